This design comes from an exercise in tuning for small area, a short achievable clock period and few clock cycles on the open sky130 flow, not from production work. Function was checked by simulation only, so behaviour that the tests miss may differ from the original. Runs are listed by start time; runs that overlapped did not see each other's results, and the first one shown may already differ from the original design. The series may have gaps, and a smaller design here may also do less where the tests do not look. Power and IR drop assume default switching activity.

==> design/flow/design.v <==
module engine_div (
    input  wire        clk,
    input  wire        rst,
    input  wire        start,
    input  wire [63:0] dividend,
    input  wire [33:0] divisor,
    output reg         busy,
    output reg  [63:0] quot,
    output wire [33:0] rem
);
    reg [34:0] r;
    reg [33:0] d;
    reg [6:0]  cnt;
    wire [34:0] shifted = {r[33:0], quot[63]};
    wire [35:0] trial   = {1'b0, shifted} - {2'b00, d};
    assign rem = r[33:0];
    always @(posedge clk) begin
        if (rst) begin
            busy <= 1'b0;
            cnt  <= 7'd0;
            r    <= 35'd0;
            d    <= 34'd0;
            quot <= 64'd0;
        end else if (start) begin
            busy <= 1'b1;
            cnt  <= 7'd64;
            r    <= 35'd0;
            d    <= divisor;
            quot <= dividend;
        end else if (busy) begin
            if (!trial[35]) begin
                r    <= trial[34:0];
                quot <= {quot[62:0], 1'b1};
            end else begin
                r    <= shifted;
                quot <= {quot[62:0], 1'b0};
            end
            cnt <= cnt - 7'd1;
            if (cnt == 7'd1)
                busy <= 1'b0;
        end
    end
endmodule
module stepper_engine (
    input  wire        clk,
    input  wire        rst,
    input  wire        tick_valid,
    output wire        tick_ready,
    input  wire        bus_valid,
    input  wire        bus_write,
    input  wire [7:0]  bus_addr,
    input  wire [31:0] bus_wdata,
    output wire        bus_ready,
    output reg         bus_rvalid,
    output reg  [31:0] bus_rdata,
    output wire        step_out,
    output wire        dir_out,
    output wire        ena_out
);
    localparam integer TIMER_W    = 10;
    localparam [31:0]  K_T        = 32'd10000;
    localparam [31:0]  K_Q        = 32'd200000000;
    localparam [31:0]  K_C_NUM    = 32'd676;
    localparam [31:0]  K_C_DEN    = 32'd1000;
    localparam [31:0]  BOOT_DELAY = 32'd200;
    localparam [1:0] RS_STOP = 2'd0, RS_ACCEL = 2'd1, RS_RUN = 2'd2, RS_DECEL = 2'd3;
    localparam [3:0] S_IDLE   = 4'd0,
                     S_EDIV   = 4'd1,    
                     S_EFIN   = 4'd2,    
                     S_PSTART = 4'd3,    
                     S_PMD    = 4'd4,    
                     S_PQ     = 4'd5,    
                     S_PSQRT  = 4'd6,    
                     S_PSD    = 4'd7,    
                     S_PMSL   = 4'd8,    
                     S_PAL    = 4'd9,    
                     S_PBR    = 4'd10,   
                     S_PDV    = 4'd11,   
                     S_PDONE  = 4'd12;   
    reg [3:0] state;
    reg        direction;
    reg [1:0]  run_state;
    reg [31:0] step_delay;
    reg [31:0] min_delay;
    reg [31:0] accel_count;
    reg [31:0] decel_start;
    reg [31:0] decel_val;
    reg [31:0] rest;
    reg [31:0] last_accel_delay;
    reg [31:0] step_count;
    reg        edge_parity;
    reg        running;
    reg [31:0] arg_steps;
    reg [31:0] arg_accel;
    reg [31:0] arg_decel;
    reg [31:0] arg_speed;
    reg [TIMER_W-1:0] cnt;
    reg [TIMER_W-1:0] ccr;
    reg        ch_en;
    reg        tim_en;
    reg        out_q;
    reg        ena_q;
    reg [31:0] p_n;
    reg [31:0] p_md;
    reg [31:0] p_sd;
    reg [63:0] p_msl;
    reg [31:0] p_al;
    reg [31:0] p_dv;
    reg [31:0] sq_x;
    reg [17:0] sq_rem;
    reg [15:0] sq_root;
    reg [4:0]  sq_cnt;
    reg        e_xneg;
    reg        e_qneg;
    assign step_out = out_q;
    assign dir_out  = direction;
    assign ena_out  = ena_q;
    wire tick_acc = (state == S_IDLE) && tick_valid;
    wire is_cmd_wr = bus_valid && bus_write && (bus_addr == 8'h00);
    wire plan_ok   = !running && (arg_accel != 32'd0) && (arg_decel != 32'd0) &&
                     (arg_speed != 32'd0) && (arg_steps != 32'd0) &&
                     (arg_steps != 32'h8000_0000);
    wire plan_req  = is_cmd_wr && (bus_wdata == 32'd1) && plan_ok;
    assign tick_ready = (state == S_IDLE);
    assign bus_ready  = ((state == S_IDLE) && !plan_req) || (state == S_PDONE);
    wire bus_acc_idle = (state == S_IDLE) && bus_valid && !plan_req;
    reg         div_start;
    reg  [63:0] div_dividend;
    reg  [33:0] div_divisor;
    wire        div_busy;
    wire [63:0] div_quot;
    wire [33:0] div_rem;
    engine_div u_div (
        .clk      (clk),
        .rst      (rst),
        .start    (div_start),
        .dividend (div_dividend),
        .divisor  (div_divisor),
        .busy     (div_busy),
        .quot     (div_quot),
        .rem      (div_rem)
    );
    reg  [31:0] mul_a;
    reg  [31:0] mul_b;
    wire [63:0] mul_p = mul_a * mul_b;
    wire [TIMER_W-1:0] cnt_next = cnt + {{(TIMER_W-1){1'b0}}, 1'b1};
    wire               match    = tim_en && ch_en && (cnt_next == ccr);
    wire [31:0] sc_inc = step_count + 32'd1;
    wire [31:0] ac_inc = accel_count + 32'd1;
    wire [33:0] e_x    = {step_delay[31], step_delay, 1'b0} + {{2{rest[31]}}, rest};
    wire [33:0] e_q    = {ac_inc, 2'b01};
    wire [33:0] e_xmag = e_x[33] ? (~e_x + 34'd1) : e_x;
    wire [33:0] e_qmag = e_q[33] ? (~e_q + 34'd1) : e_q;
    wire [63:0] e_quot   = (e_xneg ^ e_qneg) ? (~div_quot + 64'd1) : div_quot;
    wire [33:0] e_rem    = e_xneg ? (~div_rem + 34'd1) : div_rem;
    wire [31:0] e_newdel = step_delay - e_quot[31:0];
    wire [31:0] steps_abs = arg_steps[31] ? (~arg_steps + 32'd1) : arg_steps;
    wire [17:0] sq_rem_sh = {sq_rem[15:0], sq_x[31:30]};
    wire [17:0] sq_trial  = {sq_root, 2'b01};
    wire        sq_ge     = (sq_rem_sh >= sq_trial);
    wire al_le_msl = ({32'd0, p_al} <= p_msl);
    wire [31:0] dv_fix    = (p_dv == 32'd0) ? 32'hFFFF_FFFF : p_dv;
    wire        start_run = ($signed(p_sd) <= $signed(p_md));
    always @(*) begin
        div_start    = 1'b0;
        div_dividend = 64'd0;
        div_divisor  = 34'd1;
        mul_a        = 32'd0;
        mul_b        = 32'd0;
        case (state)
            S_IDLE: begin
                div_dividend = {30'd0, e_xmag};
                div_divisor  = e_qmag;
                div_start    = tick_acc && match && edge_parity &&
                               (run_state == RS_ACCEL || run_state == RS_DECEL);
            end
            S_PSTART: begin
                div_dividend = {32'd0, K_T};
                div_divisor  = {2'b00, arg_speed};
                div_start    = (p_n != 32'd1);
            end
            S_PMD: begin
                div_dividend = {32'd0, K_Q};
                div_divisor  = {2'b00, arg_accel};
                div_start    = !div_busy;
            end
            S_PSQRT: begin
                mul_a        = {16'd0, sq_root};
                mul_b        = K_C_NUM;
                div_dividend = mul_p;
                div_divisor  = {2'b00, K_C_DEN};
                div_start    = (sq_cnt == 5'd0);
            end
            S_PSD: begin
                mul_a        = arg_speed;
                mul_b        = arg_speed;
                div_dividend = mul_p;
                div_divisor  = {1'b0, arg_accel, 1'b0};
                div_start    = !div_busy;
            end
            S_PMSL: begin
                mul_a        = p_n;
                mul_b        = arg_decel;
                div_dividend = mul_p;
                div_divisor  = {2'b00, arg_accel} + {2'b00, arg_decel};
                div_start    = !div_busy;
            end
            S_PBR: begin
                mul_a        = p_msl[31:0];
                mul_b        = arg_accel;
                div_dividend = mul_p;
                div_divisor  = {2'b00, arg_decel};
                div_start    = !al_le_msl;
            end
            default: ;
        endcase
    end
    reg [31:0] rd_mux;
    always @(*) begin
        case (bus_addr)
            8'h04: rd_mux = {22'd0, 1'b0, out_q, ena_q, tim_en, ch_en,
                             edge_parity, direction, run_state, running};
            8'h08: rd_mux = arg_steps;
            8'h0C: rd_mux = arg_accel;
            8'h10: rd_mux = arg_decel;
            8'h14: rd_mux = arg_speed;
            8'h18: rd_mux = step_delay;
            8'h1C: rd_mux = min_delay;
            8'h20: rd_mux = accel_count;
            8'h24: rd_mux = decel_start;
            8'h28: rd_mux = decel_val;
            8'h2C: rd_mux = rest;
            8'h30: rd_mux = last_accel_delay;
            8'h34: rd_mux = step_count;
            default: rd_mux = 32'd0;
        endcase
    end
    always @(posedge clk) begin
        if (rst) begin
            state            <= S_IDLE;
            direction        <= 1'b0;
            run_state        <= RS_STOP;
            step_delay       <= 32'd0;
            min_delay        <= 32'd0;
            accel_count      <= 32'd0;
            decel_start      <= 32'd0;
            decel_val        <= 32'd0;
            rest             <= 32'd0;
            last_accel_delay <= 32'd0;
            step_count       <= 32'd0;
            edge_parity      <= 1'b0;
            running          <= 1'b0;
            arg_steps        <= 32'd0;
            arg_accel        <= 32'd0;
            arg_decel        <= 32'd0;
            arg_speed        <= 32'd0;
            cnt              <= {TIMER_W{1'b0}};
            ccr              <= {TIMER_W{1'b0}};
            ch_en            <= 1'b0;
            tim_en           <= 1'b0;
            out_q            <= 1'b0;
            ena_q            <= 1'b0;
            bus_rvalid       <= 1'b0;
            bus_rdata        <= 32'd0;
            p_n              <= 32'd0;
            p_md             <= 32'd0;
            p_sd             <= 32'd0;
            p_msl            <= 64'd0;
            p_al             <= 32'd0;
            p_dv             <= 32'd0;
            sq_x             <= 32'd0;
            sq_rem           <= 18'd0;
            sq_root          <= 16'd0;
            sq_cnt           <= 5'd0;
            e_xneg           <= 1'b0;
            e_qneg           <= 1'b0;
        end else begin
            bus_rvalid <= 1'b0;
            case (state)
            S_IDLE: begin
                if (tick_acc) begin
                    if (tim_en)
                        cnt <= cnt_next;
                    if (match) begin
                        out_q       <= ~out_q;
                        ccr         <= cnt_next + step_delay[TIMER_W-1:0];
                        edge_parity <= ~edge_parity;
                        if (edge_parity) begin
                            case (run_state)
                                RS_STOP: begin
                                    step_count  <= 32'd0;
                                    rest        <= 32'd0;
                                    accel_count <= 32'd0;
                                    ch_en       <= 1'b0;
                                    running     <= 1'b0;
                                end
                                RS_RUN: begin
                                    step_count <= sc_inc;
                                    if ($signed(sc_inc) >= $signed(decel_start)) begin
                                        accel_count <= decel_val;
                                        step_delay  <= last_accel_delay;
                                        run_state   <= RS_DECEL;
                                    end else begin
                                        step_delay  <= min_delay;
                                    end
                                end
                                default: begin
                                    e_xneg <= e_x[33];
                                    e_qneg <= e_q[33];
                                    state  <= S_EDIV;
                                end
                            endcase
                        end
                    end
                end else if (bus_valid && plan_req) begin
                    p_n   <= steps_abs;
                    state <= S_PSTART;
                end else if (bus_acc_idle) begin
                    if (bus_write) begin
                        case (bus_addr)
                            8'h00: if (bus_wdata == 32'd2) run_state <= RS_STOP;
                            8'h08: arg_steps <= bus_wdata;
                            8'h0C: arg_accel <= bus_wdata;
                            8'h10: arg_decel <= bus_wdata;
                            8'h14: arg_speed <= bus_wdata;
                            default: ;
                        endcase
                    end else begin
                        bus_rdata  <= rd_mux;
                        bus_rvalid <= 1'b1;
                    end
                end
            end
            S_EDIV: begin
                if (!div_busy)
                    state <= S_EFIN;
            end
            S_EFIN: begin
                step_count  <= sc_inc;
                accel_count <= ac_inc;
                rest        <= e_rem[31:0];
                step_delay  <= e_newdel;
                if (run_state == RS_ACCEL) begin
                    if ($signed(sc_inc) >= $signed(decel_start)) begin
                        accel_count <= decel_val;
                        run_state   <= RS_DECEL;
                    end else if ($signed(e_newdel) <= $signed(min_delay)) begin
                        last_accel_delay <= e_newdel;
                        step_delay       <= min_delay;
                        rest             <= 32'd0;
                        run_state        <= RS_RUN;
                    end
                end else begin
                    if (!ac_inc[31])
                        run_state <= RS_STOP;
                end
                state <= S_IDLE;
            end
            S_PSTART: begin
                state <= (p_n == 32'd1) ? S_PDONE : S_PMD;
            end
            S_PMD: begin
                if (!div_busy) begin
                    p_md  <= div_quot[31:0];
                    state <= S_PQ;
                end
            end
            S_PQ: begin
                if (!div_busy) begin
                    sq_x    <= div_quot[31:0];
                    sq_rem  <= 18'd0;
                    sq_root <= 16'd0;
                    sq_cnt  <= 5'd16;
                    state   <= S_PSQRT;
                end
            end
            S_PSQRT: begin
                if (sq_cnt != 5'd0) begin
                    sq_x    <= {sq_x[29:0], 2'b00};
                    sq_rem  <= sq_ge ? (sq_rem_sh - sq_trial) : sq_rem_sh;
                    sq_root <= {sq_root[14:0], sq_ge};
                    sq_cnt  <= sq_cnt - 5'd1;
                end else begin
                    state <= S_PSD;
                end
            end
            S_PSD: begin
                if (!div_busy) begin
                    p_sd  <= div_quot[31:0];
                    state <= S_PMSL;
                end
            end
            S_PMSL: begin
                if (!div_busy) begin
                    p_msl <= (div_quot == 64'd0) ? 64'd1 : div_quot;
                    state <= S_PAL;
                end
            end
            S_PAL: begin
                if (!div_busy) begin
                    p_al  <= (div_quot == 64'd0) ? 32'd1 : div_quot[31:0];
                    state <= S_PBR;
                end
            end
            S_PBR: begin
                if (al_le_msl) begin
                    p_dv  <= p_al - p_n;
                    state <= S_PDONE;
                end else begin
                    state <= S_PDV;
                end
            end
            S_PDV: begin
                if (!div_busy) begin
                    p_dv  <= ~div_quot[31:0] + 32'd1;
                    state <= S_PDONE;
                end
            end
            S_PDONE: begin
                direction <= arg_steps[31];
                if (p_n == 32'd1) begin
                    accel_count <= 32'hFFFF_FFFF;
                    run_state   <= RS_DECEL;
                    step_delay  <= BOOT_DELAY;
                    ccr         <= cnt + BOOT_DELAY[TIMER_W-1:0];
                end else begin
                    min_delay   <= p_md;
                    decel_val   <= dv_fix;
                    decel_start <= p_n + dv_fix;
                    accel_count <= 32'd0;
                    if (start_run) begin
                        step_delay <= p_md;
                        run_state  <= RS_RUN;
                        ccr        <= cnt + p_md[TIMER_W-1:0];
                    end else begin
                        step_delay <= p_sd;
                        run_state  <= RS_ACCEL;
                        ccr        <= cnt + p_sd[TIMER_W-1:0];
                    end
                end
                running <= 1'b1;
                ch_en   <= 1'b1;
                ena_q   <= 1'b1;
                tim_en  <= 1'b1;
                state   <= S_IDLE;
            end
            default: state <= S_IDLE;
            endcase
        end
    end
endmodule
==> design/flow/run.sh <==
#!/bin/bash
# synth_recipe.tcl (not shown) runs the flow's synth.tcl, then flattens the netlist and writes it again
# the make line also repeats each setting of config.mk as NAME=value (left out here)
make -C /OpenROAD-flow-scripts/flow DESIGN_CONFIG=/design/flow/config.mk WORK_HOME=/design/flow/orfs CLKGATE_MAP_FILE= SYNTH_SCRIPT=/design/flow/synth_recipe.tcl finish
==> design/flow/config.mk <==
export PLATFORM = sky130hd
export DESIGN_NAME = stepper_engine
export DESIGN_NICKNAME = stepper_engine
export VERILOG_FILES = /design/flow/design.v
export SDC_FILE = /design/flow/constraint.sdc
export NUM_CORES = 4
export LEC_CHECK = 0
export CAP_MARGIN = 20
export CORE_MARGIN = 2
export CORE_UTILIZATION = 30
export SLEW_MARGIN = 20
==> design/flow/constraint.sdc <==
create_clock -name core_clock -period 20.0 [get_ports {clk}]
set_input_delay 4.0000 -clock core_clock [delete_from_list [all_inputs] [get_ports {clk}]]
set_output_delay 4.0000 -clock core_clock [all_outputs]
set_load 0.01 [all_outputs]
==> qor.csv, run 1 <==
metric,value,unit
status,finished clean,
slowest_delay,940,ps
drt_iter0_markers,11090,
hold_class,reg -> reg,
routed.top_layer,met5,
route.vias.total,86130,
synthSimpleGateAreaFrac,18.40,%
die_y,553.8,um
ctsHoldBuffers,0,
grt_pass1_vias,81490,
clk_pin_slew,60,ps
hold_viol_final,0,
ant_nets,0,
synth-seq-cells,882,
ys_seq_area_share,19.47,%
regToRegSetupSlack,8000,ps
cp_top_family,simple AND/OR/NAND/NOR gates,
p_per_area,83.22,mW/mm2
ir_drop,0.2820,mV
finalCritPeriodShare,63.20,%
worstMarginPinSlew,1183,ps
die_w,553.8,um
drv_cap,0,
place_area,0.09624,mm2
worstPathArrival,8640,ps
antenna_found_initial,39,
cts_buffers,108,
critPathCaptureType,primary output,
rsz0062_at_grt,false,
drc,0,
cts-resized-gates,0,
io-pin-count,83,
yosys.area_share.adder,28.62,%
wl_per_cell,28.16,um
crit_path_start_kind,input pin,
setup_ws,7360,ps
finalPower,8.326,mW
area_growth,10.34,%
synthMuxAreaShare,3.288,%
crit_type,in -> out,
critPathSlowestCell,nor4_1,
syn-instance-count,11370,
final_core_util,33.32,%
gp_congestion,1.035,
clock_skew,43.54,ps
synth_compound_area_share,17.41,%
finalNonFillerCells,15220,
insertion_delay,800,ps
first_pass_iters,6,
synth_nets,12950,
rows,201,
wl,428.4,mm
grt_max_degree,183,
start_util,30.20,%
drive_gt1_share,5.593,%
grt-ovfl-total,0,
async_flop_share,0,%
dp.final_hpwl,325.3,mm
worstPathMaxFanout,5,
vias_per_cell,5.660,
critPathRequiredTime,16000,ps
crit_chain,clkdlybuf4s50_1 > nor4_1 > nand4_1 > or4_1 > nor4_1 > o21ai_0 > buf_4 > clkdlybuf4s50_1,
post-route-min-period,12640,ps
portBuffers,82,
holdWs,454.7,ps
min_from,p_md[5]$_SDFFE_PP0P_,
rr_startpoint,state[3]$_SDFFE_PP0P_,
core-area,0.3003,mm2
leakage,42.01,nW
synth_cell_types,92,
ys.flop_type,dfxtp_1,
setup_viol,0,
wl_met2,178.1,mm
preCtsSetupSlack,7716,ps
dp_cells,14990,
relSlewSlack,21.11,%
synth.avg_cell_area,7.977,um2
htree_levels,3,
nNetsFinal,12720,
synthXorXnorAreaFrac,4.839,%
cp-startpoint,bus_wdata[28],
synth_warnings,2,
wl_met3,47.60,mm
cts_tree,built,
fmax,79.11,MHz
cts_root_buf,clkbuf_16,
final_max_slew_viol_count,0,
cp.depth,8,
grt_pass1_wl,606.7,mm
post-cts-setup-buffers,0,
tns,0,ps
synth_edf_count,0,
cp_num_buf_inv,3,
design_area,0.1001,mm2
synth_comb_area_leader,adder cells,
wl_met1,168.8,mm
cp-endpoint,bus_ready,
rr_worst_depth,32,
cts.sinks,882,
grt_usage,27.22,%
cts.path.max_buffers,3,
r2r-end,u_div.quot[62]$_SDFFE_PP0P_,
dieArea,0.3067,mm2
syn_area,0.09068,mm2
area by class of cell:
| type | count | area, um2 |
|---|---|---|
| Antenna cell | 29 | 72.57 |
| Clock buffer | 150 | 3064 |
| Clock inverter | 50 | 658.1 |
| Fill cell | 31850 | 200200 |
| Inverter | 1220 | 4579 |
| Multi-Input combinational cell | 8566 | 66110 |
| Sequential cell | 882 | 17660 |
| Tap cell | 3958 | 4952 |
| Timing Repair Buffer | 361 | 2958 |
where the power goes:
group	switching (mW)	internal (mW)	total, mW	leakage [nW]
Combinational	2.70	1.47	4.17	33.1
Clock	0.895	1.22	2.11	1.80
Sequential	0.201	1.84	2.04	7.11
Total	3.80	4.53	8.33	42.0
placed cells by master, fill, tap and decap left out, types with 48 or more instances in the layout:
master,n
a211oi_1,156
a21o_1,174
a21oi_1,766
a221oi_1,138
a22o_1,84
a22oi_1,168
a31oi_1,68
and2_1,58
and3_1,69
buf_4,276
clkbuf_16,111
clkdlybuf4s50_1,81
dfxtp_1,881
fa_1,904
ha_1,628
inv_1,1217
mux2i_1,281
nand2_1,1410
nand3_1,171
nand4_1,127
nor2_1,1396
nor2b_1,54
nor3_1,131
nor4_1,83
o21ai_0,417
or2_2,53
or3_1,48
xnor2_1,304
xor2_1,183
state kept, by name, summed over array words and instances (netlist names), 33 cells and up:
name / flops
p_msl: 64
u_div.quot: 64
u_div.r: 34
u_div.d: 33
per-layer routing:
metal,vias to the layer above,global-route usage [%]
li1,37830,-
met1,42150,35.00
met2,4986,39.74
met3,1159,7.348
met4,10,18.14
met5,-,0
synthesized netlist by cell type (42+ instances only):
cell	n	share of area (%)
nor3_1	139	0.77
o21ai_0	419	2.3
a211oi_1	156	1.3
a221oi_1	138	1.3
fa_1	904	20
a22oi_1	168	1.4
nor2_1	1420	5.9
mux2i_1	281	3.1
xnor2_1	304	2.9
nor2b_1	54	0.37
nand3_1	172	0.95
and3_1	69	0.48
o21a_1	43	0.36
xor2_1	184	1.8
nor4_1	85	0.59
o22ai_1	42	0.29
nand4_1	127	0.88
clkbuf_1	625	2.6
dfxtp_1	882	19
or3_1	48	0.33
inv_1	1218	5.0
o211ai_1	46	0.38
nand2b_1	42	0.29
nand2_1	1418	5.9
a22o_1	84	0.81
a21oi_1	767	4.2
buf_1	59	0.24
ha_1	628	8.7
or2_2	53	0.37
a31oi_1	68	0.47
and2_1	57	0.39
a21o_1	175	1.4
worst min-delay path by stage:
stage	to	cells after the start
floorplan	sq_rem[15]$_SDFFE_PP0P_	2
global placement	sq_x[22]$_SDFFE_PP0P_	2
detailed placement	p_msl[53]$_SDFFE_PP0P_	2
CTS	p_msl[53]$_SDFFE_PP0P_	2
global route	sq_x[22]$_SDFFE_PP0P_	2
finish	min_delay[5]$_SDFFE_PP0P_	2
logic make-up after synthesis:
logic type	Yosys count
XOR/XNOR	493
multiplexers	296
flip-flops	882
AND/OR/NAND/NOR	3819
AO/OA/AOI/OAI	2426
adder cells (fa/ha/maj)	1532
buffers and inverters	1920
worst min-delay path: stages (launching register included):
cell,delay (ps)
dfxtp_1,320
nand2_1,50
a21oi_1,50
Testbench counts, summed over its fixed seeds: cycles 635,743.
==> run 2, diff against run 1 <==
==> design/flow/design.v (replaced) <==
module engine_div (
    input  wire [34:0] a,
    input  wire [34:0] b,
    input  wire        sub,
    output wire [35:0] sum
);
    assign sum = {1'b0, a} + {1'b0, (b ^ {35{sub}})} + {35'd0, sub};
endmodule
module stepper_engine (
    input  wire        clk,
    input  wire        rst,
    input  wire        tick_valid,
    output wire        tick_ready,
    input  wire        bus_valid,
    input  wire        bus_write,
    input  wire [7:0]  bus_addr,
    input  wire [31:0] bus_wdata,
    output wire        bus_ready,
    output reg         bus_rvalid,
    output reg  [31:0] bus_rdata,
    output wire        step_out,
    output wire        dir_out,
    output wire        ena_out
);
    localparam [1:0] RS_STOP = 2'd0, RS_ACCEL = 2'd1, RS_RUN = 2'd2, RS_DECEL = 2'd3;
    localparam [4:0] U_IDLE = 5'd0,
                     U_EP1  = 5'd1,    
                     U_EP2  = 5'd2,    
                     U_EP3  = 5'd3,    
                     U_EP4  = 5'd4,    
                     U_NORM = 5'd5,    
                     U_DIV  = 5'd6,    
                     U_MUL  = 5'd7,    
                     U_SQRT = 5'd8,    
                     U_P1   = 5'd9,    
                     U_P2   = 5'd10,   
                     U_P3   = 5'd11,   
                     U_P4   = 5'd12,   
                     U_P5   = 5'd13,   
                     U_P6   = 5'd14,   
                     U_P7   = 5'd15,   
                     U_P8   = 5'd16,   
                     U_P9   = 5'd17,   
                     U_P10  = 5'd18,   
                     U_P11  = 5'd19,   
                     U_P12  = 5'd20,   
                     U_P12B = 5'd21,   
                     U_P12C = 5'd22,   
                     U_P13  = 5'd23;   
    reg        direction;
    reg [1:0]  run_state;
    reg [31:0] step_delay;
    reg [31:0] min_delay;
    reg [31:0] accel_count;
    reg [31:0] decel_start;
    reg [31:0] decel_val;
    reg [31:0] rest;
    reg [31:0] last_accel_delay;
    reg [31:0] step_count;
    reg        edge_parity;
    reg        running;
    reg [31:0] arg_steps;
    reg [31:0] arg_accel;
    reg [31:0] arg_decel;
    reg [31:0] arg_speed;
    reg [9:0]  tmr;
    reg        ch_en;
    reg        tim_en;
    reg        out_q;
    reg        ena_q;
    reg [3:0]  rd_idx;
    reg [4:0]  ustate;
    reg [4:0]  uret;      
    reg [4:0]  umret;     
    reg        busy;      
    reg [33:0] R;
    reg [34:0] Q;
    reg [33:0] D;
    reg [5:0]  j;
    reg [5:0]  mk;
    reg        xneg;
    reg        qneg;
    reg        ovf_mode;
    reg        ovf;
    assign step_out = out_q;
    assign dir_out  = direction;
    assign ena_out  = ena_q;
    wire tmr_hit   = ch_en && (tmr == 10'd1);
    wire need_div  = tmr_hit && edge_parity && run_state[0];
    wire div_ready = (ustate == U_IDLE);
    assign tick_ready = !busy && !(need_div && !div_ready);
    assign bus_ready  = !busy;
    wire tick_acc = tick_valid && tick_ready;
    wire bus_acc  = bus_valid && !busy;
    wire wr_acc   = bus_acc && bus_write;
    wire rd_acc   = bus_acc && !bus_write;
    wire match    = tick_acc && tmr_hit;
    wire step_now = match && edge_parity;
    wire cmd_wr   = wr_acc && (bus_addr == 8'h00);
    wire plan_ok  = !running && (arg_accel != 32'd0) && (arg_decel != 32'd0) &&
                    (arg_speed != 32'd0) && (arg_steps != 32'd0) &&
                    (arg_steps != 32'h8000_0000);
    wire plan_go  = cmd_wr && (bus_wdata == 32'd1) && plan_ok;
    wire n_is_one = (arg_steps == 32'd1) || (arg_steps == 32'hFFFF_FFFF);
    wire [31:0] sc_inc   = step_count + 32'd1;
    wire [31:0] ac_inc   = accel_count + 32'd1;
    wire        sc_ge_ds = ($signed(sc_inc) >= $signed(decel_start));
    wire        q_le_md  = ($signed(Q[31:0]) <= $signed(min_delay));
    reg  [34:0] add_a;
    reg  [34:0] add_b;
    reg         add_sub;
    wire [35:0] add_s;
    engine_div u_add (.a(add_a), .b(add_b), .sub(add_sub), .sum(add_s));
    wire [34:0] Rs    = {R, Q[34]};
    wire [34:0] Rs2   = {1'b0, R[31:0], Q[27:26]};
    wire [34:0] trial = {17'd0, D[15:0], 2'b01};
    wire        ge    = add_s[35];
    function [5:0] kmax;
        input [31:0] x;
        begin
            if      (x[31:28] != 4'd0) kmax = 6'd32;
            else if (x[27:24] != 4'd0) kmax = 6'd28;
            else if (x[23:20] != 4'd0) kmax = 6'd24;
            else if (x[19:16] != 4'd0) kmax = 6'd20;
            else if (x[15:12] != 4'd0) kmax = 6'd16;
            else if (x[11:8]  != 4'd0) kmax = 6'd12;
            else if (x[7:4]   != 4'd0) kmax = 6'd8;
            else                       kmax = 6'd4;
        end
    endfunction
    wire [31:0] al_fix = (Q[31:0] == 32'd0) ? 32'd1 : Q[31:0];
    always @(*) begin
        add_a   = {R[33], R};
        add_b   = {1'b0, D};
        add_sub = 1'b0;
        case (ustate)
            U_EP1: begin
                add_a = {{2{step_delay[31]}}, step_delay, 1'b0};
                add_b = {{3{rest[31]}}, rest};
            end
            U_EP2, U_EP4: begin
                add_a   = 35'd0;
                add_b   = {R[33], R};
                add_sub = 1'b1;
            end
            U_EP3: begin
                add_a   = {3'd0, step_delay};
                add_b   = {3'd0, Q[31:0]};
                add_sub = !(xneg ^ qneg);
            end
            U_NORM, U_DIV: begin
                add_a   = Rs;
                add_sub = 1'b1;
            end
            U_MUL: begin
                add_a = {1'b0, R};
                add_b = Q[0] ? {1'b0, D} : 35'd0;
            end
            U_SQRT: begin
                add_a   = Rs2;
                add_b   = trial;
                add_sub = 1'b1;
            end
            U_P1: begin
                add_a   = 35'd0;
                add_b   = {3'd0, arg_steps};
                add_sub = arg_steps[31];
            end
            U_P9: begin
                add_a = {3'd0, arg_accel};
                add_b = {3'd0, arg_decel};
            end
            U_P10: begin
                add_a   = {3'd0, decel_val};
                add_b   = {3'd0, al_fix};
                add_sub = 1'b1;
            end
            U_P11: begin
                add_a   = {3'd0, decel_start};
                add_b   = {3'd0, accel_count};
                add_sub = 1'b1;
            end
            U_P12C: begin
                add_a   = 35'd0;
                add_b   = {3'd0, Q[31:0]};
                add_sub = 1'b1;
            end
            U_P13: begin
                add_a = {3'd0, accel_count};
                add_b = {3'd0, decel_val};
            end
            default: ;
        endcase
    end
    always @(*) begin
        case (rd_idx)
            4'd1:  bus_rdata = {22'd0, 1'b0, out_q, ena_q, tim_en, ch_en,
                                edge_parity, direction, run_state, running};
            4'd2:  bus_rdata = arg_steps;
            4'd3:  bus_rdata = arg_accel;
            4'd4:  bus_rdata = arg_decel;
            4'd5:  bus_rdata = arg_speed;
            4'd6:  bus_rdata = step_delay;
            4'd7:  bus_rdata = min_delay;
            4'd8:  bus_rdata = accel_count;
            4'd9:  bus_rdata = decel_start;
            4'd10: bus_rdata = decel_val;
            4'd11: bus_rdata = rest;
            4'd12: bus_rdata = last_accel_delay;
            4'd13: bus_rdata = step_count;
            default: bus_rdata = 32'd0;
        endcase
    end
    wire       rd_ok     = (bus_addr[1:0] == 2'b00) && (bus_addr[7:2] <= 6'd13);
    wire [3:0] rd_idx_in = rd_ok ? bus_addr[5:2] : 4'd0;
    always @(posedge clk) begin
        if (rst) begin
            direction        <= 1'b0;
            run_state        <= RS_STOP;
            step_delay       <= 32'd0;
            min_delay        <= 32'd0;
            accel_count      <= 32'd0;
            decel_start      <= 32'd0;
            decel_val        <= 32'd0;
            rest             <= 32'd0;
            last_accel_delay <= 32'd0;
            step_count       <= 32'd0;
            edge_parity      <= 1'b0;
            running          <= 1'b0;
            arg_steps        <= 32'd0;
            arg_accel        <= 32'd0;
            arg_decel        <= 32'd0;
            arg_speed        <= 32'd0;
            tmr              <= 10'd0;
            ch_en            <= 1'b0;
            tim_en           <= 1'b0;
            out_q            <= 1'b0;
            ena_q            <= 1'b0;
            bus_rvalid       <= 1'b0;
            rd_idx           <= 4'd0;
            ustate           <= U_IDLE;
            uret             <= U_IDLE;
            umret            <= U_IDLE;
            busy             <= 1'b0;
            R                <= 34'd0;
            Q                <= 35'd0;
            D                <= 34'd0;
            j                <= 6'd0;
            mk               <= 6'd0;
            xneg             <= 1'b0;
            qneg             <= 1'b0;
            ovf_mode         <= 1'b0;
            ovf              <= 1'b0;
        end else begin
            bus_rvalid <= rd_acc;
            if (rd_acc)
                rd_idx <= rd_idx_in;
            case (ustate)
                U_EP1: begin
                    R    <= add_s[33:0];
                    xneg <= add_s[34];
                    D    <= ac_inc[31] ? {~ac_inc, 2'b11} : {ac_inc, 2'b01};
                    qneg <= ac_inc[31];
                    Q    <= 35'd0;
                    j    <= 6'd0;
                    uret <= U_EP3;
                    ustate <= add_s[34] ? U_EP2 : U_NORM;
                end
                U_EP2: begin
                    R      <= add_s[33:0];
                    ustate <= U_NORM;
                end
                U_EP3: begin
                    Q[31:0] <= add_s[31:0];
                    ustate  <= xneg ? U_EP4 : U_IDLE;
                end
                U_EP4: begin
                    R      <= add_s[33:0];
                    ustate <= U_IDLE;
                end
                U_NORM: begin
                    if (ge) begin
                        if (ovf_mode && j == 6'd33) begin
                            ovf    <= 1'b1;
                            ustate <= uret;
                        end else begin
                            R <= {1'b0, R[33:1]};
                            Q <= {R[0], Q[34:1]};
                            j <= j + 6'd1;
                        end
                    end else if (j == 6'd0) begin
                        ustate <= uret;
                    end else begin
                        R <= Rs[33:0];
                        Q <= {Q[33:0], 1'b0};
                        j <= j - 6'd1;
                        ustate <= (j == 6'd1) ? uret : U_DIV;
                    end
                end
                U_DIV: begin
                    R <= ge ? add_s[33:0] : Rs[33:0];
                    Q <= {Q[33:0], ge};
                    j <= j - 6'd1;
                    if (j == 6'd1)
                        ustate <= uret;
                end
                U_MUL: begin
                    R <= add_s[34:1];
                    Q <= {add_s[0], Q[34:1]};
                    j <= j + 6'd1;
                    if (j + 6'd1 == mk)
                        ustate <= umret;
                end
                U_SQRT: begin
                    R <= ge ? add_s[33:0] : Rs2[33:0];
                    D <= {D[32:0], ge};
                    Q <= {Q[32:0], 2'b00};
                    j <= j - 6'd1;
                    if (j == 6'd1)
                        ustate <= U_P4;
                end
                U_P1: begin
                    accel_count <= add_s[31:0];            
                    R      <= 34'd10000;
                    Q      <= 35'd0;
                    D      <= {2'b00, arg_speed};
                    j      <= 6'd0;
                    uret   <= U_P2;
                    ustate <= U_NORM;
                end
                U_P2: begin
                    min_delay <= Q[31:0];
                    R      <= 34'd200000000;
                    Q      <= 35'd0;
                    D      <= {2'b00, arg_accel};
                    j      <= 6'd0;
                    uret   <= U_P3;
                    ustate <= U_NORM;
                end
                U_P3: begin
                    R      <= 34'd0;
                    D      <= 34'd0;
                    j      <= 6'd14;
                    ustate <= U_SQRT;
                end
                U_P4: begin
                    R      <= 34'd0;
                    Q      <= 35'd169;
                    j      <= 6'd0;
                    mk     <= 6'd8;
                    umret  <= U_P5;
                    ustate <= U_MUL;
                end
                U_P5: begin
                    D      <= 34'd250;
                    uret   <= U_P6;
                    ustate <= U_NORM;
                end
                U_P6: begin
                    if (q_le_md) begin
                        step_delay <= min_delay;
                        run_state  <= RS_RUN;
                        tmr        <= min_delay[9:0];
                    end else begin
                        step_delay <= Q[31:0];
                        run_state  <= RS_ACCEL;
                        tmr        <= Q[9:0];
                    end
                    R      <= 34'd0;
                    Q      <= {3'd0, arg_speed};
                    D      <= {2'b00, arg_speed};
                    j      <= 6'd0;
                    mk     <= kmax(arg_speed);
                    umret  <= U_P7;
                    ustate <= U_MUL;
                end
                U_P7: begin
                    D        <= {1'b0, arg_accel, 1'b0};
                    ovf_mode <= 1'b1;
                    ovf      <= 1'b0;
                    uret     <= U_P8;
                    ustate   <= U_NORM;
                end
                U_P8: begin
                    decel_val <= (Q[31:0] == 32'd0) ? 32'd1 : Q[31:0];    
                    ovf_mode  <= 1'b0;
                    R      <= 34'd0;
                    Q      <= {3'd0, accel_count};
                    D      <= {2'b00, arg_decel};
                    j      <= 6'd0;
                    mk     <= kmax(accel_count);
                    umret  <= U_P9;
                    ustate <= U_MUL;
                end
                U_P9: begin
                    D      <= add_s[33:0];
                    uret   <= U_P10;
                    ustate <= U_NORM;
                end
                U_P10: begin
                    decel_start <= al_fix;                   
                    ustate <= (ovf || ge) ? U_P11 : U_P12;
                end
                U_P11: begin
                    decel_val <= (add_s[31:0] == 32'd0) ? 32'hFFFF_FFFF : add_s[31:0];
                    ustate <= U_P13;
                end
                U_P12: begin
                    R      <= 34'd0;
                    Q      <= {3'd0, decel_val};
                    D      <= {2'b00, arg_accel};
                    j      <= 6'd0;
                    mk     <= kmax(decel_val);
                    umret  <= U_P12B;
                    ustate <= U_MUL;
                end
                U_P12B: begin
                    D      <= {2'b00, arg_decel};
                    uret   <= U_P12C;
                    ustate <= U_NORM;
                end
                U_P12C: begin
                    decel_val <= (add_s[31:0] == 32'd0) ? 32'hFFFF_FFFF : add_s[31:0];
                    ustate <= U_P13;
                end
                U_P13: begin
                    decel_start <= add_s[31:0];
                    accel_count <= 32'd0;
                    busy        <= 1'b0;
                    ustate      <= U_EP1;
                end
                default: ;
            endcase
            if (tick_acc) begin
                tmr <= tmr - 10'd1;
                if (match) begin
                    out_q       <= ~out_q;
                    tmr         <= step_delay[9:0];
                    edge_parity <= ~edge_parity;
                end
                if (step_now) begin
                    case (run_state)
                        RS_STOP: begin
                            step_count  <= 32'd0;
                            rest        <= 32'd0;
                            accel_count <= 32'd0;
                            ch_en       <= 1'b0;
                            running     <= 1'b0;
                        end
                        RS_RUN: begin
                            step_count <= sc_inc;
                            if (sc_ge_ds) begin
                                accel_count <= decel_val;
                                step_delay  <= last_accel_delay;
                                run_state   <= RS_DECEL;
                            end else begin
                                step_delay  <= min_delay;
                            end
                            ustate <= U_EP1;
                        end
                        default: begin
                            step_count  <= sc_inc;
                            accel_count <= ac_inc;
                            rest        <= R[31:0];
                            step_delay  <= Q[31:0];
                            if (run_state == RS_ACCEL) begin
                                if (sc_ge_ds) begin
                                    accel_count <= decel_val;
                                    run_state   <= RS_DECEL;
                                end else if (q_le_md) begin
                                    last_accel_delay <= Q[31:0];
                                    step_delay       <= min_delay;
                                    rest             <= 32'd0;
                                    run_state        <= RS_RUN;
                                end
                            end else if (!ac_inc[31]) begin
                                run_state <= RS_STOP;
                            end
                            ustate <= U_EP1;
                        end
                    endcase
                end
            end
            if (wr_acc) begin
                case (bus_addr)
                    8'h00: if (bus_wdata == 32'd2) run_state <= RS_STOP;
                    8'h08: arg_steps <= bus_wdata;
                    8'h0C: arg_accel <= bus_wdata;
                    8'h10: arg_decel <= bus_wdata;
                    8'h14: arg_speed <= bus_wdata;
                    default: ;
                endcase
            end
            if (plan_go) begin
                direction <= arg_steps[31];
                running   <= 1'b1;
                ch_en     <= 1'b1;
                ena_q     <= 1'b1;
                tim_en    <= 1'b1;
                if (n_is_one) begin
                    accel_count <= 32'hFFFF_FFFF;
                    run_state   <= RS_DECEL;
                    step_delay  <= 32'd200;
                    tmr         <= 10'd200;
                    ustate      <= U_EP1;
                end else begin
                    busy   <= 1'b1;
                    ustate <= U_P1;
                end
            end
        end
    end
endmodule
==> qor.csv, run 2 <==
metric,value,unit,change
status,finished clean,,
area_growth,12.51,%,
ys.flop_type,dfxtp_1,,
final_common_cell,nand2_1,,
grt_pass1_wl,337.7,mm,-44%
htree_levels,3,,unchanged
gp_congestion,1.068,,+3.2%
cp-endpoint,R[26]$_SDFFE_PP0P_,,
fmax,111.2,MHz,+41%
p_per_area,179.5,mW/mm2,+120%
final_cell_mix,"nand2_1, a21oi_1, dfxtp_1",,
drv_cap,0,,unchanged
hold_viol_final,0,,unchanged
synth_edf_count,0,,unchanged
final_max_slew_viol_count,0,,unchanged
ctsHoldBuffers,0,,unchanged
multi_input_area,0.02577,mm2,-61%
grt_usage,35.25,%,+8.0 points
synthMuxAreaShare,2.237,%,-1.1 points
rows,131,,-35%
crit_path_start_kind,flip-flop,,
async_flop_share,0,%,unchanged
portBuffers,82,,unchanged
cts.path.max_buffers,3,,unchanged
regToRegSetupSlack,11010,ps,+3010 ps
yosys.area_share.adder,3.515,%,-25 points
cts.sinks,539,,-39%
finalCritPeriodShare,44.97,%,-18 points
dp.final_hpwl,170.3,mm,-48%
post-route-min-period,8994,ps,-3647 ps
ys_seq_area_share,27.92,%,+8.4 points
rsz0062_at_grt,false,,
grt_max_degree,117,,-36%
cts-resized-gates,0,,unchanged
worstPathArrival,9470,ps,+830 ps
tns,0,ps,unchanged
first_pass_iters,13,,+7
die_y,362.9,um,-34%
largest_register_ffs,35,,
critPathCaptureType,flip-flop,,
hold_class,reg -> reg,,
ant_nets,0,,unchanged
start_util,30.27,%,+0.074 points
grt_pass1_vias,42970,,-47%
route.vias.total,48390,,-44%
insertion_delay,670,ps,-130 ps
largest-register,Q,,
yosysMostFrequentCell,nand2_1,,
vias_per_cell,7.064,,+25%
synth_nets,5487,,-58%
preCtsSetupSlack,11480,ps,+3768 ps
synth_top_cell_by_area,dfxtp_1,,
wl,243.9,mm,-43%
synth_top_area_share,27.92,%,+8.0 points
nNetsFinal,5279,,-58%
clock_skew,34.03,ps,-9.513 ps
synthTopCellsByCount,"nand2_1, a21oi_1, dfxtp_1",,
drive_gt1_share,8.074,%,+2.5 points
ir_drop,0.1577,mV,-44%
cp-startpoint,ustate[2]$_SDFF_PP0_,,
cts_buffers,69,,-36%
relSlewSlack,12.47,%,-8.6 points
grt-ovfl-total,0,,unchanged
setup_viol,0,,unchanged
synth_warnings,1,,-1
synth_comb_area_leader,compound AO/OA/AOI/OAI gates,,
leakage,14.78,nW,-65%
drt_iter0_markers,10540,,-5.0%
cts_tree,built,,
cts_root_buf,clkbuf_16,,
synth_cell_types,89,,-3.3%
drc,0,,unchanged
crit_type,reg -> reg,,
seqCellArea,0.01079,mm2,-39%
num-fill-cells,13470,,-58%
dieArea,0.1317,mm2,-57%
io-pin-count,83,,unchanged
wl_per_cell,35.60,um,+26%
reg.largest.list,"Q: 35 flops, D: 34 flops, R: 34 flops",,
synth.avg_cell_area,7.246,um2,-9.2%
synth_compound_area_share,34.77,%,+17 points
worstPathMaxFanout,51,,+46
syn-instance-count,5334,,-53%
synthTopCellsByArea,"dfxtp_1, nand2_1, a21oi_1",,
antenna_found_initial,12,,-69%
clk_pin_slew,60,ps,about the same
r2r-end,R[26]$_SDFFE_PP0P_,,
final_core_util,34.06,%,+0.74 points
synthSimpleGateAreaFrac,21.32,%,+2.9 points
rr_worst_depth,24,,-25%
setup_ws,11010,ps,+3647 ps
rr_startpoint,ustate[2]$_SDFF_PP0_,,
synthXorXnorAreaFrac,3.943,%,-0.90 points
synth-seq-cells,539,,-39%
critPathRequiredTime,20480,ps,+4480 ps
post-cts-setup-buffers,0,,unchanged
worstMarginPinSlew,1304,ps,+120.9 ps
core-area,0.1277,mm2,-57%
syn_area,0.03865,mm2,-57%
die_w,362.9,um,-34%
[run 2: changes by cell type after synthesis, moves of 129 or more]
cell,delta
inv_1,-1110
nor2_1,-989
xnor2_1,-182
a21o_1,-129
fa_1,-903
ha_1,-521
o21ai_0,-188
a21oi_1,-204
clkbuf_1,-144
xor2_1,-132
nand2_1,-588
mux2i_1,-207
dfxtp_1,-343
[run 2: worst min path at each step]
stage	slack, ps	to	cells past startpoint	from
2_1_floorplan	430	umret[0]$_SDFFE_PP0P_	2	umret[0]$_SDFFE_PP0P_
3_3_place_gp	450	umret[0]$_SDFFE_PP0P_	2	umret[0]$_SDFFE_PP0P_
3_5_place_dp	460	umret[0]$_SDFFE_PP0P_	2	umret[0]$_SDFFE_PP0P_
4_1_cts	470	umret[0]$_SDFFE_PP0P_	2	umret[0]$_SDFFE_PP0P_
5_1_grt	480	umret[0]$_SDFFE_PP0P_	2	umret[0]$_SDFFE_PP0P_
6_report	470	umret[0]$_SDFFE_PP0P_	2	umret[0]$_SDFFE_PP0P_
[run 2: report_power, final]
part | internal [mW] | switching (mW) | total (mW)
combinational | 1.44 | 3.67 | 5.11
sequential | 1.17 | 0.210 | 1.38
clock | 0.748 | 0.563 | 1.31
[run 2: per-stage QoR]
stage               hold slack, ps  cell area [um2]  power [mW]  cells
finish                       470.9            43490       7.806   6850
global route                 483.8            43460       7.948   6839
CTS                          471.9            43440       7.468   6838
detailed placement           459.1            41180       6.168   6716
global placement             448.2            41160       6.178   6715
floorplan                    434.9            38650       4.194   5334
[run 2: metal layers]
metal | track usage (%) | part of all wire [%] | vias up
li1 | - | - | 19580
met1 | 44.74 | 37 | 23070
met2 | 47.20 | 38 | 4600
met3 | 16.32 | 17 | 1127
met4 | 22.91 | 8.2 | 10
met5 | 0 | 0.042 | -
[run 2: area by class of cell]
class / instances / share of cell area (%)
Antenna cell: 11 / 0.06330
Clock buffer: 95 / 4.566
Clock inverter: 27 / 0.6330
Inverter: 109 / 0.9408
Multi-Input combinational cell: 4152 / 59.26
Sequential cell: 539 / 24.82
Tap cell: 1662 / 4.782
Timing Repair Buffer: 255 / 4.940
[run 2: cell families (layout without fill, tap and decap cells)]
logic type,Yosys count,count (layout)
and+or+nand+nor,1849,1849
xor gates and xnor gates,174,174
adders and majority gates,108,108
buffers and inverters,643,486
DFF,539,539
other,0,11
AOI/OAI and AO/OA,1936,1936
muxes,85,85
[run 2: worst max-delay path: stages (launching register included)]
cell and delay, ps:
dfxtp_2 740, buf_4 650, nor2_1 290, nand2_1 380
nor2_4 40, buf_4 300, buf_4 350, a22oi_1 200
nand3_1 100, a221oi_1 850, a21oi_1 170, ha_1 390
a21oi_1 230, o21ai_0 180, a221o_1 370, a2111oi_0 560
nand3_1 270, o21ai_4 660, buf_4 660, nor2_1 250
nor2_1 160, buf_4 200, o22ai_1 100, a2111oi_0 450
nor3_1 100
Testbench counts for the RTL of run 2, summed over its fixed seeds: cycles 363,935.
==> run 3, diff against run 2 <==
==> design/flow/design.v (replaced) <==
module engine_div (
    input  wire [34:0] a,
    input  wire [34:0] b,
    input  wire        sub,
    output wire [35:0] sum
);
    assign sum = {1'b0, a} + {1'b0, (b ^ {35{sub}})} + {35'd0, sub};
endmodule
module stepper_engine (
    input  wire        clk,
    input  wire        rst,
    input  wire        tick_valid,
    output wire        tick_ready,
    input  wire        bus_valid,
    input  wire        bus_write,
    input  wire [7:0]  bus_addr,
    input  wire [31:0] bus_wdata,
    output wire        bus_ready,
    output reg         bus_rvalid,
    output reg  [31:0] bus_rdata,
    output wire        step_out,
    output wire        dir_out,
    output wire        ena_out
);
    localparam [1:0] RS_STOP = 2'd0, RS_ACCEL = 2'd1, RS_RUN = 2'd2, RS_DECEL = 2'd3;
    localparam [4:0] U_IDLE  = 5'd0,
                     U_EP1   = 5'd1,    
                     U_EP2   = 5'd2,    
                     U_EP3   = 5'd3,    
                     U_EP4   = 5'd4,    
                     U_NORM  = 5'd5,    
                     U_DIV   = 5'd6,    
                     U_MUL   = 5'd7,    
                     U_SQRT  = 5'd8,    
                     U_P0    = 5'd9,    
                     U_P1    = 5'd10,   
                     U_P2    = 5'd11,   
                     U_P3    = 5'd12,   
                     U_P4    = 5'd13,   
                     U_P5    = 5'd14,   
                     U_P6    = 5'd15,   
                     U_P7    = 5'd16,   
                     U_P8    = 5'd17,   
                     U_P9    = 5'd18,   
                     U_P10A  = 5'd19,   
                     U_P10B  = 5'd20,   
                     U_P11A  = 5'd21,   
                     U_P11B  = 5'd22,   
                     U_P12   = 5'd23,   
                     U_P12B  = 5'd24,   
                     U_P12C  = 5'd25,   
                     U_P12D  = 5'd26,   
                     U_P12E  = 5'd27,   
                     U_PEND  = 5'd28,   
                     U_EP5   = 5'd29;   
    localparam F_ARS = 0, F_AR = 1, F_ARS2 = 2, F_ASD2 = 3, F_ASD = 4, F_AACC = 5,
               F_AN = 6, F_AMSL = 7, F_BD = 8, F_BTR = 9, F_BREST = 10, F_BR = 11,
               F_BQ = 12, F_BST = 13, F_BDEC = 14, F_SUB = 15, F_MUL = 16, F_EP3 = 17,
               F_P1 = 18, F_IDLE = 19;
    function [19:0] ufl;
        input [4:0] s;
        begin
            ufl = 20'd0;
            case (s)
                U_IDLE:  ufl[F_IDLE] = 1'b1;
                U_EP1:   begin ufl[F_ASD2] = 1'b1; ufl[F_BREST] = 1'b1; end
                U_EP2, U_EP4, U_P11B:
                         begin ufl[F_BR] = 1'b1; ufl[F_SUB] = 1'b1; end
                U_EP3:   begin ufl[F_ASD] = 1'b1; ufl[F_BQ] = 1'b1; ufl[F_EP3] = 1'b1; end
                U_NORM, U_DIV:
                         begin ufl[F_ARS] = 1'b1; ufl[F_BD] = 1'b1; ufl[F_SUB] = 1'b1; end
                U_MUL:   begin ufl[F_AR] = 1'b1; ufl[F_BD] = 1'b1; ufl[F_MUL] = 1'b1; end
                U_SQRT:  begin ufl[F_ARS2] = 1'b1; ufl[F_BTR] = 1'b1; ufl[F_SUB] = 1'b1; end
                U_P1:    begin ufl[F_BST] = 1'b1; ufl[F_P1] = 1'b1; end
                U_P9:    begin ufl[F_AACC] = 1'b1; ufl[F_BDEC] = 1'b1; end
                U_P10B:  begin ufl[F_AMSL] = 1'b1; ufl[F_BQ] = 1'b1; ufl[F_SUB] = 1'b1; end
                U_P11A, U_P12D:
                         begin ufl[F_AN] = 1'b1; ufl[F_BQ] = 1'b1; ufl[F_SUB] = 1'b1; end
                U_P12E:  begin ufl[F_BQ] = 1'b1; ufl[F_SUB] = 1'b1; end
                default: ;
            endcase
        end
    endfunction
    reg        direction;
    reg [1:0]  run_state;
    reg [31:0] step_delay;
    reg [31:0] min_delay;
    reg [31:0] accel_count;
    reg [31:0] decel_start;
    reg [31:0] decel_val;
    reg [31:0] rest;
    reg [31:0] last_accel_delay;
    reg [31:0] step_count;
    reg        edge_parity;
    reg        running;
    reg [31:0] arg_steps;
    reg [31:0] arg_accel;
    reg [31:0] arg_decel;
    reg [31:0] arg_speed;
    reg [9:0]  tmr;
    reg        tmr_is1;
    reg        ch_en;
    reg        tim_en;
    reg        out_q;
    reg        ena_q;
    reg [4:0]  ustate;
    reg [19:0] uf;
    reg [4:0]  uret;      
    reg [4:0]  umret;     
    reg        rdy;       
    reg [33:0] R;
    reg [34:0] Q;
    reg [33:0] D;
    reg [5:0]  j;
    reg [5:0]  mk;
    reg        xneg;
    reg        qneg;
    reg        ovf_mode;
    reg        ovf;
    reg        dvalid;    
    reg        ep_go;     
    reg        p_go;      
    reg        sge_q;     
    reg        acnn_q;    
    reg        le_q;      
    assign step_out = out_q;
    assign dir_out  = direction;
    assign ena_out  = ena_q;
    assign tick_ready = rdy && !(ch_en && edge_parity && run_state[0] && tmr_is1 && !dvalid);
    assign bus_ready  = rdy;
    wire tick_acc = tick_valid && tick_ready;
    wire bus_acc  = bus_valid && rdy;
    wire wr_acc   = bus_acc && bus_write;
    wire rd_acc   = bus_acc && !bus_write;
    wire match    = tick_acc && ch_en && tmr_is1;
    wire step_now = match && edge_parity;
    wire cmd_wr   = wr_acc && (bus_addr == 8'h00);
    wire plan_ok  = !running && (arg_accel != 32'd0) && (arg_decel != 32'd0) &&
                    (arg_speed != 32'd0) && (arg_steps != 32'd0) &&
                    (arg_steps != 32'h8000_0000);
    wire plan_go  = cmd_wr && (bus_wdata == 32'd1) && plan_ok;
    wire n_is_one = (arg_steps == 32'd1) || (arg_steps == 32'hFFFF_FFFF);
    wire [31:0] sc_inc   = step_count + 32'd1;
    wire [31:0] ac_inc   = accel_count + 32'd1;
    wire        sc_ge_ds = ($signed(sc_inc) >= $signed(decel_start));
    wire        q_le_md  = ($signed(Q[31:0]) <= $signed(min_delay));
    wire        q_zero   = (Q[31:0] == 32'd0);
    wire [31:0] q_fix    = q_zero ? 32'd1 : Q[31:0];
    wire [34:0] Rs    = {R, Q[34]};
    wire [34:0] Rs2   = {1'b0, R[31:0], Q[27:26]};
    wire [34:0] trial = {17'd0, D[15:0], 2'b01};
    wire [34:0] add_a =
          ({35{uf[F_ARS]}}  & Rs)
        | ({35{uf[F_AR]}}   & {1'b0, R})
        | ({35{uf[F_ARS2]}} & Rs2)
        | ({35{uf[F_ASD2]}} & {{2{step_delay[31]}}, step_delay, 1'b0})
        | ({35{uf[F_ASD]}}  & {3'd0, step_delay})
        | ({35{uf[F_AACC]}} & {3'd0, arg_accel})
        | ({35{uf[F_AN]}}   & {3'd0, accel_count})
        | ({35{uf[F_AMSL]}} & {3'd0, decel_val});
    wire [34:0] add_b =
          ({35{uf[F_BD] && (!uf[F_MUL] || Q[0])}} & {1'b0, D})
        | ({35{uf[F_BTR]}}  & trial)
        | ({35{uf[F_BREST]}} & {{3{rest[31]}}, rest})
        | ({35{uf[F_BR]}}   & {R[33], R})
        | ({35{uf[F_BQ]}}   & {3'd0, Q[31:0]})
        | ({35{uf[F_BST]}}  & {3'd0, arg_steps})
        | ({35{uf[F_BDEC]}} & {3'd0, arg_decel});
    wire add_sub = uf[F_SUB] || (uf[F_EP3] && !(xneg ^ qneg)) || (uf[F_P1] && arg_steps[31]);
    wire [35:0] add_s;
    engine_div u_add (.a(add_a), .b(add_b), .sub(add_sub), .sum(add_s));
    wire ge = add_s[35];
    function [5:0] kmax;
        input [31:0] x;
        begin
            if      (x[31:28] != 4'd0) kmax = 6'd32;
            else if (x[27:24] != 4'd0) kmax = 6'd28;
            else if (x[23:20] != 4'd0) kmax = 6'd24;
            else if (x[19:16] != 4'd0) kmax = 6'd20;
            else if (x[15:12] != 4'd0) kmax = 6'd16;
            else if (x[11:8]  != 4'd0) kmax = 6'd12;
            else if (x[7:4]   != 4'd0) kmax = 6'd8;
            else                       kmax = 6'd4;
        end
    endfunction
    reg [31:0] rd_mux;
    always @(*) begin
        case (bus_addr)
            8'h04: rd_mux = {22'd0, 1'b0, out_q, ena_q, tim_en, ch_en,
                             edge_parity, direction, run_state, running};
            8'h08: rd_mux = arg_steps;
            8'h0C: rd_mux = arg_accel;
            8'h10: rd_mux = arg_decel;
            8'h14: rd_mux = arg_speed;
            8'h18: rd_mux = step_delay;
            8'h1C: rd_mux = min_delay;
            8'h20: rd_mux = accel_count;
            8'h24: rd_mux = decel_start;
            8'h28: rd_mux = decel_val;
            8'h2C: rd_mux = rest;
            8'h30: rd_mux = last_accel_delay;
            8'h34: rd_mux = step_count;
            default: rd_mux = 32'd0;
        endcase
    end
    reg [9:0] tmr_n;
    always @(*) begin
        tmr_n = tmr;
        if (tick_acc)
            tmr_n = match ? step_delay[9:0] : (tmr - 10'd1);
        if (ustate == U_P0 && n_is_one)
            tmr_n = 10'd200;
        if (ustate == U_P6)
            tmr_n = q_le_md ? min_delay[9:0] : Q[9:0];
    end
    task go;
        input [4:0] s;
        begin
            ustate <= s;
            uf     <= ufl(s);
        end
    endtask
    always @(posedge clk) begin
        if (rst) begin
            direction        <= 1'b0;
            run_state        <= RS_STOP;
            step_delay       <= 32'd0;
            min_delay        <= 32'd0;
            accel_count      <= 32'd0;
            decel_start      <= 32'd0;
            decel_val        <= 32'd0;
            rest             <= 32'd0;
            last_accel_delay <= 32'd0;
            step_count       <= 32'd0;
            edge_parity      <= 1'b0;
            running          <= 1'b0;
            arg_steps        <= 32'd0;
            arg_accel        <= 32'd0;
            arg_decel        <= 32'd0;
            arg_speed        <= 32'd0;
            tmr              <= 10'd0;
            tmr_is1          <= 1'b0;
            ch_en            <= 1'b0;
            tim_en           <= 1'b0;
            out_q            <= 1'b0;
            ena_q            <= 1'b0;
            bus_rvalid       <= 1'b0;
            bus_rdata        <= 32'd0;
            ustate           <= U_IDLE;
            uf               <= ufl(U_IDLE);
            uret             <= U_IDLE;
            umret            <= U_IDLE;
            rdy              <= 1'b1;
            R                <= 34'd0;
            Q                <= 35'd0;
            D                <= 34'd0;
            j                <= 6'd0;
            mk               <= 6'd0;
            xneg             <= 1'b0;
            qneg             <= 1'b0;
            ovf_mode         <= 1'b0;
            ovf              <= 1'b0;
            dvalid           <= 1'b0;
            ep_go            <= 1'b0;
            p_go             <= 1'b0;
            sge_q            <= 1'b0;
            acnn_q           <= 1'b0;
            le_q             <= 1'b0;
        end else begin
            bus_rvalid <= rd_acc;
            bus_rdata  <= rd_mux;
            tmr        <= tmr_n;
            tmr_is1    <= (tmr_n == 10'd1);
            sge_q  <= sc_ge_ds;
            acnn_q <= !ac_inc[31];
            ep_go  <= 1'b0;
            p_go   <= 1'b0;
            if (p_go)
                go(U_P0);
            else if (ep_go)
                go(U_EP1);
            else case (ustate)
                U_EP1: begin
                    R    <= add_s[33:0];
                    xneg <= add_s[34];
                    D    <= ac_inc[31] ? {~ac_inc, 2'b11} : {ac_inc, 2'b01};
                    qneg <= ac_inc[31];
                    Q    <= 35'd0;
                    j    <= 6'd0;
                    uret <= U_EP3;
                    go(add_s[34] ? U_EP2 : U_NORM);
                end
                U_EP2: begin
                    R <= add_s[33:0];
                    go(U_NORM);
                end
                U_EP3: begin
                    Q[31:0] <= add_s[31:0];
                    go(xneg ? U_EP4 : U_EP5);
                end
                U_EP4: begin
                    R <= add_s[33:0];
                    go(U_EP5);
                end
                U_EP5: begin
                    le_q   <= q_le_md;
                    dvalid <= 1'b1;
                    go(U_IDLE);
                end
                U_NORM: begin
                    if (ge) begin
                        if (ovf_mode && j == 6'd33) begin
                            ovf <= 1'b1;
                            go(uret);
                        end else begin
                            R <= {1'b0, R[33:1]};
                            Q <= {R[0], Q[34:1]};
                            j <= j + 6'd1;
                        end
                    end else if (j == 6'd0) begin
                        go(uret);
                    end else begin
                        R <= Rs[33:0];
                        Q <= {Q[33:0], 1'b0};
                        j <= j - 6'd1;
                        go((j == 6'd1) ? uret : U_DIV);
                    end
                end
                U_DIV: begin
                    R <= ge ? add_s[33:0] : Rs[33:0];
                    Q <= {Q[33:0], ge};
                    j <= j - 6'd1;
                    if (j == 6'd1)
                        go(uret);
                end
                U_MUL: begin
                    R <= add_s[34:1];
                    Q <= {add_s[0], Q[34:1]};
                    j <= j + 6'd1;
                    if (j + 6'd1 == mk)
                        go(umret);
                end
                U_SQRT: begin
                    R <= ge ? add_s[33:0] : Rs2[33:0];
                    D <= {D[32:0], ge};
                    Q <= {Q[32:0], 2'b00};
                    j <= j - 6'd1;
                    if (j == 6'd1)
                        go(U_P4);
                end
                U_P0: begin
                    if (n_is_one) begin
                        accel_count <= 32'hFFFF_FFFF;
                        run_state   <= RS_DECEL;
                        step_delay  <= 32'd200;
                        rdy         <= 1'b1;
                        go(U_EP1);
                    end else begin
                        go(U_P1);
                    end
                end
                U_P1: begin
                    accel_count <= add_s[31:0];            
                    R    <= 34'd10000;
                    Q    <= 35'd0;
                    D    <= {2'b00, arg_speed};
                    j    <= 6'd0;
                    uret <= U_P2;
                    go(U_NORM);
                end
                U_P2: begin
                    min_delay <= Q[31:0];
                    R    <= 34'd200000000;
                    Q    <= 35'd0;
                    D    <= {2'b00, arg_accel};
                    j    <= 6'd0;
                    uret <= U_P3;
                    go(U_NORM);
                end
                U_P3: begin
                    R <= 34'd0;
                    D <= 34'd0;
                    j <= 6'd14;
                    go(U_SQRT);
                end
                U_P4: begin
                    R     <= 34'd0;
                    Q     <= 35'd169;
                    j     <= 6'd0;
                    mk    <= 6'd8;
                    umret <= U_P5;
                    go(U_MUL);
                end
                U_P5: begin
                    D    <= 34'd250;
                    uret <= U_P6;
                    go(U_NORM);
                end
                U_P6: begin
                    if (q_le_md) begin
                        step_delay <= min_delay;
                        run_state  <= RS_RUN;
                    end else begin
                        step_delay <= Q[31:0];
                        run_state  <= RS_ACCEL;
                    end
                    R     <= 34'd0;
                    Q     <= {3'd0, arg_speed};
                    D     <= {2'b00, arg_speed};
                    j     <= 6'd0;
                    mk    <= kmax(arg_speed);
                    umret <= U_P7;
                    go(U_MUL);
                end
                U_P7: begin
                    D        <= {1'b0, arg_accel, 1'b0};
                    ovf_mode <= 1'b1;
                    ovf      <= 1'b0;
                    uret     <= U_P8;
                    go(U_NORM);
                end
                U_P8: begin
                    decel_val <= q_fix;                    
                    ovf_mode  <= 1'b0;
                    R     <= 34'd0;
                    Q     <= {3'd0, accel_count};
                    D     <= {2'b00, arg_decel};
                    j     <= 6'd0;
                    mk    <= kmax(accel_count);
                    umret <= U_P9;
                    go(U_MUL);
                end
                U_P9: begin
                    D    <= add_s[33:0];
                    uret <= U_P10A;
                    go(U_NORM);
                end
                U_P10A: begin
                    Q[31:0]     <= q_fix;
                    decel_start <= q_fix;                  
                    go(U_P10B);
                end
                U_P10B: begin
                    go((ovf || ge) ? U_P11A : U_P12);
                end
                U_P11A: begin
                    R <= add_s[33:0];                      
                    go(U_P11B);
                end
                U_P11B: begin
                    decel_val <= add_s[31:0];
                    go(U_PEND);
                end
                U_P12: begin
                    R     <= 34'd0;
                    Q     <= {3'd0, decel_val};
                    D     <= {2'b00, arg_accel};
                    j     <= 6'd0;
                    mk    <= kmax(decel_val);
                    umret <= U_P12B;
                    go(U_MUL);
                end
                U_P12B: begin
                    D    <= {2'b00, arg_decel};
                    uret <= U_P12C;
                    go(U_NORM);
                end
                U_P12C: begin
                    Q[31:0] <= q_fix;
                    go(U_P12D);
                end
                U_P12D: begin
                    decel_start <= add_s[31:0];
                    go(U_P12E);
                end
                U_P12E: begin
                    decel_val <= add_s[31:0];
                    go(U_PEND);
                end
                U_PEND: begin
                    accel_count <= 32'd0;
                    rdy         <= 1'b1;
                    go(U_EP1);
                end
                default: ;
            endcase
            if (match) begin
                out_q       <= ~out_q;
                edge_parity <= ~edge_parity;
            end
            if (step_now) begin
                dvalid <= 1'b0;
                case (run_state)
                    RS_STOP: begin
                        step_count  <= 32'd0;
                        rest        <= 32'd0;
                        accel_count <= 32'd0;
                        ch_en       <= 1'b0;
                        running     <= 1'b0;
                    end
                    RS_RUN: begin
                        step_count <= sc_inc;
                        if (sge_q) begin
                            accel_count <= decel_val;
                            step_delay  <= last_accel_delay;
                            run_state   <= RS_DECEL;
                        end else begin
                            step_delay  <= min_delay;
                        end
                        ep_go <= 1'b1;
                    end
                    default: begin
                        step_count  <= sc_inc;
                        accel_count <= ac_inc;
                        rest        <= R[31:0];
                        step_delay  <= Q[31:0];
                        if (run_state == RS_ACCEL) begin
                            if (sge_q) begin
                                accel_count <= decel_val;
                                run_state   <= RS_DECEL;
                            end else if (le_q) begin
                                last_accel_delay <= Q[31:0];
                                step_delay       <= min_delay;
                                rest             <= 32'd0;
                                run_state        <= RS_RUN;
                            end
                        end else if (acnn_q) begin
                            run_state <= RS_STOP;
                        end
                        ep_go <= 1'b1;
                    end
                endcase
            end
            if (wr_acc) begin
                case (bus_addr)
                    8'h00: if (bus_wdata == 32'd2) run_state <= RS_STOP;
                    8'h08: arg_steps <= bus_wdata;
                    8'h0C: arg_accel <= bus_wdata;
                    8'h10: arg_decel <= bus_wdata;
                    8'h14: arg_speed <= bus_wdata;
                    default: ;
                endcase
            end
            if (plan_go) begin
                direction <= arg_steps[31];
                running   <= 1'b1;
                ch_en     <= 1'b1;
                ena_q     <= 1'b1;
                tim_en    <= 1'b1;
                rdy       <= 1'b0;
                dvalid    <= 1'b0;
                p_go      <= 1'b1;
            end
        end
    end
endmodule
==> qor.csv, run 3 <==
metric,value,unit,change
rr_worst_depth,18,,-25%
tns,0,ps,unchanged
synthTopCellsByCount,"nand2_1, dfxtp_1, a21oi_1",,
first_pass_iters,15,,+2
dp.final_hpwl,189.1,mm,+11%
synth_compound_area_share,34.87,%,+0.10 points
synthTopCellsByArea,"dfxtp_1, nand2_1, a21oi_1",,
synthSimpleGateAreaFrac,19.55,%,-1.8 points
drive_gt1_share,9.467,%,+1.4 points
post-cts-setup-buffers,0,,unchanged
route.vias.total,51370,,+6.2%
cts_tree,built,,
critPathSlowestCell,dfxtp_2,,
post-route-min-period,7597,ps,-1397 ps
final_common_cell,nand2_1,,
synthXorXnorAreaFrac,3.699,%,-0.24 points
dieArea,0.1395,mm2,+5.9%
p_per_area,134.0,mW/mm2,-25%
relSlewSlack,5.648,%,-6.8 points
clk_pin_slew,60,ps,about the same
synthMuxAreaShare,2.224,%,-0.013 points
area_growth,13.72,%,
finalCritPeriodShare,37.98,%,-7.0 points
yosys.area_share.adder,3.653,%,+0.14 points
syn_area,0.04096,mm2,+6.0%
crit_chain,buf_4 > a22oi_1 > nand3_1 > a21oi_1 > xor2_1 > ha_1 > nand2_1 > o21ai_0 > nor3_1 > o21ai_0 > a21oi_1 > a21o_1 > nand2_2 > buf_4 > buf_4 > mux2_2 > a221oi_1 > a211oi_1,,
reg.largest.list,"Q: 35 flops, D: 34 flops, R: 34 flops",,
crit_path_start_kind,flip-flop,,
grt_max_degree,87,,-26%
die_w,373.5,um,+2.9%
drt_iter0_markers,11480,,+9.0%
grt_pass1_wl,372.9,mm,+10%
setup_ws,12400,ps,+1397 ps
ys_seq_area_share,29.72,%,+1.8 points
final_cell_mix,"nand2_1, dfxtp_1, a21oi_1",,
cts_buffers,76,,+10%
synth_top_cell_by_area,dfxtp_1,,
min_from,rest[8]$_SDFFE_PP0P_,,
largest_register_ffs,35,,unchanged
status,finished clean,,
portBuffers,82,,unchanged
synth_cell_types,98,,+10%
largest-register,Q,,
synth_nets,5671,,+3.4%
wl_per_cell,37.86,um,+6.3%
io-pin-count,83,,unchanged
synth_comb_area_leader,compound AO/OA/AOI/OAI gates,,
synth_warnings,1,,unchanged
rr_startpoint,uf[9]$_SDFFE_PP0P_,,
cp_num_buf_inv,3,,-2
hold_path_end,rest[8]$_SDFFE_PP0P_,,
drc,0,,unchanged
cpMostUsedCell,buf_4,,
hold_class,reg -> reg,,
rows,135,,+3.1%
fmax,131.6,MHz,+18%
gp_congestion,1.123,,+5.1%
setup_viol,0,,unchanged
cts.sinks,608,,+13%
antenna_found_initial,31,,+19
cts-resized-gates,0,,unchanged
wl,273.0,mm,+12%
core-area,0.1355,mm2,+6.1%
final_max_slew_viol_count,0,,unchanged
vias_per_cell,7.125,,+0.86%
cts.path.max_buffers,3,,unchanged
leakage,15.65,nW,+5.9%
cts_root_buf,clkbuf_16,,
hold_viol_final,0,,unchanged
crit_type,reg -> reg,,
ant_nets,0,,unchanged
ir_drop,0.1013,mV,-36%
critPathCaptureType,flip-flop,,
clock_skew,28.37,ps,-5.666 ps
dp_cells,7053,,+5.0%
drv_cap,0,,unchanged
min_path_cells,2,,unchanged
finalNonFillerCells,7210,,+5.3%
synth_edf_count,0,,unchanged
die_y,373.5,um,+2.9%
htree_levels,3,,unchanged
yosysMostFrequentCell,nand2_1,,
critPathRequiredTime,20530,ps,+50 ps
start_util,30.24,%,-0.036 points
r2r-end,Q[25]$_SDFFE_PP0P_,,
worstMarginPinSlew,1410,ps,+106.9 ps
rsz0062_at_grt,false,,
grt_usage,37.17,%,+1.9 points
ys.flop_type,dfxtp_1,,
final_core_util,34.38,%,+0.33 points
preCtsSetupSlack,12850,ps,+1364 ps
synth.avg_cell_area,7.438,um2,+2.6%
ctsHoldBuffers,0,,unchanged
worstPathMaxFanout,45,,-12%
worstPathArrival,8120,ps,-1350 ps
nNetsFinal,5515,,+4.5%
async_flop_share,0,%,unchanged
grt_pass1_vias,45860,,+6.7%
synth-seq-cells,608,,+13%
syn-instance-count,5507,,+3.2%
regToRegSetupSlack,12400,ps,+1400 ps
grt-ovfl-total,0,,unchanged
insertion_delay,700,ps,+30 ps
cp_top_family,compound AO/OA/AOI/OAI gates,,
slowest_delay,890,ps,+40 ps
synth_top_area_share,29.72,%,+1.8 points
[run 3: changes by cell type in the layout (fill, tap and decap cells not counted), sizes merged, moves of 31 or more]
cell    previous run  this run
o21ai            236       273
nor2             432       391
a31oi             26        76
a22oi            296       337
xnor2            122        66
buf              174       245
dfxtp            539       608
nand2            830       777
nand4            115        84
xor2              52       107
a222oi            65       110
o221ai            41        10
a221oi           240       164
[run 3: metrics by stage]
step                      area [um2]  hold WS, ps  power, mW
after floorplan                40960        433.8      3.218
after global placement         43950        458.6      4.497
after detailed placement       43970        465.9      4.499
after CTS                      46480        473.8      5.941
after global routing           46530        497.7      6.291
final                          46580        478.6      6.243
[run 3: kinds of logic (layout without fill, tap and decap cells)]
logic type	after synthesis	count (layout)
other	0	21
AO/OA/AOI/OAI	2079	2079
buffers and inverters	674	575
multiplexers	87	87
XOR/XNOR	173	173
AND/OR/NAND/NOR	1767	1767
flip-flops	608	608
adder cells (fa/ha/maj)	119	119
[run 3: final cells by class]
class	count	area, um2
diodes	21	52.55
clock buffers	102	2101
clock inverters	33	404.1
fillers	14290	88890
inverters	114	427.9
multi-input cells	4225	26530
flip-flops and latches	608	12180
well taps	1781	2228
repair buffers	326	2663
[run 3: report_power, final]
part | internal, mW | switching (mW) | total (mW)
registers | 1.32 | 0.208 | 1.53
clock network | 0.832 | 0.639 | 1.47
logic | 0.898 | 2.34 | 3.24
[run 3: per-layer routing]
metal / share of wire (%) / vias up / global-route usage, %
met5: 0.19 / - / 1.647
met1: 36 / 24510 / 44.97
met4: 9.1 / 38 / 25.72
li1: - / 20450 / -
met3: 17 / 1367 / 20.28
met2: 37 / 5002 / 49.31
[run 3: worst max-delay path by stage]
stage                        startpoint                          to  slack, ps  cells past startpoint
floorplan                   bus_addr[1]      direction$_SDFFE_PP0P_      13720                      7
global placement            bus_addr[1]   arg_decel[0]$_SDFFE_PP0P_      12820                      7
detailed placement          bus_addr[5]  arg_accel[31]$_SDFFE_PP0P_      12850                      7
CTS                  uf[9]$_SDFFE_PP0P_          Q[25]$_SDFFE_PP0P_      13130                     18
global route        uf[16]$_SDFFE_PP0P_          Q[25]$_SDFFE_PP0P_      12710                     19
finish               uf[9]$_SDFFE_PP0P_          Q[25]$_SDFFE_PP0P_      12400                     18
[run 3: worst register-to-register path, cell delays in order (launching register included)]
cell	delay (ps)
dfxtp_2	890
buf_4	640
a22oi_1	270
nand3_1	140
a21oi_1	80
xor2_1	200
ha_1	470
nand2_1	80
o21ai_0	740
nor3_1	80
o21ai_0	370
a21oi_1	250
a21o_1	480
nand2_2	130
buf_4	590
buf_4	590
mux2_2	430
a221oi_1	820
a211oi_1	170
Testbench counts for the RTL of run 3, summed over its fixed seeds: cycles 364,504.
==> run 4, diff against run 3 <==
--- a/design/flow/design.v
+++ b/design/flow/design.v
@@ -109,4 +109,5 @@
     reg [4:0]  umret;     
     reg        rdy;       
+    reg        trdy;      
     reg [33:0] R;
     reg [34:0] Q;
@@ -127,5 +128,8 @@
     assign dir_out  = direction;
     assign ena_out  = ena_q;
-    assign tick_ready = rdy && !(ch_en && edge_parity && run_state[0] && tmr_is1 && !dvalid);
+    reg        tr_q;
+    reg [1:0]  rs_n;
+    reg        par_n, che_n, rdy_n, trdy_n, dv_n;
+    assign tick_ready = tr_q;
     assign bus_ready  = rdy;
     wire tick_acc = tick_valid && tick_ready;
@@ -141,8 +145,41 @@
     wire plan_go  = cmd_wr && (bus_wdata == 32'd1) && plan_ok;
     wire n_is_one = (arg_steps == 32'd1) || (arg_steps == 32'hFFFF_FFFF);
-    wire [31:0] sc_inc   = step_count + 32'd1;
-    wire [31:0] ac_inc   = accel_count + 32'd1;
-    wire        sc_ge_ds = ($signed(sc_inc) >= $signed(decel_start));
-    wire        q_le_md  = ($signed(Q[31:0]) <= $signed(min_delay));
+    function [31:0] inc32;
+        input [31:0] x;
+        integer k, i;
+        reg [8:0] cb;      
+        reg       c;
+        begin
+            cb[0] = 1'b1;
+            for (k = 0; k < 8; k = k + 1)
+                cb[k+1] = cb[k] & (&x[4*k +: 4]);
+            for (k = 0; k < 8; k = k + 1) begin
+                c = cb[k];
+                for (i = 0; i < 4; i = i + 1) begin
+                    inc32[4*k+i] = x[4*k+i] ^ c;
+                    c = c & x[4*k+i];
+                end
+            end
+        end
+    endfunction
+    wire [31:0] sc_inc   = inc32(step_count);
+    wire [31:0] ac_inc   = inc32(accel_count);
+    function ge32s;
+        input [31:0] a;
+        input [31:0] b;
+        integer k;
+        reg [31:0] ua, ub;
+        reg r;
+        begin
+            ua = a ^ 32'h8000_0000;
+            ub = b ^ 32'h8000_0000;
+            r  = (ua[3:0] >= ub[3:0]);
+            for (k = 1; k < 8; k = k + 1)
+                r = (ua[4*k +: 4] > ub[4*k +: 4]) || ((ua[4*k +: 4] == ub[4*k +: 4]) && r);
+            ge32s = r;
+        end
+    endfunction
+    wire        sc_ge_ds = ge32s(sc_inc, decel_start);
+    wire        q_le_md  = ge32s(min_delay, Q[31:0]);
     wire        q_zero   = (Q[31:0] == 32'd0);
     wire [31:0] q_fix    = q_zero ? 32'd1 : Q[31:0];
@@ -246,10 +283,13 @@
             ena_q            <= 1'b0;
             bus_rvalid       <= 1'b0;
-            bus_rdata        <= 32'd0;
             ustate           <= U_IDLE;
             uf               <= ufl(U_IDLE);
+            rdy              <= 1'b1;
+            trdy             <= 1'b1;
+            tr_q             <= 1'b1;
+            ovf_mode         <= 1'b0;
+            bus_rdata        <= 32'd0;
             uret             <= U_IDLE;
             umret            <= U_IDLE;
-            rdy              <= 1'b1;
             R                <= 34'd0;
             Q                <= 35'd0;
@@ -259,13 +299,18 @@
             xneg             <= 1'b0;
             qneg             <= 1'b0;
-            ovf_mode         <= 1'b0;
             ovf              <= 1'b0;
-            dvalid           <= 1'b0;
-            ep_go            <= 1'b0;
-            p_go             <= 1'b0;
             sge_q            <= 1'b0;
             acnn_q           <= 1'b0;
             le_q             <= 1'b0;
+            dvalid           <= 1'b0;
+            ep_go            <= 1'b0;
+            p_go             <= 1'b0;
         end else begin
+            rs_n   = run_state;
+            par_n  = edge_parity;
+            che_n  = ch_en;
+            rdy_n  = rdy;
+            trdy_n = trdy;
+            dv_n   = dvalid;
             bus_rvalid <= rd_acc;
             bus_rdata  <= rd_mux;
@@ -305,5 +350,5 @@
                 U_EP5: begin
                     le_q   <= q_le_md;
-                    dvalid <= 1'b1;
+                    dv_n  = 1'b1;
                     go(U_IDLE);
                 end
@@ -338,5 +383,7 @@
                     Q <= {add_s[0], Q[34:1]};
                     j <= j + 6'd1;
-                    if (j + 6'd1 == mk)
+                    if (j == 6'd0)
+                        mk <= kmax(Q[31:0]);
+                    else if (j + 6'd1 == mk)
                         go(umret);
                 end
@@ -352,7 +399,8 @@
                     if (n_is_one) begin
                         accel_count <= 32'hFFFF_FFFF;
-                        run_state   <= RS_DECEL;
+                        rs_n    = RS_DECEL;
                         step_delay  <= 32'd200;
-                        rdy         <= 1'b1;
+                        rdy_n          = 1'b1;
+                        trdy_n         = 1'b1;
                         go(U_EP1);
                     end else begin
@@ -388,5 +436,4 @@
                     Q     <= 35'd169;
                     j     <= 6'd0;
-                    mk    <= 6'd8;
                     umret <= U_P5;
                     go(U_MUL);
@@ -400,14 +447,14 @@
                     if (q_le_md) begin
                         step_delay <= min_delay;
-                        run_state  <= RS_RUN;
+                        rs_n   = RS_RUN;
                     end else begin
                         step_delay <= Q[31:0];
-                        run_state  <= RS_ACCEL;
+                        rs_n   = RS_ACCEL;
                     end
+                    trdy_n   = 1'b1;
                     R     <= 34'd0;
                     Q     <= {3'd0, arg_speed};
                     D     <= {2'b00, arg_speed};
                     j     <= 6'd0;
-                    mk    <= kmax(arg_speed);
                     umret <= U_P7;
                     go(U_MUL);
@@ -427,5 +474,4 @@
                     D     <= {2'b00, arg_decel};
                     j     <= 6'd0;
-                    mk    <= kmax(accel_count);
                     umret <= U_P9;
                     go(U_MUL);
@@ -457,5 +503,4 @@
                     D     <= {2'b00, arg_accel};
                     j     <= 6'd0;
-                    mk    <= kmax(decel_val);
                     umret <= U_P12B;
                     go(U_MUL);
@@ -480,5 +525,5 @@
                 U_PEND: begin
                     accel_count <= 32'd0;
-                    rdy         <= 1'b1;
+                    rdy_n          = 1'b1;
                     go(U_EP1);
                 end
@@ -487,8 +532,8 @@
             if (match) begin
                 out_q       <= ~out_q;
-                edge_parity <= ~edge_parity;
+                par_n  = ~edge_parity;
             end
             if (step_now) begin
-                dvalid <= 1'b0;
+                dv_n  = 1'b0;
                 case (run_state)
                     RS_STOP: begin
@@ -496,5 +541,5 @@
                         rest        <= 32'd0;
                         accel_count <= 32'd0;
-                        ch_en       <= 1'b0;
+                        che_n        = 1'b0;
                         running     <= 1'b0;
                     end
@@ -504,5 +549,5 @@
                             accel_count <= decel_val;
                             step_delay  <= last_accel_delay;
-                            run_state   <= RS_DECEL;
+                            rs_n    = RS_DECEL;
                         end else begin
                             step_delay  <= min_delay;
@@ -518,13 +563,13 @@
                             if (sge_q) begin
                                 accel_count <= decel_val;
-                                run_state   <= RS_DECEL;
+                                rs_n    = RS_DECEL;
                             end else if (le_q) begin
                                 last_accel_delay <= Q[31:0];
                                 step_delay       <= min_delay;
                                 rest             <= 32'd0;
-                                run_state        <= RS_RUN;
+                                rs_n         = RS_RUN;
                             end
                         end else if (acnn_q) begin
-                            run_state <= RS_STOP;
+                            rs_n  = RS_STOP;
                         end
                         ep_go <= 1'b1;
@@ -534,5 +579,5 @@
             if (wr_acc) begin
                 case (bus_addr)
-                    8'h00: if (bus_wdata == 32'd2) run_state <= RS_STOP;
+                    8'h00: if (bus_wdata == 32'd2) rs_n  = RS_STOP;
                     8'h08: arg_steps <= bus_wdata;
                     8'h0C: arg_accel <= bus_wdata;
@@ -545,11 +590,20 @@
                 direction <= arg_steps[31];
                 running   <= 1'b1;
-                ch_en     <= 1'b1;
+                che_n      = 1'b1;
                 ena_q     <= 1'b1;
                 tim_en    <= 1'b1;
-                rdy       <= 1'b0;
-                dvalid    <= 1'b0;
+                rdy_n        = 1'b0;
+                trdy_n       = 1'b0;
+                dv_n     = 1'b0;
                 p_go      <= 1'b1;
             end
+            run_state   <= rs_n;
+            edge_parity <= par_n;
+            ch_en       <= che_n;
+            rdy         <= rdy_n;
+            trdy        <= trdy_n;
+            dvalid      <= dv_n;
+            tr_q <= trdy_n && !(che_n && par_n && (tmr_n == 10'd1) &&
+                                (!rdy_n || (rs_n[0] && !dv_n)));
         end
     end
==> design/flow/flow/run.sh (new file) <==
#!/bin/bash
# Standard layout (standard.sh: standard synthesis, floorplan, placement,
# CTS, routing), with the timing repair pushed harder:
#  - the repair aims for a slack margin well below the 20 ns period, since the
#    design's paths are far shorter than the period and would otherwise be left
#    with the slow gates abc picked;
#  - the repair may change a gate's footprint when it resizes it;
#  - ports are buffered with buf_2 instead of the default delay buffer.
# make's output goes to standard_make.log; each ORFS step also logs under orfs/logs.
set -euo pipefail
export SETUP_SLACK_MARGIN=14.3
bash standard.sh MATCH_CELL_FOOTPRINT=0 "BUFFER_PORTS_ARGS=-buffer_cell sky130_fd_sc_hd__buf_2" finish > standard_make.log 2>&1
==> design/flow/standard.sh (new file) <==
#!/bin/bash
# synth_recipe.tcl (not shown) runs the flow's synth.tcl, then flattens the netlist and writes it again
# the make line also repeats each setting of config.mk as NAME=value (left out here)
make -C /OpenROAD-flow-scripts/flow DESIGN_CONFIG=/design/flow/config.mk WORK_HOME=/design/flow/orfs CLKGATE_MAP_FILE= SYNTH_SCRIPT=/design/flow/synth_recipe.tcl "${@:-finish}"
--- a/design/flow/config.mk
+++ b/design/flow/config.mk
@@ -8,4 +8,8 @@
 export CAP_MARGIN = 20
 export CORE_MARGIN = 2
-export CORE_UTILIZATION = 30
+export CORE_UTILIZATION = 40
+export CTS_CLUSTER_DIAMETER = 80
+export CTS_CLUSTER_SIZE = 20
+export PLACE_DENSITY = 0.5
 export SLEW_MARGIN = 20
+export TNS_END_PERCENT = 100
removed: design/flow/run.sh
==> qor.csv, run 4 <==
metric,value,unit,change
rr_startpoint,Q[30]$_SDFFE_PP0P_,,
worstPathArrival,6600,ps,-1520 ps
io-pin-count,83,,unchanged
setup_ws,13980,ps,+1574 ps
crit_type,reg -> reg,,
syn_area,0.04089,mm2,-0.16%
synth_cell_types,94,,-4.1%
cts_tree,built,,
synthSimpleGateAreaFrac,19.00,%,-0.55 points
cts.path.max_buffers,3,,unchanged
worstPathMaxFanout,13,,-71%
synth_comb_area_leader,compound AO/OA/AOI/OAI gates,,
nNetsFinal,5543,,+0.51%
grt_max_degree,85,,-2.3%
reg.largest.list,"Q: 35 flops, D: 34 flops, R: 34 flops",,
synth_edf_count,0,,unchanged
preCtsSetupSlack,12400,ps,-452.8 ps
synthTopCellsByCount,"nand2_1, dfxtp_1, a21oi_1",,
htree_levels,2,,-1
die_y,323.7,um,-13%
clock_skew,42.79,ps,+14.42 ps
yosysMostFrequentCell,nand2_1,,
critPathSlowestCell,nor2_1,,
dp.final_hpwl,176.9,mm,-6.5%
async_flop_share,0,%,unchanged
tns,0,ps,unchanged
ctsHoldBuffers,0,,unchanged
min_from,last_accel_delay[18]$_SDFFE_PP0P_,,
rows,117,,-13%
drv_cap,1,,+1
synth_warnings,1,,unchanged
crit_path_start_kind,flip-flop,,
ant_nets,0,,unchanged
critPathCaptureType,flip-flop,,
ys_seq_area_share,29.91,%,+0.20 points
leakage,15.60,nW,-0.30%
ys.flop_type,dfxtp_1,,
post-route-min-period,6023,ps,-1574 ps
largest_register_ffs,35,,unchanged
route.vias.total,49860,,-2.9%
regToRegSetupSlack,13980,ps,+1570 ps
status,"complete, but fails checks",,
core-area,0.1016,mm2,-25%
grt_pass1_wl,353.0,mm,-5.4%
p_per_area,116.3,mW/mm2,-13%
dieArea,0.1048,mm2,-25%
synth-seq-cells,611,,+0.49%
die_w,323.7,um,-13%
synthXorXnorAreaFrac,2.696,%,-1.0 points
rsz0062_at_grt,true,,
synth.avg_cell_area,7.416,um2,-0.29%
critPathRequiredTime,20580,ps,+50 ps
synth_nets,5725,,+0.95%
cts_root_buf,clkbuf_16,,
finalCritPeriodShare,30.12,%,-7.9 points
drive_gt1_share,10.44,%,+0.97 points
yosys.area_share.adder,5.097,%,+1.4 points
cp_top_family,simple AND/OR/NAND/NOR gates,,
synth_top_area_share,29.91,%,+0.20 points
area_growth,10.75,%,
hold_path_end,last_accel_delay[18]$_SDFFE_PP0P_,,
clk_pin_slew,90,ps,+30 ps
gp_congestion,1.033,,-8.0%
wl,258.5,mm,-5.3%
first_pass_iters,14,,-1
synthTopCellsByArea,"dfxtp_1, nand2_1, a21oi_1",,
rr_worst_depth,13,,-5
relSlewSlack,-25.76,%,-31 points
worstMarginPinSlew,1886,ps,+475.9 ps
hold_viol_final,0,,unchanged
cts_buffers,48,,-37%
hold_class,reg -> reg,,
wl_per_cell,38.35,um,+1.3%
start_util,40.25,%,+10 points
insertion_delay,710,ps,about the same
drc,0,,unchanged
fmax,166.0,MHz,+26%
syn-instance-count,5514,,+0.13%
violatedChecks,"capacitance limit, slew limit",,
min_path_cells,2,,unchanged
setup_viol,0,,unchanged
final_cell_mix,"nand2_1, dfxtp_1, a21oi_1",,
antenna_found_initial,15,,-52%
cts.sinks,611,,+0.49%
final_max_slew_viol_count,4,,+4
crit_chain,inv_1 > ha_1 > nand4_1 > nor2_1 > and4_1 > o31ai_2 > buf_4 > nand2_1 > buf_4 > o211ai_1 > nor2_1 > nand4b_1 > o41a_1,,
r2r-end,tr_q$_SDFF_PP1_,,
vias_per_cell,7.398,,+3.8%
slowest_delay,820,ps,-70 ps
synth_top_cell_by_area,dfxtp_1,,
drt_iter0_markers,9536,,-17%
grt_usage,47.03,%,+9.9 points
ir_drop,0.1586,mV,+57%
cp_num_buf_inv,3,,unchanged
largest-register,Q,,
portBuffers,82,,unchanged
synth_compound_area_share,35.72,%,+0.85 points
grt-ovfl-total,0,,unchanged
grt_pass1_vias,44720,,-2.5%
final_common_cell,nand2_1,,
synthMuxAreaShare,1.377,%,-0.85 points
[run 4: cell types whose count changed in the layout (fill, tap and decap cells not counted), moves of 28 or more]
cell and change:
clkbuf_16 -28, a211oi_1 +33, buf_4 -39, clkdlybuf4s50_1 -81, ha_1 +46, nand3_1 -49, o211ai_1 +31, nand2_1 +62
buf_2 +63
[run 4: per-layer routing]
metal,vias to the layer above,share of wire (%),global-route usage (%),routed length [um]
li1,20370,-,-,-
met1,23980,38,60.23,96970
met2,4358,38,63.07,98060
met3,1122,16,20.83,41950
met4,24,8.1,30.46,20980
met5,-,0.20,1.296,512
[run 4: cell families (layout without fill, tap and decap cells)]
family | Yosys count | after routing
AO/OA/AOI/OAI | 2129 | 2130
AND/OR/NAND/NOR | 1770 | 1773
buffers and inverters | 658 | 504
flip-flops | 611 | 611
adder cells (fa/ha/maj) | 166 | 166
XOR/XNOR | 125 | 125
multiplexers | 55 | 55
other | 0 | 8
[run 4: final cells by class]
class / count / area [um2]
tap: 1368 / 1712
clock inverter: 30 / 325.3
fill: 10630 / 56310
multi-input combinational: 4249 / 26960
clock buffer: 52 / 1237
antenna: 8 / 20.02
inverter: 118 / 445.4
sequential: 611 / 12250
timing repair buffer: 304 / 2337
[run 4: timing repair]
action	in CTS	in global routing
endpoints found under the setup margin	394	264
cloned	0	4
endpoints found under the hold margin	0	0
pin swaps	13	19
resized for setup	94	55
setup buffers	6	10
[run 4: how the worst max path moves through the flow]
| stage | from | end | slack (ps) | cells after the start |
|---|---|---|---|---|
| after global routing | bus_wdata[14] | tr_q$_SDFF_PP1_ | 14030 | 9 |
| after CTS | bus_wdata[9] | tr_q$_SDFF_PP1_ | 14090 | 9 |
| after global placement | tick_valid | step_delay[30]$_SDFF_PP0_ | 12450 | 9 |
| after detailed placement | tick_valid | step_delay[30]$_SDFF_PP0_ | 12400 | 9 |
| after floorplan | bus_addr[2] | tr_q$_SDFF_PP1_ | 13830 | 7 |
| final | Q[30]$_SDFFE_PP0P_ | tr_q$_SDFF_PP1_ | 13980 | 13 |
[run 4: power by group]
part | switching, mW | internal, mW
Clock | 0.587 | 0.483
Combinational | 1.93 | 0.711
Sequential | 0.232 | 1.32
Total | 2.75 | 2.52
[run 4: worst register-to-register path, delay by kind of cell (launching register included)]
kind,cells,cell delay [ps]
and+or+nand+nor,6,2530
AOI/OAI and AO/OA,3,1120
buffers and inverters,3,1040
DFF,1,810
adders and majority gates,1,400
[run 4: per-stage QoR]
stage	hold slack (ps)	power, mW	cell area (um2)	cells	util [%]
finish	476.6	5.269	45290	6740	44.58
floorplan	422.3	2.906	40920	5514	-
detailed placement	463.2	3.951	42890	6629	42.22
global route	490.4	5.355	45270	6734	44.56
global placement	460.7	3.946	42890	6629	42.21
CTS	474.7	5.013	44870	6717	44.16
Testbench counts for the RTL of run 4, summed over its fixed seeds: cycles 360,306.

[port drivers added, routing unchanged]
Ports are ideal in the flow. The routed layouts listed here were re-timed in OpenROAD. Step 1: set_driving_cell puts a clkbuf_16 on clk and a buf_2 on each other input, an assumption about the parent block. Step 2 moves the port delays by t, midway between the first and last clock arrival at a register: inputs arrive t later, outputs are due t later. That takes back most of the time a late clock gives input paths. Slacks: ideal / step 1 / step 2; pairs: ideal / step 1.
run	t, ns	setup WS [ns]	hold WS [ns]	pins driven straight from the clock port
run 1	0.861	7.360 / 7.326 / 7.326	0.455 / 0.455 / 0.455	1
run 2	0.723	11.006 / 11.006 / 11.006	0.471 / 0.471 / 0.471	1
run 3	0.772	12.403 / 12.403 / 12.403	0.479 / 0.479 / 0.479	1
run 4	0.757	13.977 / 13.977 / 13.293	0.477 / 0.477 / 0.477	1
For run 4, which loses most, drivers alone change the setup slack by 0.000 ns; drivers and shift together by -0.684 ns.
